From an optimization exercise on the open Yosys and OpenROAD flow, aimed at small area, a short achievable clock period and few clock cycles; shortcuts taken in it are not production practice.
Function was checked by simulation only, so behaviour that the tests miss may differ from the original.
Order is by start time. A run may have started before the one above it ended, and the first run may already hold edits.
The series may have gaps, and a smaller design here may also do less where the tests do not look.
Power and IR drop assume default switching activity.

File: flow/config.mk
export PLATFORM = sky130hd
export DESIGN_NAME = playvm_core
export DESIGN_NICKNAME = playvm_core
export VERILOG_FILES = /design/flow/design.v
export SDC_FILE = /design/flow/constraint.sdc
export NUM_CORES = 4
export LEC_CHECK = 0
export CAP_MARGIN = 20
export CORE_MARGIN = 2
export CORE_UTILIZATION = 40
export PLACE_DENSITY = 0.6
export SLEW_MARGIN = 20
File: flow/run.sh
#!/bin/bash
# synth_recipe.tcl (not shown) runs the flow's synth.tcl, then flattens the netlist and writes it again
# the make line also repeats each setting of config.mk as NAME=value (left out here)
make -C /OpenROAD-flow-scripts/flow DESIGN_CONFIG=/design/flow/config.mk WORK_HOME=/design/flow/orfs CLKGATE_MAP_FILE= SYNTH_SCRIPT=/design/flow/synth_recipe.tcl finish
File: flow/constraint.sdc
create_clock -name core_clock -period 12.0 [get_ports {clk}]
set_input_delay 2.4000 -clock core_clock [delete_from_list [all_inputs] [get_ports {clk}]]
set_output_delay 2.4000 -clock core_clock [all_outputs]
set_load 0.01 [all_outputs]
File: flow/design.v
module playvm_codec (
    input  wire [31:0] rec_w0,
    input  wire [31:0] rec_w1,
    output wire [31:0] dec_opcode,
    output wire [3:0]  dec_kind,
    output wire [3:0]  dec_reg0,
    output wire [3:0]  dec_reg1,
    output wire [3:0]  dec_reg2,
    output wire [7:0]  dec_imm
);
    assign dec_opcode = rec_w0;
    assign dec_kind   = rec_w1[31:28];
    assign dec_reg0   = rec_w1[27:24];
    assign dec_reg1   = rec_w1[23:20];
    assign dec_reg2   = rec_w1[19:16];
    assign dec_imm    = rec_w1[15:8];
endmodule
module playvm_flags (
    input  wire [31:0] fl_value,
    output wire        fl_zero,
    output wire        fl_sign,
    output wire        fl_parity,
    output wire [31:0] fl_word
);
    assign fl_zero   = (fl_value == 32'd0);
    assign fl_sign   = fl_value[31];
    assign fl_parity = ~^fl_value;
    assign fl_word   = {29'd0, fl_parity, fl_sign, fl_zero};
endmodule
module playvm_div (
    input  wire        clk,
    input  wire        start,
    input  wire [31:0] dividend,
    input  wire [31:0] divisor,
    output reg         done,
    output wire [31:0] quotient
);
    reg  [31:0] quo;       
    reg  [31:0] rem;
    reg  [31:0] dsr;
    reg         neg;
    reg  [5:0]  count;
    reg         busy;
    wire [32:0] rem_shift = {rem, quo[31]};
    wire [32:0] trial     = rem_shift - {1'b0, dsr};
    wire        fits      = ~trial[32];
    assign quotient = neg ? (~quo + 32'd1) : quo;
    always @(posedge clk) begin
        done <= 1'b0;
        if (start) begin
            quo   <= dividend[31] ? (~dividend + 32'd1) : dividend;
            dsr   <= divisor[31]  ? (~divisor  + 32'd1) : divisor;
            neg   <= dividend[31] ^ divisor[31];
            rem   <= 32'd0;
            count <= 6'd32;
            busy  <= 1'b1;
        end else if (busy) begin
            rem   <= fits ? trial[31:0] : rem_shift[31:0];
            quo   <= {quo[30:0], fits};
            count <= count - 6'd1;
            if (count == 6'd1) begin
                busy <= 1'b0;
                done <= 1'b1;
            end
        end
    end
endmodule
module playvm_core (
    input  wire        clk,
    input  wire        rst,
    output wire [31:0] imem_index,
    input  wire [31:0] imem_w0,
    input  wire [31:0] imem_w1,
    input  wire [31:0] prog_len,
    output reg         running,
    output reg  [3:0]  status,
    output wire [31:0] reg_r0,
    output wire [31:0] reg_r1,
    output wire [31:0] reg_r2,
    output wire [31:0] reg_sp,
    output wire [31:0] reg_fl,
    output wire [31:0] ip,
    output wire [31:0] unk_count,
    output reg  [2:0]  evt,
    output reg  [31:0] evt_info
);
    localparam STACK_WORDS = 32;
    localparam [31:0] OP_HALT = 32'd0,  OP_NOP  = 32'd1,  OP_UNUSED = 32'd2,
                      OP_ADD  = 32'd3,  OP_SUB  = 32'd4,  OP_DIV  = 32'd5,
                      OP_XOR  = 32'd6,  OP_NOT  = 32'd7,  OP_OR   = 32'd8,
                      OP_AND  = 32'd9,  OP_SHL  = 32'd10, OP_SHR  = 32'd11,
                      OP_INC  = 32'd12, OP_DEC  = 32'd13, OP_CMP  = 32'd14,
                      OP_MOV  = 32'd15, OP_PUSH = 32'd16, OP_POP  = 32'd17,
                      OP_PUSHF = 32'd18, OP_POPF = 32'd19, OP_CALL = 32'd20,
                      OP_RET  = 32'd21, OP_JMP  = 32'd22, OP_JNZ  = 32'd23,
                      OP_JZ   = 32'd24, OP_JS   = 32'd25, OP_JNS  = 32'd26,
                      OP_JGT  = 32'd27, OP_JLT  = 32'd28, OP_JPE  = 32'd29,
                      OP_JPO  = 32'd30, OP_PRNT = 32'd31, OP_DMP  = 32'd32,
                      OP_LEA  = 32'd33, OP_INT  = 32'd34;
    localparam [3:0] ST_RUNNING = 4'd0, ST_HALTED = 4'd1, ST_IP_OOB = 4'd2,
                     ST_DIV = 4'd3, ST_OVERFLOW = 4'd4, ST_UNDERFLOW = 4'd5,
                     ST_UNUSED = 4'd6, ST_BAD_REG = 4'd7, ST_BAD_KIND = 4'd8;
    localparam [2:0] EV_NONE = 3'd0, EV_UNKNOWN = 3'd1, EV_UNUSED = 3'd2,
                     EV_UNIMPL = 3'd3, EV_PRINT = 3'd4, EV_DUMP = 3'd5;
    localparam [1:0] S_FETCH = 2'd0, S_EXEC = 2'd1, S_DIV = 2'd2;
    reg [31:0] x [0:4];
    reg [31:0] stk [0:STACK_WORDS-1];
    reg [31:0] pc;
    reg [31:0] unk;
    reg [1:0]  state;
    reg [3:0]  div_dst;
    assign reg_r0    = x[0];
    assign reg_r1    = x[1];
    assign reg_r2    = x[2];
    assign reg_sp    = x[3];
    assign reg_fl    = x[4];
    assign ip        = pc;
    assign unk_count = unk;
    assign imem_index = pc;
    wire [31:0] opcode;
    wire [3:0]  kind, f0, f1, f2;
    wire [7:0]  imm;
    playvm_codec u_codec (
        .rec_w0(imem_w0), .rec_w1(imem_w1),
        .dec_opcode(opcode), .dec_kind(kind), .dec_reg0(f0), .dec_reg1(f1),
        .dec_reg2(f2), .dec_imm(imm)
    );
    wire        kind_imm = (kind == 4'd1);
    wire        kind_reg = (kind == 4'd2);
    wire        kind_bad = ~kind_imm & ~kind_reg;
    wire        bad0     = (f0 > 4'd4);
    wire        bad1     = kind_reg & (f1 > 4'd4);
    wire        src_bad  = kind_bad | bad1;      
    wire [3:0]  src_fault = kind_bad ? ST_BAD_KIND : ST_BAD_REG;
    wire [31:0] a   = bad0 ? 32'd0 : x[f0[2:0]];
    wire [31:0] b   = kind_imm ? {24'd0, imm} : ((f1 > 4'd4) ? 32'd0 : x[f1[2:0]]);
    wire [31:0] pc1 = pc + 32'd1;
    wire [31:0] sp  = x[3];
    wire [31:0] fl  = x[4];
    wire        sp_full  = (sp == STACK_WORDS - 1);
    wire        sp_empty = (sp == 32'd0);
    wire [31:0] stk_top  = stk[sp[4:0] - 5'd1];
    reg  [31:0] alu;
    always @(*) begin
        case (opcode)
            OP_ADD:  alu = a + b;
            OP_SUB:  alu = a - b;
            OP_XOR:  alu = a ^ b;
            OP_OR:   alu = a | b;
            OP_AND:  alu = a & b;
            OP_SHL:  alu = a << b[4:0];
            OP_SHR:  alu = $signed(a) >>> b[4:0];
            OP_NOT:  alu = ~a;
            OP_INC:  alu = a + 32'd1;
            OP_DEC:  alu = a - 32'd1;
            default: alu = b;                    
        endcase
    end
    function [3:0] sp_write_fault(input [31:0] v);
        if (v[31])
            sp_write_fault = ST_UNDERFLOW;
        else if (v >= STACK_WORDS)
            sp_write_fault = ST_OVERFLOW;
        else
            sp_write_fault = ST_RUNNING;
    endfunction
    wire [31:0] alu_flags;
    playvm_flags u_flags_alu (.fl_value(alu), .fl_zero(), .fl_sign(), .fl_parity(),
                              .fl_word(alu_flags));
    wire [31:0] cmp_flags;
    playvm_flags u_flags_cmp (.fl_value({31'd0, a == b}), .fl_zero(), .fl_sign(),
                              .fl_parity(), .fl_word(cmp_flags));
    wire fz = fl[0], fs = fl[1], fp = fl[2], fo = fl[4];
    reg  jcc_taken;
    always @(*) begin
        case (opcode)
            OP_JNZ:  jcc_taken = ~fz;
            OP_JZ:   jcc_taken = fz;
            OP_JS:   jcc_taken = fs;
            OP_JNS:  jcc_taken = ~fs;
            OP_JGT:  jcc_taken = fz | (~fs & ~fo);
            OP_JLT:  jcc_taken = fs | fo;
            OP_JPE:  jcc_taken = fp;
            OP_JPO:  jcc_taken = ~fp;
            default: jcc_taken = 1'b1;           
        endcase
    end
    wire        div_start = (state == S_EXEC) && running && (opcode == OP_DIV) &&
                            !bad0 && !src_bad && (b != 32'd0) &&
                            !(a == 32'h8000_0000 && b == 32'hFFFF_FFFF);
    wire        div_done;
    wire [31:0] div_q;
    playvm_div u_div (.clk(clk), .start(div_start), .dividend(a), .divisor(b),
                      .done(div_done), .quotient(div_q));
    wire [31:0] div_flags;
    playvm_flags u_flags_div (.fl_value(div_q), .fl_zero(), .fl_sign(), .fl_parity(),
                              .fl_word(div_flags));
    integer i;
    always @(posedge clk) begin
        if (rst) begin
            for (i = 0; i < 5; i = i + 1)
                x[i] <= 32'd0;
            pc       <= 32'd0;
            unk      <= 32'd0;
            running  <= 1'b1;
            status   <= ST_RUNNING;
            evt      <= EV_NONE;
            evt_info <= 32'd0;
            state    <= S_FETCH;
            div_dst  <= 4'd0;
        end else begin
            evt      <= EV_NONE;
            evt_info <= 32'd0;
            if (running) begin
                case (state)
                S_FETCH: begin
                    if (pc >= prog_len) begin
                        running <= 1'b0;
                        status  <= ST_IP_OOB;
                    end else begin
                        state <= S_EXEC;
                    end
                end
                S_EXEC: begin
                    state <= S_FETCH;
                    pc    <= pc1;
                    case (opcode)
                    OP_HALT: begin
                        running <= 1'b0;
                        status  <= ST_HALTED;
                    end
                    OP_NOP: ;
                    OP_UNUSED: begin
                        evt     <= EV_UNUSED;
                        running <= 1'b0;
                        status  <= ST_UNUSED;
                    end
                    OP_ADD, OP_SUB, OP_XOR, OP_OR, OP_AND, OP_SHL, OP_SHR, OP_MOV: begin
                        if (bad0) begin
                            running <= 1'b0;
                            status  <= ST_BAD_REG;
                        end else if (src_bad) begin
                            running <= 1'b0;
                            status  <= src_fault;
                        end else if (f0 == 4'd3 && sp_write_fault(alu) != ST_RUNNING) begin
                            running <= 1'b0;
                            status  <= sp_write_fault(alu);
                        end else begin
                            x[f0[2:0]] <= alu;
                            x[4]       <= alu_flags;
                        end
                    end
                    OP_NOT, OP_INC, OP_DEC: begin
                        if (bad0) begin
                            running <= 1'b0;
                            status  <= ST_BAD_REG;
                        end else if (f0 == 4'd3 && sp_write_fault(alu) != ST_RUNNING) begin
                            running <= 1'b0;
                            status  <= sp_write_fault(alu);
                        end else begin
                            x[f0[2:0]] <= alu;
                            x[4]       <= alu_flags;
                        end
                    end
                    OP_DIV: begin
                        if (bad0) begin
                            running <= 1'b0;
                            status  <= ST_BAD_REG;
                        end else if (src_bad) begin
                            running <= 1'b0;
                            status  <= src_fault;
                        end else if (!div_start) begin
                            running <= 1'b0;
                            status  <= ST_DIV;
                        end else begin
                            div_dst <= f0;
                            state   <= S_DIV;
                        end
                    end
                    OP_CMP: begin
                        if (bad0) begin
                            running <= 1'b0;
                            status  <= ST_BAD_REG;
                        end else if (src_bad) begin
                            running <= 1'b0;
                            status  <= src_fault;
                        end else begin
                            x[4] <= cmp_flags;
                        end
                    end
                    OP_PUSH: begin
                        if (src_bad) begin
                            running <= 1'b0;
                            status  <= src_fault;
                        end else if (sp_full) begin
                            running <= 1'b0;
                            status  <= ST_OVERFLOW;
                        end else begin
                            stk[sp[4:0]] <= b;
                            x[3]         <= sp + 32'd1;
                        end
                    end
                    OP_PUSHF: begin
                        if (sp_full) begin
                            running <= 1'b0;
                            status  <= ST_OVERFLOW;
                        end else begin
                            stk[sp[4:0]] <= fl;
                            x[3]         <= sp + 32'd1;
                        end
                    end
                    OP_POP: begin
                        if (bad0) begin
                            running <= 1'b0;
                            status  <= ST_BAD_REG;
                        end else if (sp_empty) begin
                            running <= 1'b0;
                            status  <= ST_UNDERFLOW;
                        end else if (f0 == 4'd3) begin
                            if (sp_write_fault(stk_top) != ST_RUNNING) begin
                                running <= 1'b0;
                                status  <= sp_write_fault(stk_top);
                            end else begin
                                x[3] <= stk_top;
                            end
                        end else begin
                            x[3]       <= sp - 32'd1;
                            x[f0[2:0]] <= stk_top;
                        end
                    end
                    OP_POPF: begin
                        if (sp_empty) begin
                            running <= 1'b0;
                            status  <= ST_UNDERFLOW;
                        end else begin
                            x[3] <= sp - 32'd1;
                            x[4] <= stk_top;
                        end
                    end
                    OP_CALL: begin
                        if (src_bad) begin
                            running <= 1'b0;
                            status  <= src_fault;
                        end else if (sp_full) begin
                            running <= 1'b0;
                            status  <= ST_OVERFLOW;
                        end else begin
                            stk[sp[4:0]] <= pc1;
                            x[3]         <= sp + 32'd1;
                            pc <= (kind_reg && f1 == 4'd3) ? sp + 32'd1 : b;
                        end
                    end
                    OP_RET: begin
                        if (sp_empty) begin
                            running <= 1'b0;
                            status  <= ST_UNDERFLOW;
                        end else begin
                            x[3] <= sp - 32'd1;
                            pc   <= stk_top;
                        end
                    end
                    OP_JMP, OP_JNZ, OP_JZ, OP_JS, OP_JNS, OP_JGT, OP_JLT, OP_JPE, OP_JPO: begin
                        if (jcc_taken) begin
                            if (src_bad) begin
                                running <= 1'b0;
                                status  <= src_fault;
                            end else begin
                                pc <= b;
                            end
                        end
                    end
                    OP_PRNT: begin
                        evt      <= EV_PRINT;
                        evt_info <= imem_w1;
                    end
                    OP_DMP: begin
                        evt      <= EV_DUMP;
                        evt_info <= imem_w1;
                    end
                    OP_LEA, OP_INT: begin
                        evt      <= EV_UNIMPL;
                        evt_info <= opcode;
                    end
                    default: begin
                        evt      <= EV_UNKNOWN;
                        evt_info <= opcode;
                        if (unk != 32'hFFFF_FFFF)
                            unk <= unk + 32'd1;
                    end
                    endcase
                end
                S_DIV: begin
                    if (div_done) begin
                        state <= S_FETCH;
                        if (div_dst == 4'd3 && sp_write_fault(div_q) != ST_RUNNING) begin
                            running <= 1'b0;
                            status  <= sp_write_fault(div_q);
                        end else begin
                            x[div_dst[2:0]] <= div_q;
                            x[4]            <= div_flags;
                        end
                    end
                end
                default: state <= S_FETCH;
                endcase
            end
        end
    end
endmodule
==> results of run 1 <==
==> worst min-delay path by stage <==
stage | slack [ns] | cells after the start | startpoint | end
2_1_floorplan | 0.44 | 1 | div_dst[3]$_SDFFE_PP0P_ | div_dst[3]$_SDFFE_PP0P_
3_3_place_gp | 0.46 | 1 | div_dst[3]$_SDFFE_PP0P_ | div_dst[3]$_SDFFE_PP0P_
3_5_place_dp | 0.46 | 1 | div_dst[3]$_SDFFE_PP0P_ | div_dst[3]$_SDFFE_PP0P_
4_1_cts | 0.48 | 1 | div_dst[3]$_SDFFE_PP0P_ | div_dst[3]$_SDFFE_PP0P_
5_1_grt | 0.50 | 1 | div_dst[3]$_SDFFE_PP0P_ | div_dst[3]$_SDFFE_PP0P_
6_report | 0.48 | 1 | div_dst[3]$_SDFFE_PP0P_ | div_dst[3]$_SDFFE_PP0P_
==> Yosys cell counts, types with 18 or more instances <==
cell type  number
ha_1          251
xnor2_1       211
buf_4          50
mux2i_1       155
a211oi_1       96
mux4_2        362
xor2_1         98
mux2_2         37
nand4_1        71
or2_2          25
buf_1          51
a21oi_1       341
nand3_1       125
nor2_1        560
inv_1         217
nand2b_1       30
o21ai_1        21
buf_2          82
a22oi_2        18
a221oi_1       33
o21a_1         31
o221ai_1       18
o32ai_1        18
o211ai_1       46
a31oi_1        51
edfxtp_1     1256
and2_1         35
a22oi_1        36
nand2_1       427
and3_1         40
nor4_1         55
clkbuf_1      234
nor2b_1        31
o21ai_0       349
o31ai_1        34
a21o_1         52
o22ai_1        80
nor3_1        127
o31ai_2        29
dfxtp_1       150
or3_1          43
==> cell usage in the layout (no fill, tap or decap), drive strengths merged, types with 18 or more instances in the layout <==
cell and n:
edfxtp 1256, a21o 52, o211ai 50, o31ai 66, mux4 362, o32ai 20
or3 43, nor2b 31, nand4 73, a211oi 97, clkdlybuf4s50 387, nor3 131
nor4 68, nor2 564, mux2i 156, nand2b 30, a21oi 346, inv 240
mux2 47, and3 41, o21a 31, xnor2 211, clkinv 64, o21ai 372
xor2 98, a22oi 56, o221ai 18, ha 251, a221oi 37, buf 358
dfxtp 150, a31oi 55, or2 26, nand3 126, and2 36, o22ai 80
nand2 427, clkbuf 192
==> metal layers <==
layer	GRT usage (%)	share of wire (%)
met1	44.8	36
met2	61.6	47
met3	6.49	7.3
met4	30.6	9.8
met5	0	0.026
==> metrics by stage <==
step	setup WS [ns]	util [%]	power [µW]	cells
6_report	1.23	47.5	13100	9480
3_3_place_gp	0.684	44.7	8220	9185
4_1_cts	1.46	47.4	13100	9469
2_1_floorplan	1.74	-	6950	6349
5_1_grt	0.889	47.5	13400	9471
3_5_place_dp	0.653	44.7	8210	9187
==> state kept, by name, summed over array words and instances, names as in the netlist, 2 cells and up <==
signal	cells
evt_info	32
div_dst	4
x	167
stk	1024
u_div.rem	32
u_div.dsr	32
pc	32
state	2
unk	32
evt	3
u_div.count	6
status	4
u_div.quo	32
==> power by group through the flow <==
| stage | clock network, µW | logic, µW | registers [µW] |
|---|---|---|---|
| 2_1_floorplan | 0 | 1300 | 5660 |
| 6_report | 4880 | 2520 | 5670 |
| 4_1_cts | 4940 | 2460 | 5660 |
| 5_1_grt | 5130 | 2610 | 5660 |
| 3_3_place_gp | 0 | 2450 | 5760 |
| 3_5_place_dp | 0 | 2450 | 5760 |
==> cell type report <==
type	instances	area, µm²	area share [%]
sequential	1406	40700	44.5
multi-input combinational	4273	34800	38.1
timing repair buffer	746	6650	7.27
clock buffer	191	4090	4.46
tap	2526	3160	3.45
clock inverter	91	1130	1.23
inverter	238	893	0.976
antenna	9	22.5	0.0246
==> cells by family after synthesis <==
| logic type | share of synthesized area (%) |
|---|---|
| flops | 52.4 |
| xor+xnor | 3.48 |
| compound gates | 12.8 |
| fa+ha+maj | 4.12 |
| mux | 13.2 |
| buf+inv | 3.78 |
| simple gates | 10.2 |
==> impl_metrics.env, run 1 <==
export IMPL_status="complete, no violations"
export IMPL_core_area_um2=193000
export IMPL_p_int_uw=9150
export IMPL_r2r_start="x[3][3]$_DFFE_PP_"
export IMPL_cts_sinks=1406
export IMPL_p_switching_uw=3910
export IMPL_dieArea_um2=198000
export IMPL_dpl_hpwl_um=285000
export IMPL_postCtsHoldBufs=0
export IMPL_synth_edf_count=1256
export IMPL_avgSynthCellArea_um2=12.2
export IMPL_num_vias=61300
export IMPL_layout_drive_gt1_share_pct=18.1
export IMPL_grt_usage_pct=38.1
export IMPL_peakVddDrop_uv=146
export IMPL_crit_top_cell="nor3_1"
export IMPL_required_ns=12.50
export IMPL_synthCells=6349
export IMPL_r2r_end="x[3][8]$_DFFE_PP_"
export IMPL_worstRegToRegCells=31
export IMPL_p_comb_share_pct=19.3
export IMPL_via_per_inst=6.46
export IMPL_cp_max_fo=14
export IMPL_start_kind="primary input"
export IMPL_finalHoldWorstSlack_ns=0.483
export IMPL_clkSlewWorstSetupHoldPaths_ns=0.06
export IMPL_final_setup_viol_count=0
export IMPL_skew_ns=0.0817
export IMPL_rows=161
export IMPL_cts_setup_buffers=0
export IMPL_endpoint_kind="register"
export IMPL_pin_count=394
export IMPL_cts_max_level=4
export IMPL_cts_resized=0
export IMPL_io_buffers=393
export IMPL_ant_nets=0
export IMPL_endpoint="x[3][8]$_DFFE_PP_"
export IMPL_antenna_found_initial=24
export IMPL_synth_area_um2=77800
export IMPL_grt_pass1_wl_um=515000
export IMPL_synth_seq_cells=1406
export IMPL_hold_class="reg2reg"
export IMPL_die_w_um=445
export IMPL_r2r_slack_ns=3.12
export IMPL_max_slew_margin_pct=9.09
export IMPL_gp_congestion=1.10
export IMPL_crit_slowest_cell="or4b_1"
export IMPL_ys_warn_count=2
export IMPL_start_util_pct=40.3
export IMPL_cts_buffers_inserted=155
export IMPL_drt_iter0_drc=7476
export IMPL_max_clock_freq_ghz=0.0929
export IMPL_worstMarginPinSlew_ns=1.35
export IMPL_path_depth=31
export IMPL_sw_frac_of_total_pct=30.0
export IMPL_design_area_um2=91500
export IMPL_root_buffer="clkbuf_16"
export IMPL_slew_viol_final=0
export IMPL_wl_um=383000
export IMPL_crit_type="in2reg"
export IMPL_power_density_nw_per_um2=143
export IMPL_insertion_delay_ns=0.85
export IMPL_grt_overflow=0
export IMPL_clockPowerShare_pct=37.3
export IMPL_cp_top_family="simple AND/OR/NAND/NOR gates"
export IMPL_async_flop_share_pct=0
export IMPL_yosys_top_cells_area="edfxtp_1, mux4_2, ha_1, dfxtp_1, nor2_1"
export IMPL_fin_crit_sh_pct=89.7
export IMPL_p_leak_uw=0.0318
export IMPL_layout_min_cycle_time_ns=10.77
export IMPL_crit_arrival_ns=11.27
export IMPL_fillers=17200
export IMPL_grt_max_degree=117
export IMPL_synth_seq_area_share_pct=52.4
export IMPL_die_y_um=445
export IMPL_routedWlPerCell_um=40.4
export IMPL_rsz0062_at_grt="no"
export IMPL_slowest_delay_ns=0.90
export IMPL_fin_tns_setup_ns=0
export IMPL_place_area_um2=86200
export IMPL_cts_tree="built"
export IMPL_drt_pass1_iterations=6
export IMPL_hold_viol_final=0
export IMPL_synth_flop_cell="edfxtp_1"
export IMPL_seqPwrFrac_pct=43.4
export IMPL_crit_buf_inv=3
export IMPL_ys_types=120
export IMPL_critPathLaunch="imem_w1[31]"
export IMPL_areaGrowthSynthToFinish_pct=17.7
export IMPL_grt_pass1_vias=59000
export IMPL_drc=0
export IMPL_yosysTopAreaCellShare_pct=48.5
export IMPL_fin_nets=7172
export IMPL_yosysTopAreaCell="edfxtp_1"
export IMPL_drv_cap=0
export IMPL_cts_buffer_depth=3
Testbench counts, summed over its fixed seeds: cycles 169,491.
==> inputs of run 2 (changes only) <==
==> flow/design.v (replaced) <==
module playvm_core (
    input  wire        clk,
    input  wire        rst,
    output wire [31:0] imem_index,
    input  wire [31:0] imem_w0,
    input  wire [31:0] imem_w1,
    input  wire [31:0] prog_len,
    output reg         running,
    output reg  [3:0]  status,
    output wire [31:0] reg_r0,
    output wire [31:0] reg_r1,
    output wire [31:0] reg_r2,
    output wire [31:0] reg_sp,
    output wire [31:0] reg_fl,
    output wire [31:0] ip,
    output wire [31:0] unk_count,
    output reg  [2:0]  evt,
    output reg  [31:0] evt_info
);
    localparam [3:0] ST_RUNNING = 4'd0, ST_HALTED = 4'd1, ST_IP_OOB = 4'd2,
                     ST_DIV = 4'd3, ST_OVERFLOW = 4'd4, ST_UNDERFLOW = 4'd5,
                     ST_UNUSED = 4'd6, ST_BAD_REG = 4'd7, ST_BAD_KIND = 4'd8;
    localparam [1:0] M_RUN = 2'd0, M_SPW = 2'd1, M_DIT = 2'd2, M_DW = 2'd3;
    reg [31:0] r0, r1, r2, fl;
    reg [4:0]  sp;                   
    reg [31:0] pc;
    reg [31:0] unk;
    reg [31:0] stk [0:31];
    assign reg_r0    = r0;
    assign reg_r1    = r1;
    assign reg_r2    = r2;
    assign reg_sp    = {27'd0, sp};
    assign reg_fl    = fl;
    assign ip        = pc;
    assign unk_count = unk;
    wire [31:0] w0 = imem_w0;
    wire [31:0] w1 = imem_w1;
    wire        hz = (w0[31:6] == 26'd0);
    wire [5:0]  o6 = w0[5:0];
    wire [3:0] n_kind = w1[31:28];
    wire [3:0] n_f0   = w1[27:24];
    wire [3:0] n_f1   = w1[23:20];
    wire       n_kimm = (n_kind == 4'd1);
    wire       n_kreg = (n_kind == 4'd2);
    wire       n_bad0 = (n_f0 > 4'd4);
    wire       n_kbad = ~n_kimm & ~n_kreg;
    wire       n_bad1 = n_kreg & (n_f1 > 4'd4);
    wire       n_srcbad = n_kbad | n_bad1;
    wire [3:0] n_srcst  = n_kbad ? ST_BAD_KIND : ST_BAD_REG;
    wire n_halt = hz & (o6 == 6'd0),  n_unused = hz & (o6 == 6'd2);
    wire n_add  = hz & (o6 == 6'd3),  n_sub  = hz & (o6 == 6'd4),  n_div  = hz & (o6 == 6'd5);
    wire n_xor  = hz & (o6 == 6'd6),  n_not  = hz & (o6 == 6'd7),  n_or   = hz & (o6 == 6'd8);
    wire n_and  = hz & (o6 == 6'd9),  n_shl  = hz & (o6 == 6'd10), n_shr  = hz & (o6 == 6'd11);
    wire n_inc  = hz & (o6 == 6'd12), n_dec  = hz & (o6 == 6'd13), n_cmp  = hz & (o6 == 6'd14);
    wire n_mov  = hz & (o6 == 6'd15), n_push = hz & (o6 == 6'd16), n_pop  = hz & (o6 == 6'd17);
    wire n_pushf = hz & (o6 == 6'd18), n_popf = hz & (o6 == 6'd19), n_call = hz & (o6 == 6'd20);
    wire n_ret  = hz & (o6 == 6'd21), n_jmp  = hz & (o6 == 6'd22);
    wire n_jcc  = hz & (o6 >= 6'd23) & (o6 <= 6'd30);
    wire n_prnt = hz & (o6 == 6'd31), n_dmp  = hz & (o6 == 6'd32);
    wire n_lea  = hz & ((o6 == 6'd33) | (o6 == 6'd34));
    wire n_unk  = ~hz | (o6 >= 6'd35);
    wire n_one  = n_not | n_inc | n_dec;
    wire n_alu  = n_add | n_sub | n_xor | n_or | n_and | n_shl | n_shr | n_mov | n_one;
    wire n_two  = n_alu & ~n_one | n_cmp | n_div;
    reg        n_dfault;
    reg  [3:0] n_dst;
    always @(*) begin
        n_dfault = 1'b0;
        n_dst    = ST_BAD_REG;
        if (n_halt) begin
            n_dfault = 1'b1; n_dst = ST_HALTED;
        end else if (n_unused) begin
            n_dfault = 1'b1; n_dst = ST_UNUSED;
        end else if (n_two) begin
            if (n_bad0)        begin n_dfault = 1'b1; n_dst = ST_BAD_REG; end
            else if (n_srcbad) begin n_dfault = 1'b1; n_dst = n_srcst; end
        end else if (n_one | n_pop) begin
            if (n_bad0)        begin n_dfault = 1'b1; n_dst = ST_BAD_REG; end
        end else if (n_push | n_call) begin
            if (n_srcbad)      begin n_dfault = 1'b1; n_dst = n_srcst; end
        end else begin
            n_dst = n_srcst;                     
        end
    end
    reg        irv;
    reg        i_oob;
    reg [31:0] i_info;                   
    reg [7:0]  i_imm;
    reg        i_dfault;
    reg [3:0]  i_dst;
    reg        i_srcbad;
    reg        i_kimm;
    reg [4:0]  i_s0, i_s1;               
    reg        i_f1sp;                   
    reg        i_add, i_sub, i_one, i_xor, i_or, i_and, i_shl, i_shr, i_not, i_mov;
    reg        i_alu, i_cmp, i_div, i_push, i_pushf, i_pop, i_popf, i_call, i_ret;
    reg        i_jmp, i_jcc, i_prnt, i_dmp, i_lea, i_unk, i_unused, i_popt, i_pusht;
    reg [7:0]  i_cc;                     
    reg        jpre;                     
    reg  [1:0]  mstate;
    reg  [31:0] F, FN;
    reg         rf;
    reg  [31:0] tos;                     
    reg         tosv;
    reg  [31:0] A, B;                    
    reg         opv;                     
    wire exec = running & irv & (mstate == M_RUN) & (tosv | ~i_popt) & opv;
    wire [31:0] a = A;
    wire [31:0] b = B;
    wire [31:0] bb   = i_one ? 32'd1 : b;
    wire [31:0] sum  = a + (i_sub ? ~bb : bb) + {31'd0, i_sub};
    wire [31:0] shl  = a << b[4:0];
    wire [31:0] shr  = $signed(a) >>> b[4:0];
    wire [31:0] alu  = ({32{i_add}} & sum) | ({32{i_xor}} & (a ^ b)) | ({32{i_or}} & (a | b)) |
                       ({32{i_and}} & (a & b)) | ({32{i_shl}} & shl) | ({32{i_shr}} & shr) |
                       ({32{i_not}} & ~a) | ({32{i_mov}} & b);
    wire [31:0] alu_fw = {29'd0, ~^alu, alu[31], alu == 32'd0};
    wire [31:0] cmp_fw = (a == b) ? 32'd0 : 32'd5;
    wire [4:0]  spm1 = sp - 5'd1;
    wire [4:0]  spp1 = sp + 5'd1;
    wire [4:0]  sprd = (exec & i_popt) ? sp - 5'd2 : spm1;    
    wire [31:0] top  = tos;
    wire [31:0] pushv = i_push ? b : i_pushf ? fl : F;
    wire        sp_full  = (sp == 5'd31);
    wire        sp_empty = (sp == 5'd0);
    function [3:0] spw_fault(input [31:0] v);
        if (v[31])
            spw_fault = ST_UNDERFLOW;
        else if (v[30:5] != 26'd0)
            spw_fault = ST_OVERFLOW;
        else
            spw_fault = ST_RUNNING;
    endfunction
    wire fz = fl[0], fs = fl[1], fp = fl[2], fo = fl[4];
    function cc_eval(input [7:0] cc, input [31:0] f);
        cc_eval = (cc[0] & ~f[0]) | (cc[1] & f[0]) | (cc[2] & f[1]) | (cc[3] & ~f[1]) |
                  (cc[4] & (f[0] | (~f[1] & ~f[4]))) | (cc[5] & (f[1] | f[4])) |
                  (cc[6] & f[2]) | (cc[7] & ~f[2]);
    endfunction
    reg        fault_e;
    reg  [3:0] fst_e;
    always @(*) begin
        fault_e = 1'b0;
        fst_e   = i_dst;
        if (i_oob) begin
            fault_e = 1'b1; fst_e = ST_IP_OOB;
        end else if (i_dfault) begin
            fault_e = 1'b1; fst_e = i_dst;
        end else if (i_push | i_pushf | i_call) begin
            if (sp_full) begin fault_e = 1'b1; fst_e = ST_OVERFLOW; end
        end else if (i_pop | i_popf | i_ret) begin
            if (sp_empty) begin fault_e = 1'b1; fst_e = ST_UNDERFLOW; end
        end else if (i_jmp | i_jcc) begin
            if (jpre & i_srcbad) begin fault_e = 1'b1; fst_e = i_dst; end
        end
    end
    wire       ok_e    = exec & ~fault_e;
    wire [3:0] top_spf = spw_fault(top);
    wire       div_bad = (b == 32'd0) | ((a == 32'h8000_0000) & (b == 32'hFFFF_FFFF));
    wire       alu_sp  = i_alu & i_s0[3];            
    wire       alu_w   = i_alu & ~i_s0[3];
    wire       pop_sp  = i_pop & i_s0[3];
    wire       pop_ok  = ~pop_sp | (top_spf == ST_RUNNING);
    wire       fault   = fault_e | ~pop_ok | (i_div & div_bad);
    wire [3:0] fst     = fault_e ? fst_e : ~pop_ok ? top_spf : ST_DIV;
    reg  [31:0] d_rem, d_q;
    reg  [33:0] d_dv;
    reg  [5:0]  d_cnt;
    reg         d_neg, d_par, d_nz;
    reg  [4:0]  d_s;                     
    function [5:0] bitlen(input [31:0] v);
        integer k;
        begin
            bitlen = 6'd0;
            for (k = 0; k < 32; k = k + 1)
                if (v[k]) bitlen = k + 1;
        end
    endfunction
    wire [31:0] absa = a[31] ? ~a + 32'd1 : a;
    wire [31:0] absb = b[31] ? ~b + 32'd1 : b;
    wire [5:0]  d_la = bitlen(a ^ {32{a[31]}}) + {5'd0, a[31]};    
    wire [5:0]  d_lb = bitlen(b ^ {32{b[31]}});                    
    wire [5:0]  d_k  = d_la - d_lb;
    wire        d_q0 = (d_la < d_lb);             
    wire [34:0] d_diff = {3'b0, d_rem} - {1'b0, d_dv};
    wire        d_fits = ~d_diff[34];
    wire [31:0] d_qn   = {d_q[30:0], d_fits};
    wire        d_last = (d_cnt == 6'd0);
    wire [31:0] d_negq = ~d_q + 32'd1;
    reg  [31:0] dres, dres_fw;
    reg         dwr;
    always @(*) begin
        dwr     = 1'b0;
        dres    = 32'd0;
        dres_fw = 32'd5;
        case (mstate)
            M_DIT: begin
                dwr     = d_last & ~d_neg;
                dres    = d_qn;
                dres_fw = {29'd0, ~(d_par ^ d_fits), d_q[30], ~d_nz & ~d_fits};
            end
            M_SPW: begin                         
                dwr     = 1'b1;
                dres    = d_q;
                dres_fw = {29'd0, ~^d_q, d_q[31], d_q == 32'd0};
            end
            M_DW: begin
                dwr     = 1'b1;
                dres    = d_negq;
                dres_fw = {29'd0, ~^d_negq, d_negq[31], ~d_nz};
            end
            default: ;
        endcase
    end
    wire [3:0] d_spf = d_s[3] ? spw_fault(dres) : ST_RUNNING;    
    wire       d_ok  = (d_spf == ST_RUNNING);
    wire        redirect = exec & jpre;         
    wire [31:0] target   = i_ret ? tos : (i_call & i_f1sp) ? {27'd0, spp1} : b;
    wire        take     = (~irv & ~rf) | exec;          
    wire [31:0] fseq     = {32{running}} & (take ? FN : F);
    assign imem_index = redirect ? target : fseq;
    wire        dq0   = i_div & ~div_bad & d_q0;          
    wire        wr_e  = ok_e & (alu_w | i_pop | dq0);       
    wire        wr_d  = dwr & d_ok;
    wire [31:0] wdat  = dwr ? dres : i_pop ? top : i_div ? 32'd0 : alu;
    wire [31:0] r0n   = ((wr_e & i_s0[0]) | (wr_d & d_s[0])) ? wdat : r0;
    wire [31:0] r1n   = ((wr_e & i_s0[1]) | (wr_d & d_s[1])) ? wdat : r1;
    wire [31:0] r2n   = ((wr_e & i_s0[2]) | (wr_d & d_s[2])) ? wdat : r2;
    reg  [4:0]  spn;
    always @(*) begin
        spn = sp;
        if (ok_e) begin
            if (dq0 & i_s0[3]) spn = 5'd0;
            if (i_pop & i_s0[3] & pop_ok) spn = top[4:0];
            if ((i_pop & ~i_s0[3]) | i_popf | i_ret) spn = spm1;
            if (i_pusht) spn = spp1;
        end
        if (wr_d & d_s[3]) spn = dres[4:0];
    end
    wire        fl_we = (ok_e & (alu_w | i_cmp | (i_pop & i_s0[4]) | i_popf | dq0)) | wr_d;
    wire [31:0] fln   = dwr ? dres_fw : i_alu ? alu_fw : i_cmp ? cmp_fw : i_div ? 32'd5 : top;
    wire        cap   = take & ~redirect;                     
    wire [4:0]  n_s0  = {n_f0 == 4'd4, n_f0 == 4'd3, n_f0 == 4'd2, n_f0 == 4'd1, n_f0 == 4'd0};
    wire [4:0]  n_s1  = {n_f1 == 4'd4, n_f1 == 4'd3, n_f1 == 4'd2, n_f1 == 4'd1, n_f1 == 4'd0};
    wire [4:0]  rs0   = cap ? n_s0 : i_s0;
    wire [4:0]  rs1   = cap ? n_s1 : i_s1;
    wire        rkimm = cap ? n_kimm : i_kimm;
    wire [7:0]  rimm  = cap ? w1[15:8] : i_imm;
    wire [7:0]  n_cc  = {8{n_jcc}} & (8'd1 << (o6[2:0] - 3'd7));       
    wire [31:0] fl_nx = fl_we ? fln : fl;
    always @(posedge clk)
        jpre <= cap ? (n_jmp | n_call | n_ret | cc_eval(n_cc, fl_nx))
                    : (i_jmp | i_call | i_ret | cc_eval(i_cc, fl_nx));
    always @(posedge clk) begin
        if (rst) begin
            r0 <= 32'd0; r1 <= 32'd0; r2 <= 32'd0; fl <= 32'd0; sp <= 5'd0;
            opv <= 1'b0;
            pc <= 32'd0; F <= 32'd0; FN <= 32'd1; irv <= 1'b0; tosv <= 1'b0;
            rf <= (imem_index != 32'd0);
            unk <= 32'd0; running <= 1'b1; status <= ST_RUNNING;
            evt <= 3'd0; evt_info <= 32'd0;
            mstate <= M_RUN;
        end else begin
            evt <= 3'd0;
            tosv <= 1'b1;
            tos  <= (exec & i_pusht) ? pushv : stk[sprd];
            if ((exec & (i_alu | i_pop | i_div) & i_s0[3]) | (dwr & d_s[3]))
                tosv <= 1'b0;
            rf <= 1'b0;
            if (redirect) begin
                irv <= 1'b0;
                F   <= target;
                FN  <= target + 32'd1;
            end else if (take) begin
                irv <= 1'b1;
                F   <= FN;
                FN  <= FN + 32'd1;
            end
            if (exec) begin
                pc <= fault_e ? (i_oob ? pc : F) : redirect ? target : F;
                if (fault) begin
                    running <= 1'b0;
                    status  <= fst;
                end
                if (i_unused & ~i_oob) evt <= 3'd2;
                evt_info <= i_info;
            end
            if (ok_e) begin
                if (i_pusht)
                    stk[sp] <= pushv;
                if (alu_sp) begin
                    d_q    <= alu;
                    d_s    <= 5'b01000;
                    mstate <= M_SPW;
                end
                if (i_div & ~div_bad & ~d_q0) begin
                    d_rem  <= absa;
                    d_dv   <= {2'b0, absb} << d_k;
                    d_cnt  <= d_k;
                    d_q    <= 32'd0;
                    d_par  <= 1'b0;
                    d_nz   <= 1'b0;
                    d_neg  <= a[31] ^ b[31];
                    d_s    <= i_s0;
                    mstate <= M_DIT;
                end
                if (i_prnt) evt <= 3'd4;
                if (i_dmp)  evt <= 3'd5;
                if (i_lea)  evt <= 3'd3;
                if (i_unk) begin
                    evt <= 3'd1;
                    if (unk != 32'hFFFF_FFFF) unk <= unk + 32'd1;
                end
            end
            case (mstate)
                M_DIT: begin
                    if (d_fits) d_rem <= d_diff[31:0];
                    d_dv  <= d_dv >> 1;
                    d_q   <= d_qn;
                    d_par <= d_par ^ d_fits;
                    d_nz  <= d_nz | d_fits;
                    d_cnt <= d_cnt - 6'd1;
                    if (d_last) mstate <= d_neg ? M_DW : M_RUN;
                end
                M_DW, M_SPW: mstate <= M_RUN;
                default: ;
            endcase
            if (dwr & ~d_ok) begin
                running <= 1'b0;
                status  <= d_spf;
            end
            r0 <= r0n;
            r1 <= r1n;
            r2 <= r2n;
            sp <= spn;
            if (fl_we) fl <= fln;
            A   <= ({32{rs0[0]}} & r0n) | ({32{rs0[1]}} & r1n) | ({32{rs0[2]}} & r2n) |
                   ({32{rs0[3]}} & {27'd0, spn}) | ({32{rs0[4]}} & fl);
            B   <= rkimm ? {24'd0, rimm} :
                   ({32{rs1[0]}} & r0n) | ({32{rs1[1]}} & r1n) | ({32{rs1[2]}} & r2n) |
                   ({32{rs1[3]}} & {27'd0, spn}) | ({32{rs1[4]}} & fl);
            opv <= ~(fl_we & (rs0[4] | (rs1[4] & ~rkimm)));
        end
    end
    always @(posedge clk) begin
        if (take & ~redirect) begin
            i_oob    <= (F >= prog_len);
            i_info   <= n_unused ? 32'd0 : (n_prnt | n_dmp) ? w1 : w0;
            i_imm    <= w1[15:8];
            i_dfault <= n_dfault;
            i_dst    <= n_dst;
            i_srcbad <= n_srcbad;
            i_kimm   <= n_kimm;
            i_s0     <= n_s0;
            i_s1     <= n_s1;
            i_f1sp   <= n_kreg & (n_f1 == 4'd3);
            i_add    <= n_add | n_sub | n_inc | n_dec;
            i_sub    <= n_sub | n_dec;
            i_one    <= n_inc | n_dec;
            i_xor    <= n_xor;
            i_or     <= n_or;
            i_and    <= n_and;
            i_shl    <= n_shl;
            i_shr    <= n_shr;
            i_not    <= n_not;
            i_mov    <= n_mov;
            i_alu    <= n_alu;
            i_cmp    <= n_cmp;
            i_div    <= n_div;
            i_push   <= n_push;
            i_pushf  <= n_pushf;
            i_pop    <= n_pop;
            i_popf   <= n_popf;
            i_call   <= n_call;
            i_ret    <= n_ret;
            i_jmp    <= n_jmp;
            i_jcc    <= n_jcc;
            i_cc     <= n_cc;
            i_prnt   <= n_prnt;
            i_dmp    <= n_dmp;
            i_lea    <= n_lea;
            i_unk    <= n_unk;
            i_unused <= n_unused;
            i_popt   <= n_pop | n_popf | n_ret;
            i_pusht  <= n_push | n_pushf | n_call;
        end
    end
endmodule
--- a/flow/config.mk
+++ b/flow/config.mk
@@ -10,3 +10,4 @@
 export CORE_UTILIZATION = 40
 export PLACE_DENSITY = 0.6
+export SETUP_SLACK_MARGIN = 5
 export SLEW_MARGIN = 20
==> run 2 against run 1 <==
- synthesized cell count increased by 17%
- power increased by 51%
- first-iteration DRC count increased by 15%
- hold slack got worse by 0.030 ns
- fmax increased by 55%
- largest power group unchanged
- register-to-register slack improved by 1.9 ns
- routed wire length decreased by 7.5%
- sequential share of layout area increased by 1.1 points
- still clean on timing, DRC and antenna
- area after synthesis increased by 11%
- global-route usage decreased by 6.7 points
- flip-flop and latch count increased by 227
- final area increased by 9.7%
==> impl_metrics.env, run 2 <==
export IMPL_cts_sinks=1633
export IMPL_drc=0
export IMPL_start_util_pct=40.3
export IMPL_worstMarginPinSlew_ns=1.16
export IMPL_hold_path_end="pc[0]$_SDFFE_PP0P_"
export IMPL_cts_max_level=4
export IMPL_power_density_nw_per_um2=196
export IMPL_dieArea_um2=220000
export IMPL_worstRegToRegCells=21
export IMPL_io_buffers=366
export IMPL_required_ns=12.73
export IMPL_synth_flop_cell="edfxtp_1"
export IMPL_wl_um=355000
export IMPL_root_buffer="clkbuf_16"
export IMPL_grt_usage_pct=31.3
export IMPL_place_area_um2=93800
export IMPL_synth_area_um2=86400
export IMPL_final_common_cell="edfxtp_1"
export IMPL_yosysTopAreaCellShare_pct=45.4
export IMPL_slew_viol_final=0
export IMPL_crit_type="reg2reg"
export IMPL_ys_types=100
export IMPL_ant_nets=0
export IMPL_layout_min_cycle_time_ns=6.94
export IMPL_grt_pass1_vias=64400
export IMPL_synth_seq_cells=1633
export IMPL_dpl_hpwl_um=237000
export IMPL_grt_pass1_wl_um=491000
export IMPL_r2r_end="jpre$_DFF_P_"
export IMPL_synth_seq_area_share_pct=53.0
export IMPL_via_per_inst=6.36
export IMPL_cts_tree="built"
export IMPL_async_flop_share_pct=0
export IMPL_grt_max_degree=129
export IMPL_yosys_top_cells_area="edfxtp_1, mux4_2, dfxtp_1, mux2i_1, ha_1"
export IMPL_design_area_um2=100000
export IMPL_postCtsHoldBufs=0
export IMPL_yosysMostFrequentCell="edfxtp_1"
export IMPL_largest_reg_flops=1024
export IMPL_endpoint_kind="register"
export IMPL_grt_overflow=0
export IMPL_insertion_delay_ns=0.89
export IMPL_max_slew_margin_pct=22.1
export IMPL_synthCells=7411
export IMPL_synth_edf_count=1306
export IMPL_avgSynthCellArea_um2=11.7
export IMPL_layout_common_cells="edfxtp_1, nand2_1, nor2_1, a21oi_1, clkdlybuf4s50_1"
export IMPL_start_kind="register"
export IMPL_die_w_um=469
export IMPL_layout_drive_gt1_share_pct=13.5
export IMPL_cts_buffers_inserted=177
export IMPL_cts_buffer_depth=3
export IMPL_drv_cap=0
export IMPL_core_area_um2=215000
export IMPL_die_y_um=469
export IMPL_skew_ns=0.0749
export IMPL_hold_class="reg2reg"
export IMPL_cp_max_fo=40
export IMPL_final_setup_viol_count=0
export IMPL_yosysTopAreaCell="edfxtp_1"
export IMPL_p_leak_uw=0.0343
export IMPL_ys_warn_count=1
export IMPL_routedWlPerCell_um=33.3
export IMPL_fin_tns_setup_ns=0
export IMPL_hold_viol_final=0
export IMPL_yosys_top_cells_count="edfxtp_1, nand2_1, nor2_1"
export IMPL_finalHoldWorstSlack_ns=0.452
export IMPL_rsz0062_at_grt="yes"
export IMPL_gp_congestion=1.01
export IMPL_timing_hold_worst_path_depth=2
export IMPL_drt_iter0_drc=8586
export IMPL_fin_nets=7981
export IMPL_drt_pass1_iterations=7
export IMPL_num_vias=67900
export IMPL_clkSlewWorstSetupHoldPaths_ns=0.07
export IMPL_rows=170
export IMPL_max_clock_freq_ghz=0.144
export IMPL_antenna_found_initial=15
export IMPL_pin_count=394
export IMPL_power_total_uw=19700
export IMPL_finalCoreUtilization_pct=46.8
export IMPL_fin_crit_sh_pct=57.8
export IMPL_hp_start="pc[0]$_SDFFE_PP0P_"
export IMPL_peakVddDrop_uv=187
export IMPL_crit_arrival_ns=7.67
export IMPL_r2r_slack_ns=5.06
export IMPL_r2r_start="B[0]$_DFFE_PN_"
export IMPL_areaGrowthSynthToFinish_pct=16.2
export IMPL_status="complete, no violations"
export IMPL_critPathLaunch="B[0]$_DFFE_PN_"
## run 2: cell types whose count changed after synthesis, moves of 49 or more
cell / change
mux2i_1: +157
buf_2: -49
clkbuf_1: +161
mux4_2: -49
edfxtp_1: +50
and2_1: +129
o211ai_1: +55
a211oi_1: +75
nand2_1: +183
dfxtp_1: +177
a21oi_1: +114
nand2b_1: +56
## run 2: cell families after synthesis
group           share of synthesized area (%)
simple gates                             10.9
compound gates                           14.4
flops                                    53.0
buf+inv                                  3.75
mux                                      12.4
xor+xnor                                 2.40
fa+ha+maj                                3.18
other cells                           0.00434
## run 2: stage by stage
stage | setup WS [ns] | cells
2_1_floorplan | 5.49 | 7437
3_3_place_gp | 3.52 | 10300
3_5_place_dp | 3.49 | 10300
5_1_grt | 4.95 | 10700
4_1_cts | 5.00 | 10600
6_report | 5.06 | 10700
## run 2: how the worst max path moves through the flow
| stage | to | slack (ns) |
|---|---|---|
| after floorplan | B[3]$_DFFE_PN_ | 5.49 |
| after global placement | B[7]$_DFFE_PN_ | 3.52 |
| after detailed placement | B[7]$_DFFE_PN_ | 3.49 |
| after CTS | B[3]$_DFFE_PN_ | 5.00 |
| after global routing | A[3]$_DFFE_PN_ | 4.95 |
| final | jpre$_DFF_P_ | 5.06 |
## run 2: repair_timing
item	4_1_cts	5_1_grt
pin swaps	2	8
cloned	0	1
endpoints found under the setup margin	279	86
setup buffers	12	5
resized for setup	24	41
## run 2: report_power, final
part / switching [µW] / internal, µW / total, µW
Sequential: 393 / 6700 / 7090
Clock: 2450 / 3150 / 5600
Combinational: 4670 / 2340 / 7000
## run 2: final cells by class
| cell class | instances | area [µm²] |
|---|---|---|
| inverter | 236 | 903 |
| fill | 19100 | 114000 |
| sequential | 1633 | 45800 |
| timing repair buffer | 614 | 5700 |
| clock buffer | 221 | 4680 |
| clock inverter | 108 | 1290 |
| antenna | 8 | 20.0 |
| multi-input combinational | 5003 | 38400 |
| tap | 2838 | 3550 |
## run 2: layer usage
metal,GRT usage (%),up-vias,share of wire [%]
met3,6.37,971,8.6
met2,50.3,3854,47
met1,38.3,34200,37
met4,20.6,14,7.8
li1,-,28900,-
met5,0,-,0.027
## run 2: critical path, cell delays in order, from the launching register on
cell and delay [ns]:
edfxtp_1 0.61, buf_8 0.40, buf_6 0.44, mux2_2 0.42, mux2i_1 0.25, o21ai_0 0.29, mux2i_1 0.51, o211ai_1 0.27
a221oi_1 0.52, buf_4 0.26, ha_1 0.15, nand4_1 0.08, nor4_1 0.39, a41oi_1 0.34, o21ai_0 0.23, nand2_1 0.11
or3_1 0.30, o21ai_0 0.37, mux2i_4 0.16, mux2_2 0.31, a2111oi_2 0.23, a2bb2oi_1 0.12
Testbench counts for the RTL of run 2, summed over its fixed seeds: cycles 61,412.
==> inputs of run 3 (changes only) <==
--- a/flow/design.v
+++ b/flow/design.v
@@ -93,5 +93,5 @@
     reg [4:0]  i_s0, i_s1;               
     reg        i_f1sp;                   
-    reg        i_add, i_sub, i_one, i_xor, i_or, i_and, i_shl, i_shr, i_not, i_mov;
+    reg        i_add, i_sub, i_inc, i_dec, i_xor, i_or, i_and, i_shl, i_shr, i_not, i_mov;
     reg        i_alu, i_cmp, i_div, i_push, i_pushf, i_pop, i_popf, i_call, i_ret;
     reg        i_jmp, i_jcc, i_prnt, i_dmp, i_lea, i_unk, i_unused, i_popt, i_pusht;
@@ -105,19 +105,36 @@
     reg  [31:0] A, B;                    
     reg         opv;                     
-    wire exec = running & irv & (mstate == M_RUN) & (tosv | ~i_popt) & opv;
+    reg  exec;
     wire [31:0] a = A;
     wire [31:0] b = B;
-    wire [31:0] bb   = i_one ? 32'd1 : b;
-    wire [31:0] sum  = a + (i_sub ? ~bb : bb) + {31'd0, i_sub};
+    wire [31:0] bx   = b ^ {32{i_sub}};
+    wire [31:0] ag   = a & bx;
+    wire [31:0] ap   = a ^ bx;
+    reg  [31:0] pg, pp;
+    integer     lv, bi;
+    always @(*) begin
+        pg = ag;
+        pp = ap;
+        for (lv = 1; lv < 32; lv = lv * 2)
+            for (bi = 31; bi >= lv; bi = bi - 1) begin
+                pg[bi] = pg[bi] | (pp[bi] & pg[bi - lv]);
+                pp[bi] = pp[bi] & pp[bi - lv];
+            end
+    end
+    wire [31:0] cy   = {pg[30:0] | (pp[30:0] & {31{i_sub}}), i_sub};    
+    wire [31:0] sum  = ap ^ cy;
+    wire        sumz = (ap == {a[30:0] | bx[30:0], i_sub});
     wire [31:0] shl  = a << b[4:0];
     wire [31:0] shr  = $signed(a) >>> b[4:0];
-    wire [31:0] alu  = ({32{i_add}} & sum) | ({32{i_xor}} & (a ^ b)) | ({32{i_or}} & (a | b)) |
+    wire [31:0] alo  = ({32{i_xor}} & (a ^ b)) | ({32{i_or}} & (a | b)) |
                        ({32{i_and}} & (a & b)) | ({32{i_shl}} & shl) | ({32{i_shr}} & shr) |
                        ({32{i_not}} & ~a) | ({32{i_mov}} & b);
-    wire [31:0] alu_fw = {29'd0, ~^alu, alu[31], alu == 32'd0};
+    wire [31:0] alu  = i_add ? sum : alo;
+    wire [31:0] alu_fw = i_add ? {29'd0, ~^sum, sum[31], sumz}
+                               : {29'd0, ~^alo, alo[31], alo == 32'd0};
     wire [31:0] cmp_fw = (a == b) ? 32'd0 : 32'd5;
     wire [4:0]  spm1 = sp - 5'd1;
     wire [4:0]  spp1 = sp + 5'd1;
-    wire [4:0]  sprd = (exec & i_popt) ? sp - 5'd2 : spm1;    
+    wire [4:0]  sprd = (irv & i_popt & tosv) ? sp - 5'd2 : spm1;
     wire [31:0] top  = tos;
     wire [31:0] pushv = i_push ? b : i_pushf ? fl : F;
@@ -169,18 +186,36 @@
     reg         d_neg, d_par, d_nz;
     reg  [4:0]  d_s;                     
-    function [5:0] bitlen(input [31:0] v);
-        integer k;
+    function [5:0] tlen(input [31:0] t);
+        integer m;
         begin
-            bitlen = 6'd0;
-            for (k = 0; k < 32; k = k + 1)
-                if (v[k]) bitlen = k + 1;
+            tlen[5] = t[31];
+            tlen[4] = t[15] & ~t[31];
+            tlen[3] = (t[7] & ~t[15]) | (t[23] & ~t[31]);
+            tlen[2] = 1'b0;
+            for (m = 0; m < 4; m = m + 1)  tlen[2] = tlen[2] | (t[8*m+3] & ~t[8*m+7]);
+            tlen[1] = 1'b0;
+            for (m = 0; m < 8; m = m + 1)  tlen[1] = tlen[1] | (t[4*m+1] & ~t[4*m+3]);
+            tlen[0] = 1'b0;
+            for (m = 0; m < 16; m = m + 1) tlen[0] = tlen[0] | (t[2*m] & ~t[2*m+1]);
         end
     endfunction
     wire [31:0] absa = a[31] ? ~a + 32'd1 : a;
     wire [31:0] absb = b[31] ? ~b + 32'd1 : b;
-    wire [5:0]  d_la = bitlen(a ^ {32{a[31]}}) + {5'd0, a[31]};    
-    wire [5:0]  d_lb = bitlen(b ^ {32{b[31]}});                    
-    wire [5:0]  d_k  = d_la - d_lb;
-    wire        d_q0 = (d_la < d_lb);             
+    function [31:0] smear(input [31:0] v);
+        reg [31:0] t;
+        begin
+            t = v | (v >> 1);
+            t = t | (t >> 2);
+            t = t | (t >> 4);
+            t = t | (t >> 8);
+            smear = t | (t >> 16);
+        end
+    endfunction
+    wire [31:0] d_ca = a ^ {32{a[31]}};
+    wire [31:0] d_sa = smear(d_ca);
+    wire [31:0] d_sm = smear(b ^ {32{b[31]}});
+    wire        d_q0 = a[31] ? (((d_ca & ~(d_sm >> 2)) == 32'd0) & d_sm[1])
+                             : ((d_ca & ~(d_sm >> 1)) == 32'd0);
+    wire [5:0]  d_k  = tlen(d_sa) + {5'd0, a[31]} - tlen(d_sm);    
     wire [34:0] d_diff = {3'b0, d_rem} - {1'b0, d_dv};
     wire        d_fits = ~d_diff[34];
@@ -216,5 +251,5 @@
     wire       d_ok  = (d_spf == ST_RUNNING);
     wire        redirect = exec & jpre;         
-    wire [31:0] target   = i_ret ? tos : (i_call & i_f1sp) ? {27'd0, spp1} : b;
+    wire [31:0] target   = b;
     wire        take     = (~irv & ~rf) | exec;          
     wire [31:0] fseq     = {32{running}} & (take ? FN : F);
@@ -246,7 +281,33 @@
     wire [4:0]  rs1   = cap ? n_s1 : i_s1;
     wire        rkimm = cap ? n_kimm : i_kimm;
+    wire        rret  = cap ? n_ret : i_ret;
+    wire        rcsp  = cap ? n_call & n_kreg & (n_f1 == 4'd3) : i_call & i_f1sp;
+    wire        rinc  = cap ? n_inc : i_inc;
+    wire        rdec  = cap ? n_dec : i_dec;
+    wire [31:0] tos_n = (irv & i_pusht) ? pushv : stk[sprd];
+    wire        tosv_n = ~((exec & (i_alu | i_pop | i_div) & i_s0[3]) | (dwr & d_s[3]) |
+                           (irv & (i_pusht | (i_popt & tosv)) & ~exec));
+    wire        running_n = running & ~(exec & fault) & ~(dwr & ~d_ok);
+    wire        irv_n     = redirect ? 1'b0 : take ? 1'b1 : irv;
+    reg  [1:0]  mstate_n;
+    always @(*) begin
+        mstate_n = mstate;
+        if (ok_e & alu_sp)
+            mstate_n = M_SPW;
+        else if (ok_e & i_div & ~div_bad & ~d_q0)
+            mstate_n = M_DIT;
+        else case (mstate)
+            M_DIT:        if (d_last) mstate_n = d_neg ? M_DW : M_RUN;
+            M_DW, M_SPW:  mstate_n = M_RUN;
+            default: ;
+        endcase
+    end
+    wire        popt_n    = cap ? (n_pop | n_popf | n_ret) : i_popt;
+    wire        rccp      = cap ? (n_cc[6] | n_cc[7]) : (i_cc[6] | i_cc[7]);    
+    wire        opv_n     = ~(fl_we & (rs0[4] | (rs1[4] & ~rkimm) | rccp));
+    wire        exec_n    = running_n & irv_n & (mstate_n == M_RUN) & (tosv_n | ~popt_n) & opv_n;
     wire [7:0]  rimm  = cap ? w1[15:8] : i_imm;
     wire [7:0]  n_cc  = {8{n_jcc}} & (8'd1 << (o6[2:0] - 3'd7));       
-    wire [31:0] fl_nx = fl_we ? fln : fl;
+    wire [31:0] fl_nx = fl_we ? {fln[31:3], 1'b0, fln[1:0]} : fl;
     always @(posedge clk)
         jpre <= cap ? (n_jmp | n_call | n_ret | cc_eval(n_cc, fl_nx))
@@ -255,5 +316,5 @@
         if (rst) begin
             r0 <= 32'd0; r1 <= 32'd0; r2 <= 32'd0; fl <= 32'd0; sp <= 5'd0;
-            opv <= 1'b0;
+            opv <= 1'b0; exec <= 1'b0;
             pc <= 32'd0; F <= 32'd0; FN <= 32'd1; irv <= 1'b0; tosv <= 1'b0;
             rf <= (imem_index != 32'd0);
@@ -263,8 +324,7 @@
         end else begin
             evt <= 3'd0;
-            tosv <= 1'b1;
-            tos  <= (exec & i_pusht) ? pushv : stk[sprd];
-            if ((exec & (i_alu | i_pop | i_div) & i_s0[3]) | (dwr & d_s[3]))
-                tosv <= 1'b0;
+            tosv <= tosv_n;
+            tos  <= tos_n;
+            exec <= exec_n;
             rf <= 1'b0;
             if (redirect) begin
@@ -337,8 +397,12 @@
             A   <= ({32{rs0[0]}} & r0n) | ({32{rs0[1]}} & r1n) | ({32{rs0[2]}} & r2n) |
                    ({32{rs0[3]}} & {27'd0, spn}) | ({32{rs0[4]}} & fl);
-            B   <= rkimm ? {24'd0, rimm} :
+            B   <= rret  ? tos_n :
+                   rcsp  ? {27'd0, spn + 5'd1} :
+                   rinc  ? 32'd1 :
+                   rdec  ? 32'hFFFF_FFFF :
+                   rkimm ? {24'd0, rimm} :
                    ({32{rs1[0]}} & r0n) | ({32{rs1[1]}} & r1n) | ({32{rs1[2]}} & r2n) |
                    ({32{rs1[3]}} & {27'd0, spn}) | ({32{rs1[4]}} & fl);
-            opv <= ~(fl_we & (rs0[4] | (rs1[4] & ~rkimm)));
+            opv <= opv_n;
         end
     end
@@ -356,6 +420,7 @@
             i_f1sp   <= n_kreg & (n_f1 == 4'd3);
             i_add    <= n_add | n_sub | n_inc | n_dec;
-            i_sub    <= n_sub | n_dec;
-            i_one    <= n_inc | n_dec;
+            i_sub    <= n_sub;
+            i_inc    <= n_inc;
+            i_dec    <= n_dec;
             i_xor    <= n_xor;
             i_or     <= n_or;
==> flow/flow/run.sh (new file) <==
#!/bin/bash
# Standard ORFS layout (standard.sh, unchanged scripts and constraints), with
# two settings changed on its make command line:
#  - repair_timing aims for 7 ns of setup slack at the design's 12 ns clock;
#  - the port buffers that buffer_ports inserts are buf_1 cells.
set -uo pipefail
bash standard.sh SETUP_SLACK_MARGIN=7 'BUFFER_PORTS_ARGS=-buffer_cell sky130_fd_sc_hd__buf_1' finish > flow.log 2>&1
==> flow/standard.sh (new file) <==
#!/bin/bash
# synth_recipe.tcl (not shown) runs the flow's synth.tcl, then flattens the netlist and writes it again
# the make line also repeats each setting of config.mk as NAME=value (left out here)
make -C /OpenROAD-flow-scripts/flow DESIGN_CONFIG=/design/flow/config.mk WORK_HOME=/design/flow/orfs CLKGATE_MAP_FILE= SYNTH_SCRIPT=/design/flow/synth_recipe.tcl "${@:-finish}"
--- a/flow/config.mk
+++ b/flow/config.mk
@@ -8,6 +8,5 @@
 export CAP_MARGIN = 20
 export CORE_MARGIN = 2
-export CORE_UTILIZATION = 40
-export PLACE_DENSITY = 0.6
-export SETUP_SLACK_MARGIN = 5
+export CORE_UTILIZATION = 50
+export PLACE_DENSITY = 0.65
 export SLEW_MARGIN = 20
removed: flow/run.sh
==> run 3 against run 2 <==
- area after synthesis rose by 2.2%
- count of clock-buffer cells in the layout rose by 12
- via count is 7.8% higher
- first-iteration DRC count up 28%
- still clean on timing, DRC and antenna
- critical endpoint is now d_dv[33]$_SDFFCE_PP0P_
- non-clock buffer count up 278
- sequential power grew 7.2%
- largest cell class unchanged
- power is 25% higher
- clock power down 1%
- setup slack better by 1.5 ns
- clock skew shrank 0.010 ns
==> impl_metrics.env, run 3 <==
export IMPL_status="complete, no violations"
export IMPL_postCtsHoldBufs=0
export IMPL_p_int_uw=14400
export IMPL_grt_pass1_wl_um=499000
export IMPL_muxShareOfSynthArea_pct=12.4
export IMPL_timing_hold_worst_path_depth=2
export IMPL_root_buffer="clkbuf_16"
export IMPL_antenna_found_initial=19
export IMPL_fin_tns_setup_ns=0
export IMPL_routedWlPerCell_um=33.8
export IMPL_cts_buffer_depth=3
export IMPL_dpl_hpwl_um=234000
export IMPL_clkSlewWorstSetupHoldPaths_ns=0.07
export IMPL_gp_congestion=1.08
export IMPL_final_setup_viol_count=0
export IMPL_final_common_cell="edfxtp_1"
export IMPL_layout_drive_gt1_share_pct=20.2
export IMPL_start_util_pct=50.2
export IMPL_seqPwrFrac_pct=30.9
export IMPL_areaGrowthSynthToFinish_pct=18.5
export IMPL_yosysTopAreaCell="edfxtp_1"
export IMPL_synth_fa_ha_area_share_pct=3.62
export IMPL_layout_min_cycle_time_ns=5.44
export IMPL_cts_buffers_inserted=173
export IMPL_max_slew_margin_pct=22.4
export IMPL_yosysTopAreaCellShare_pct=44.3
export IMPL_die_y_um=424
export IMPL_synth_seq_area_share_pct=51.8
export IMPL_core_area_um2=176000
export IMPL_cp_max_fo=53
export IMPL_wl_um=361000
export IMPL_drt_iter0_drc=11000
export IMPL_synth_comb_area_leader="compound AO/OA/AOI/OAI gates"
export IMPL_num_vias=73200
export IMPL_grt_usage_pct=38.6
export IMPL_io_buffers=366
export IMPL_synthCells=7690
export IMPL_hold_viol_final=0
export IMPL_p_switching_uw=10200
export IMPL_crit_arrival_ns=6.03
export IMPL_start_kind="register"
export IMPL_avgSynthCellArea_um2=11.5
export IMPL_yosys_top_cells_count="edfxtp_1, nor2_1, nand2_1"
export IMPL_worstRegToRegCells=21
export IMPL_ys_types=106
export IMPL_ys_warn_count=1
export IMPL_max_clock_freq_ghz=0.184
export IMPL_p_comb_share_pct=46.6
export IMPL_rsz0062_at_grt="yes"
export IMPL_sw_frac_of_total_pct=41.4
export IMPL_fin_crit_sh_pct=45.3
export IMPL_grt_pass1_vias=67900
export IMPL_synth_flop_cell="edfxtp_1"
export IMPL_synth_xor_area_share_pct=3.37
export IMPL_drt_pass1_iterations=10
export IMPL_skew_ns=0.0647
export IMPL_cts_max_level=4
export IMPL_insertion_delay_ns=0.88
export IMPL_required_ns=12.60
export IMPL_layout_common_cells="edfxtp_1, nor2_1, nand2_1, a21oi_1, buf_4"
export IMPL_drc=0
export IMPL_yosysMostFrequentCell="edfxtp_1"
export IMPL_fin_nets=8547
export IMPL_worstMarginPinSlew_ns=1.16
export IMPL_synth_compound_area_share_pct=14.3
export IMPL_async_flop_share_pct=0
export IMPL_die_w_um=424
export IMPL_p_leak_uw=0.0370
export IMPL_pin_count=394
export IMPL_clockPowerShare_pct=22.5
export IMPL_grt_max_degree=119
export IMPL_via_per_inst=6.84
export IMPL_hold_class="reg2reg"
export IMPL_synth_seq_cells=1634
export IMPL_slew_viol_final=0
export IMPL_cts_tree="built"
export IMPL_rows=154
export IMPL_grt_overflow=0
export IMPL_crit_type="reg2reg"
export IMPL_yosys_area_share_simple_pct=10.4
export IMPL_dieArea_um2=180000
export IMPL_cts_sinks=1634
export IMPL_power_density_nw_per_um2=235
export IMPL_endpoint_kind="register"
export IMPL_finalHoldWorstSlack_ns=0.453
export IMPL_synth_area_um2=88200
export IMPL_drv_cap=0
export IMPL_peakVddDrop_uv=334
export IMPL_ant_nets=0
export IMPL_yosys_top_cells_area="edfxtp_1, mux4_2, dfxtp_1, mux2i_1, ha_1"
export IMPL_largest_reg_flops=1024
export IMPL_synth_edf_count=1303
run 3: cell count changes after synthesis, sizes merged, moves of 43 or more:
cell	before	now
xor2	51	101
nor2b	34	91
and2	164	41
nand3	120	169
nor2	557	694
o21ai	363	415
o211ai	102	59
nand2b	86	33
run 3: metal layers:
metal  routed length [µm]  vias to the layer above  track usage [%]  part of all wire, %
met2               160000                     5258             58.5                   44
li1                     -                    30300                -                    -
met4                34700                       20             29.5                  9.6
met3                41000                     1526             10.3                   11
met5                  138                        -                0                0.038
met1               125000                    36100             47.3                   35
run 3: path summary, 6_finish.rpt:
kind,startpoint,to,slack (ns)
max,A[31]$_DFFE_PN_,d_dv[33]$_SDFFCE_PP0P_,6.56
min,i_imm[0]$_DFF_P_,i_imm[0]$_DFF_P_,0.45
max reg2reg,A[31]$_DFFE_PN_,d_dv[33]$_SDFFCE_PP0P_,6.56
min reg2reg,i_imm[0]$_DFF_P_,i_imm[0]$_DFF_P_,0.45
run 3: area by class of cell:
type                            count  area (µm²)
Timing Repair Buffer              892        6940
Multi-Input combinational cell   5220       42000
Clock inverter                     92        1040
Tap cell                         2340        2930
Antenna cell                        9        22.5
Timing Repair inverter              1        16.3
Inverter                          273        1130
Clock buffer                      233        4800
Fill cell                       14100       71100
Sequential cell                  1634       45800
run 3: power groups by stage:
stage	Sequential (µW)	Clock (µW)	Combinational, µW
2_1_floorplan	7440	0	6680
3_3_place_gp	7650	0	9980
3_5_place_dp	7660	0	10100
4_1_cts	7550	5570	10700
5_1_grt	7600	5780	11900
6_report	7600	5530	11500
run 3: kinds of logic after synthesis:
| kind of cell | count (synthesis) |
|---|---|
| AND/OR/NAND/NOR | 1998 |
| AO/OA/AOI/OAI | 1923 |
| flip-flops | 1634 |
| buffers and inverters | 867 |
| multiplexers | 683 |
| XOR/XNOR | 330 |
| adder cells (fa/ha/maj) | 254 |
| other | 1 |
run 3: repair_timing:
action,CTS,global route
pin swaps,76,70
setup endpoints to repair,1421,268
cloned,22,11
resized for setup,386,295
setup buffers,126,141
run 3: critical path, stage by stage, from the launching register on:
cell,delay (ns)
edfxtp_1,0.42
buf_12,0.19
buf_12,0.29
ha_2,0.40
nand3_1,0.13
or2_2,0.14
nand2b_1,0.22
nor3_2,0.08
nor4_1,0.51
ha_1,0.33
inv_1,0.06
ha_2,0.18
inv_2,0.04
fa_4,0.85
buf_6,0.15
buf_12,0.14
mux2i_1,0.23
mux2i_1,0.13
o211ai_1,0.34
o21ai_1,0.11
nor2_1,0.11
a211oi_1,0.06
run 3: metrics by stage:
step / cells / setup slack, ns / utilization (%) / cell area, µm² / power [µW]
2_1_floorplan: 7716 / 7.00 / - / 88400 / 14100
4_1_cts: 10500 / 6.82 / 58.0 / 102000 / 23900
6_report: 10700 / 6.56 / 59.5 / 105000 / 24600
5_1_grt: 10700 / 6.52 / 59.5 / 105000 / 25300
3_3_place_gp: 10100 / 4.65 / 52.7 / 92600 / 17600
3_5_place_dp: 10100 / 5.07 / 52.8 / 92700 / 17700
Testbench counts for the RTL of run 3, summed over its fixed seeds: cycles 61,851.
==> inputs of run 4 (changes only) <==
--- a/flow/design.v
+++ b/flow/design.v
@@ -21,5 +21,5 @@
                      ST_DIV = 4'd3, ST_OVERFLOW = 4'd4, ST_UNDERFLOW = 4'd5,
                      ST_UNUSED = 4'd6, ST_BAD_REG = 4'd7, ST_BAD_KIND = 4'd8;
-    localparam [1:0] M_RUN = 2'd0, M_SPW = 2'd1, M_DIT = 2'd2, M_DW = 2'd3;
+    localparam [1:0] M_RUN = 2'd0, M_SPW = 2'd1, M_DIT = 2'd2, M_DS = 2'd3;
     reg [31:0] r0, r1, r2, fl;
     reg [4:0]  sp;                   
@@ -185,4 +185,7 @@
     reg  [5:0]  d_cnt;
     reg         d_neg, d_par, d_nz;
+    reg  [31:0] d_qm;                    
+    reg         d_pqm;                   
+    reg  [5:0]  d_kr;                    
     reg  [4:0]  d_s;                     
     function [5:0] tlen(input [31:0] t);
@@ -222,5 +225,7 @@
     wire [31:0] d_qn   = {d_q[30:0], d_fits};
     wire        d_last = (d_cnt == 6'd0);
-    wire [31:0] d_negq = ~d_q + 32'd1;
+    wire [31:0] d_qmn  = d_fits ? {d_q[30:0], 1'b0} : {d_qm[30:0], 1'b1};
+    wire        d_pqmn = d_fits ? d_par : ~(d_pqm ^ d_qm[31]);
+    wire [31:0] d_res  = d_neg ? ~d_qmn : d_qn;
     reg  [31:0] dres, dres_fw;
     reg         dwr;
@@ -230,8 +235,8 @@
         dres_fw = 32'd5;
         case (mstate)
-            M_DIT: begin
-                dwr     = d_last & ~d_neg;
-                dres    = d_qn;
-                dres_fw = {29'd0, ~(d_par ^ d_fits), d_q[30], ~d_nz & ~d_fits};
+            M_DIT: begin                         
+                dwr     = d_last & ~d_s[3];
+                dres    = d_res;
+                dres_fw = {29'd0, d_neg ? ~d_pqmn : ~(d_par ^ d_fits), d_res[31], ~d_nz & ~d_fits};
             end
             M_SPW: begin                         
@@ -240,13 +245,8 @@
                 dres_fw = {29'd0, ~^d_q, d_q[31], d_q == 32'd0};
             end
-            M_DW: begin
-                dwr     = 1'b1;
-                dres    = d_negq;
-                dres_fw = {29'd0, ~^d_negq, d_negq[31], ~d_nz};
-            end
             default: ;
         endcase
     end
-    wire [3:0] d_spf = d_s[3] ? spw_fault(dres) : ST_RUNNING;    
+    wire [3:0] d_spf = (mstate == M_SPW) ? spw_fault(d_q) : ST_RUNNING;
     wire       d_ok  = (d_spf == ST_RUNNING);
     wire        redirect = exec & jpre;         
@@ -255,6 +255,8 @@
     wire [31:0] fseq     = {32{running}} & (take ? FN : F);
     assign imem_index = redirect ? target : fseq;
-    wire        dq0   = i_div & ~div_bad & d_q0;          
-    wire        wr_e  = ok_e & (alu_w | i_pop | dq0);       
+    wire        dq0   = i_div & ~div_bad & d_q0 & ~i_s0[3];
+    wire        dq0s  = i_div & ~div_bad & d_q0 & i_s0[3];
+    wire        wr_f  = ok_e & (alu_w | i_pop);             
+    wire        wr_e  = wr_f | (ok_e & dq0);                
     wire        wr_d  = dwr & d_ok;
     wire [31:0] wdat  = dwr ? dres : i_pop ? top : i_div ? 32'd0 : alu;
@@ -262,9 +264,11 @@
     wire [31:0] r1n   = ((wr_e & i_s0[1]) | (wr_d & d_s[1])) ? wdat : r1;
     wire [31:0] r2n   = ((wr_e & i_s0[2]) | (wr_d & d_s[2])) ? wdat : r2;
+    wire [31:0] r0f   = ((wr_f & i_s0[0]) | (wr_d & d_s[0])) ? wdat : r0;
+    wire [31:0] r1f   = ((wr_f & i_s0[1]) | (wr_d & d_s[1])) ? wdat : r1;
+    wire [31:0] r2f   = ((wr_f & i_s0[2]) | (wr_d & d_s[2])) ? wdat : r2;
     reg  [4:0]  spn;
     always @(*) begin
         spn = sp;
         if (ok_e) begin
-            if (dq0 & i_s0[3]) spn = 5'd0;
             if (i_pop & i_s0[3] & pop_ok) spn = top[4:0];
             if ((i_pop & ~i_s0[3]) | i_popf | i_ret) spn = spm1;
@@ -293,11 +297,12 @@
     always @(*) begin
         mstate_n = mstate;
-        if (ok_e & alu_sp)
+        if (ok_e & (alu_sp | dq0s))
             mstate_n = M_SPW;
         else if (ok_e & i_div & ~div_bad & ~d_q0)
-            mstate_n = M_DIT;
+            mstate_n = M_DS;
         else case (mstate)
-            M_DIT:        if (d_last) mstate_n = d_neg ? M_DW : M_RUN;
-            M_DW, M_SPW:  mstate_n = M_RUN;
+            M_DIT:        if (d_last) mstate_n = d_s[3] ? M_SPW : M_RUN;
+            M_DS:         mstate_n = M_DIT;
+            M_SPW:        mstate_n = M_RUN;
             default: ;
         endcase
@@ -305,9 +310,12 @@
     wire        popt_n    = cap ? (n_pop | n_popf | n_ret) : i_popt;
     wire        rccp      = cap ? (n_cc[6] | n_cc[7]) : (i_cc[6] | i_cc[7]);    
-    wire        opv_n     = ~(fl_we & (rs0[4] | (rs1[4] & ~rkimm) | rccp));
+    wire        fl_wj     = (ok_e & (alu_w | i_cmp | (i_pop & i_s0[4]) | i_popf | i_div)) | dwr;
+    wire        rbreg     = ~(rret | rcsp | rinc | rdec | rkimm);    
+    wire        dvrd      = exec & i_div & ((|(rs0[2:0] & i_s0[2:0])) | ((|(rs1[2:0] & i_s0[2:0])) & rbreg));
+    wire        opv_n     = ~(fl_wj & (rs0[4] | (rs1[4] & ~rkimm) | rccp)) & ~dvrd;
     wire        exec_n    = running_n & irv_n & (mstate_n == M_RUN) & (tosv_n | ~popt_n) & opv_n;
     wire [7:0]  rimm  = cap ? w1[15:8] : i_imm;
     wire [7:0]  n_cc  = {8{n_jcc}} & (8'd1 << (o6[2:0] - 3'd7));       
-    wire [31:0] fl_nx = fl_we ? {fln[31:3], 1'b0, fln[1:0]} : fl;
+    wire [31:0] fl_nx = fl_wj ? {fln[31:3], 1'b0, fln[1:0]} : fl;
     always @(posedge clk)
         jpre <= cap ? (n_jmp | n_call | n_ret | cc_eval(n_cc, fl_nx))
@@ -354,14 +362,21 @@
                     mstate <= M_SPW;
                 end
+                if (dq0s) begin
+                    d_q    <= 32'd0;
+                    d_s    <= 5'b01000;
+                    mstate <= M_SPW;
+                end
                 if (i_div & ~div_bad & ~d_q0) begin
                     d_rem  <= absa;
-                    d_dv   <= {2'b0, absb} << d_k;
-                    d_cnt  <= d_k;
+                    d_dv   <= {2'b0, absb};
+                    d_kr   <= d_k;
                     d_q    <= 32'd0;
+                    d_qm   <= 32'hFFFF_FFFF;
                     d_par  <= 1'b0;
+                    d_pqm  <= 1'b0;
                     d_nz   <= 1'b0;
                     d_neg  <= a[31] ^ b[31];
                     d_s    <= i_s0;
-                    mstate <= M_DIT;
+                    mstate <= M_DS;
                 end
                 if (i_prnt) evt <= 3'd4;
@@ -378,10 +393,20 @@
                     d_dv  <= d_dv >> 1;
                     d_q   <= d_qn;
+                    d_qm  <= d_qmn;
+                    d_pqm <= d_pqmn;
                     d_par <= d_par ^ d_fits;
                     d_nz  <= d_nz | d_fits;
                     d_cnt <= d_cnt - 6'd1;
-                    if (d_last) mstate <= d_neg ? M_DW : M_RUN;
+                    if (d_last) begin
+                        mstate <= d_s[3] ? M_SPW : M_RUN;
+                        d_q    <= d_res;
+                    end
+                end
+                M_DS: begin
+                    d_dv   <= d_dv << d_kr;
+                    d_cnt  <= d_kr;
+                    mstate <= M_DIT;
                 end
-                M_DW, M_SPW: mstate <= M_RUN;
+                M_SPW: mstate <= M_RUN;
                 default: ;
             endcase
@@ -395,5 +420,5 @@
             sp <= spn;
             if (fl_we) fl <= fln;
-            A   <= ({32{rs0[0]}} & r0n) | ({32{rs0[1]}} & r1n) | ({32{rs0[2]}} & r2n) |
+            A   <= ({32{rs0[0]}} & r0f) | ({32{rs0[1]}} & r1f) | ({32{rs0[2]}} & r2f) |
                    ({32{rs0[3]}} & {27'd0, spn}) | ({32{rs0[4]}} & fl);
             B   <= rret  ? tos_n :
@@ -402,5 +427,5 @@
                    rdec  ? 32'hFFFF_FFFF :
                    rkimm ? {24'd0, rimm} :
-                   ({32{rs1[0]}} & r0n) | ({32{rs1[1]}} & r1n) | ({32{rs1[2]}} & r2n) |
+                   ({32{rs1[0]}} & r0f) | ({32{rs1[1]}} & r1f) | ({32{rs1[2]}} & r2f) |
                    ({32{rs1[3]}} & {27'd0, spn}) | ({32{rs1[4]}} & fl);
             opv <= opv_n;
==> run 4 against run 3 <==
- first-iteration DRC count rose by 8.3%
- largest cell class unchanged
- utilization fell by 1.0 points
- register-to-register slack improved by 0.29 ns
- sequential power fell by 1%
- critical path type unchanged
- sequential share of layout area rose by 1.2 points
- power fell by 7.3%
- cell count rose by 0.81%
==> impl_metrics.env, run 4 <==
export IMPL_status="complete, no violations"
export IMPL_via_per_inst=6.97
export IMPL_rsz0062_at_grt="yes"
export IMPL_async_flop_share_pct=0
export IMPL_wl_um=382000
export IMPL_synth_area_um2=89700
export IMPL_insertion_delay_ns=0.89
export IMPL_synthCells=7890
export IMPL_crit_top_cell="xnor2_1"
export IMPL_crit_slowest_cell="a31oi_1"
export IMPL_synth_edf_count=1342
export IMPL_max_clock_freq_ghz=0.194
export IMPL_crit_buf_inv=3
export IMPL_layout_common_cells="edfxtp_1, nand2_1, nor2_1, o21ai_0, a21oi_1"
export IMPL_cts_buffers_inserted=173
export IMPL_yosysTopAreaCell="edfxtp_1"
export IMPL_cp_top_family="compound AO/OA/AOI/OAI gates"
export IMPL_hold_class="reg2reg"
export IMPL_wl_met1_um=133000
export IMPL_power_total_uw=22800
export IMPL_grt_usage_pct=39.5
export IMPL_synth_seq_area_share_pct=52.3
export IMPL_cts_buffer_depth=3
export IMPL_fin_nets=8629
export IMPL_crit_type="reg2reg"
export IMPL_crit_arrival_ns=5.85
export IMPL_grt_pass1_vias=69100
export IMPL_grt_overflow=0
export IMPL_p_leak_uw=0.0365
export IMPL_root_buffer="clkbuf_16"
export IMPL_drv_cap=0
export IMPL_yosysMostFrequentCell="edfxtp_1"
export IMPL_wl_met2_um=169000
export IMPL_max_slew_margin_pct=16.9
export IMPL_slowest_delay_ns=0.61
export IMPL_wl_met3_um=43200
export IMPL_skew_ns=0.0990
export IMPL_dp_cells=10300
export IMPL_drt_pass1_iterations=9
export IMPL_rows=155
export IMPL_grt_max_degree=141
export IMPL_num_vias=75100
export IMPL_io_buffers=366
export IMPL_cts_max_level=4
export IMPL_routedWlPerCell_um=35.4
export IMPL_fin_crit_sh_pct=42.9
export IMPL_cp_max_fo=11
export IMPL_gp_congestion=1.07
export IMPL_start_util_pct=50.3
export IMPL_design_area_um2=104000
export IMPL_dpl_hpwl_um=245000
export IMPL_clkSlewWorstSetupHoldPaths_ns=0.06
export IMPL_required_ns=12.71
export IMPL_endpoint_kind="register"
export IMPL_ys_types=100
export IMPL_drc=0
export IMPL_yosys_top_cells_count="edfxtp_1, nand2_1, o21ai_0"
export IMPL_ys_warn_count=1
export IMPL_core_area_um2=178000
export IMPL_synth_seq_cells=1673
export IMPL_layout_min_cycle_time_ns=5.14
export IMPL_ant_nets=0
export IMPL_final_setup_viol_count=0
export IMPL_maxUsedRoutingLayer="met5"
export IMPL_slew_viol_final=0
export IMPL_hold_viol_final=0
export IMPL_start_kind="register"
export IMPL_synth_flop_cell="edfxtp_1"
export IMPL_cts_sinks=1673
export IMPL_largest_reg_flops=1024
export IMPL_yosysTopAreaCellShare_pct=44.9
export IMPL_cts_tree="built"
export IMPL_power_density_nw_per_um2=219
export IMPL_antenna_found_initial=18
export IMPL_drt_iter0_drc=11900
export IMPL_grt_pass1_wl_um=515000
export IMPL_pin_count=394
export IMPL_yosys_top_cells_area="edfxtp_1, mux4_2, dfxtp_1, ha_1, mux2i_1"
export IMPL_areaGrowthSynthToFinish_pct=16.3
export IMPL_fin_tns_setup_ns=0
export IMPL_worstMarginPinSlew_ns=1.24
export IMPL_finalHoldWorstSlack_ns=0.447
export IMPL_die_w_um=428
export IMPL_peakVddDrop_uv=216
export IMPL_dieArea_um2=183000
export IMPL_avgSynthCellArea_um2=11.4
export IMPL_layout_drive_gt1_share_pct=16.8
export IMPL_crit_chain="buf_4 -> bufbuf_16 -> mux2i_1 -> o21ai_1 -> mux2_2 -> a211oi_1 -> a31oi_1 -> a2111oi_4 -> buf_4 -> ha_1 -> xor2_1 -> xnor2_1 -> xnor2_1 -> xnor2_1 -> o21ai_0 -> a21oi_2 -> o221ai_2 -> a21oi_1"
export IMPL_layout_cells_non_filler=10800
export IMPL_final_common_cell="edfxtp_1"
export IMPL_place_area_um2=94200
export IMPL_postCtsHoldBufs=0
export IMPL_die_y_um=428
-- run 4: cell count changes after synthesis, moves of 45 or more --
| cell | previous run | this run |
|---|---|---|
| nand2_1 | 572 | 696 |
| nor2_1 | 694 | 561 |
| o22ai_1 | 132 | 59 |
| a21oi_1 | 477 | 432 |
| o21ai_0 | 399 | 567 |
| nand3_1 | 168 | 318 |
| a22oi_1 | 55 | 132 |
-- run 4: power breakdown --
group          switching [µW]  internal, µW
sequential                498          7020
combinational            6210          3650
clock                    2450          2990
-- run 4: worst reg2reg max path: cells and delay by family, from the launching register on --
family | cells | cell delay [ns]
compound gates | 8 | 2.09
xor+xnor | 4 | 0.86
fa+ha+maj | 1 | 0.29
buf+inv | 3 | 0.74
flops | 1 | 0.50
mux | 2 | 0.50
-- run 4: area by class of cell --
type | count | area, µm²
inverters | 283 | 1180
flip-flops and latches | 1673 | 46900
repair inverters | 4 | 47.5
fillers | 14700 | 74100
multi-input cells | 5353 | 41400
clock inverters | 78 | 973
repair buffers | 785 | 6170
diodes | 16 | 40.0
well taps | 2355 | 2950
clock buffers | 234 | 4700
-- run 4: what timing repair did --
action | CTS | global route
pin swaps | 49 | 58
setup buffers | 82 | 64
endpoints found under the setup margin | 933 | 773
gates resized for setup | 271 | 202
gates cloned | 28 | 21
-- run 4: kinds of logic (layout without fill, tap and decap cells) --
group | count (synthesis) | count (layout) | share of synthesized area [%]
and+or+nand+nor | 2068 | 2073 | 10.5
AOI/OAI and AO/OA | 2047 | 2047 | 14.7
DFF | 1673 | 1673 | 52.3
buffers and inverters | 896 | 1384 | 3.98
muxes | 636 | 636 | 11.8
xor gates and xnor gates | 311 | 312 | 3.14
adders and majority gates | 258 | 258 | 3.61
other | 1 | 43 | 0.00418
-- run 4: path summary, 6_finish.rpt --
kind               startpoint                  to  slack (ns)  depth (start not counted)
min reg2reg  i_imm[5]$_DFF_P_    i_imm[5]$_DFF_P_        0.45                          2
max reg2reg    B[0]$_DFFE_PN_  fl[2]$_SDFFE_PP0P_        6.86                         18
max            B[0]$_DFFE_PN_  fl[2]$_SDFFE_PP0P_        6.86                         18
min          i_imm[5]$_DFF_P_    i_imm[5]$_DFF_P_        0.45                          2
-- run 4: layer usage --
metal  track usage, %  vias to the layer above
li1                 -                    30800
met2             60.2                     5628
met5                0                        -
met4             29.1                       16
met3             9.24                     1594
met1             49.3                    37100
-- run 4: through the flow --
stage / utilization, % / setup WS, ns
after CTS: 57.4 / 6.94
final: 58.5 / 6.86
after global routing: 58.5 / 6.69
after global placement: 52.8 / 4.90
after detailed placement: 52.8 / 4.83
after floorplan: - / 7.01
Testbench counts for the RTL of run 4, summed over its fixed seeds: cycles 63,254.

## what the ideal ports hide
No port has a modelled driver above. Below, the same layouts with a new extraction and two added sets of constraints. Step 1, drivers: a clkbuf_16 drives clk and a buf_2 each remaining input, both assumed. Step 2 moves the port delays by t, midway between the first and last clock arrival at a register: inputs arrive t later, outputs are due t later. That takes back most of the time a late clock gives input paths. Slacks: ideal / step 1 / step 2; pairs: ideal / step 1.
run	shift t [ns]	slack for setup (ns)	cell pins on the clock port's net
run 1	0.899	1.232 / 1.293 / 0.394	1
run 2	0.940	5.064 / 5.064 / 5.064	1
run 3	0.919	6.564 / 6.564 / 6.112	1
run 4	0.928	6.857 / 6.857 / 6.119	1
After both steps every run listed still meets setup and hold. The setup slack of run 1, which loses most, moves by +0.061 ns with the drivers and by -0.838 ns with both steps.
